Context: an optimization exercise on an open-source flow, tuned for small area, a short achievable clock period and few clock cycles per item. The choices shown serve that exercise and are no tape-out recipe. At most, simulation tests tie the RTL to the original design; equivalence was not proved. The runs stand in the order in which they began. Some may have run side by side, so a run need not build on the results above it, and the first need not be the original design. Not every run is shown, and edits may drop behaviour that the tests do not exercise. Only the layout flow was run in run 2; the RTL was not checked for function there.

==> flow/design.v <==
module ycv32_crc8 (
    input  wire [31:0] r_in,
    input  wire [7:0]  v,
    output reg  [31:0] r_out
);
    integer i;
    always @* begin
        r_out = r_in ^ {24'd0, v};
        for (i = 0; i < 8; i = i + 1) begin
            if (r_out[0])
                r_out = (r_out >> 1) ^ 32'hEDB88320;
            else
                r_out = r_out >> 1;
        end
    end
endmodule
module ycv32 (
    input  wire        clk,
    input  wire        rst,           
    input  wire        cmd_valid,
    output wire        cmd_ready,
    input  wire [39:0] cmd_data,      
    output reg         rsp_valid,
    input  wire        rsp_ready,
    output reg  [39:0] rsp_data       
);
    localparam [1:0] PH_IDLE  = 2'd0;
    localparam [1:0] PH_BODY  = 2'd1;
    localparam [1:0] PH_DONE  = 2'd2;
    localparam [1:0] PH_FAULT = 2'd3;
    localparam [7:0] OP_SINIT   = 8'h01;
    localparam [7:0] OP_CFG     = 8'h02;
    localparam [7:0] OP_RDREG   = 8'h03;
    localparam [7:0] OP_PBEGIN  = 8'h10;
    localparam [7:0] OP_PBEGINM = 8'h11;
    localparam [7:0] OP_DATA    = 8'h12;
    localparam [7:0] OP_PEND    = 8'h13;
    localparam [7:0] OP_SEND    = 8'h14;
    localparam [7:0] OP_LDSIZEL = 8'h20;
    localparam [7:0] OP_LDSIZEH = 8'h21;
    localparam [7:0] OP_LDPCRC  = 8'h22;
    localparam [7:0] OP_LDCRC   = 8'h23;
    localparam [7:0] OP_CHKPART = 8'h24;
    localparam [7:0] RC_OK         = 8'h00;
    localparam [7:0] E_ILLEGAL     = 8'h01;
    localparam [7:0] E_PROTO       = 8'h02;
    localparam [7:0] E_TRUNC       = 8'h03;
    localparam [7:0] E_PART_ORDER  = 8'h04;
    localparam [7:0] E_SIZE        = 8'h05;
    localparam [7:0] E_CRC_PART    = 8'h06;
    localparam [7:0] E_NO_PARTS    = 8'h07;
    localparam [7:0] E_CRC_SESS    = 8'h08;
    localparam [7:0] E_OVERFLOW    = 8'h09;
    localparam [7:0] RC_DISCARDED  = 8'h7F;
    localparam [7:0] P_SHIFT     = 8'd42;
    localparam [7:0] P_ESC_SHIFT = 8'd64;
    localparam [7:0] P_ESC_BYTE  = 8'h3D;
    reg        sieve_en;
    reg [1:0]  phase;
    reg [7:0]  cause;
    reg        esc_pend;
    reg        multipart;
    reg [31:0] crc_part_raw;
    reg [31:0] crc_sess_raw;
    reg [63:0] len;
    reg [31:0] parts;
    reg [31:0] part_num;
    reg [63:0] exp_size;
    reg [31:0] exp_pcrc;
    reg        exp_pcrc_v;
    reg [31:0] exp_crc;
    reg        exp_crc_v;
    wire [7:0]  op  = cmd_data[39:32];
    wire [31:0] arg = cmd_data[31:0];
    wire arg_zero    = (arg == 32'd0);
    wire arg_hi24_z  = (arg[31:8] == 24'd0);
    wire is_sinit   = (op == OP_SINIT)   && arg_zero;
    wire is_cfg     = (op == OP_CFG)     && (arg[31:1] == 31'd0);
    wire is_rdreg   = (op == OP_RDREG)   && arg_hi24_z && (arg[7:0] <= 8'h0C);
    wire is_pbegin  = (op == OP_PBEGIN)  && arg_zero;
    wire is_pbeginm = (op == OP_PBEGINM);
    wire is_data    = (op == OP_DATA)    && arg_hi24_z;
    wire is_pend    = (op == OP_PEND)    && arg_zero;
    wire is_send    = (op == OP_SEND)    && arg_zero;
    wire is_ldsizel = (op == OP_LDSIZEL);
    wire is_ldsizeh = (op == OP_LDSIZEH);
    wire is_ldpcrc  = (op == OP_LDPCRC);
    wire is_ldcrc   = (op == OP_LDCRC);
    wire is_chkpart = (op == OP_CHKPART);
    wire is_legal = is_sinit | is_cfg | is_rdreg | is_pbegin | is_pbeginm |
                    is_data | is_pend | is_send | is_ldsizel | is_ldsizeh |
                    is_ldpcrc | is_ldcrc | is_chkpart;
    wire [31:0] crc_part_dig = ~crc_part_raw;
    wire [31:0] crc_sess_dig = ~crc_sess_raw;
    reg [31:0] view;
    always @* begin
        case (arg[3:0])
            4'h0:    view = {31'd0, sieve_en};
            4'h1:    view = {26'd0, exp_crc_v, exp_pcrc_v, multipart, esc_pend, phase};
            4'h2:    view = {24'd0, cause};
            4'h3:    view = part_num;
            4'h4:    view = parts;
            4'h5:    view = len[31:0];
            4'h6:    view = len[63:32];
            4'h7:    view = exp_size[31:0];
            4'h8:    view = exp_size[63:32];
            4'h9:    view = crc_part_dig;
            4'hA:    view = crc_sess_dig;
            4'hB:    view = exp_pcrc;
            4'hC:    view = exp_crc;
            default: view = 32'd0;
        endcase
    end
    wire [7:0] data_b = arg[7:0];
    reg        sv_emit;
    reg [7:0]  sv_byte;
    reg        sv_esc;
    always @* begin
        if (!sieve_en) begin
            sv_emit = 1'b1;
            sv_byte = data_b;
            sv_esc  = esc_pend;
        end else if (esc_pend) begin
            sv_emit = 1'b1;
            sv_byte = data_b - P_SHIFT - P_ESC_SHIFT;
            sv_esc  = 1'b0;
        end else if (data_b == P_ESC_BYTE) begin
            sv_emit = 1'b0;
            sv_byte = 8'd0;
            sv_esc  = 1'b1;
        end else begin
            sv_emit = 1'b1;
            sv_byte = data_b - P_SHIFT;
            sv_esc  = 1'b0;
        end
    end
    wire [31:0] crc_part_step;
    wire [31:0] crc_sess_step;
    ycv32_crc8 u_crc_part (.r_in(crc_part_raw), .v(sv_byte), .r_out(crc_part_step));
    ycv32_crc8 u_crc_sess (.r_in(crc_sess_raw), .v(sv_byte), .r_out(crc_sess_step));
    reg        n_sieve_en;
    reg [1:0]  n_phase;
    reg [7:0]  n_cause;
    reg        n_esc_pend;
    reg        n_multipart;
    reg [31:0] n_crc_part_raw;
    reg [31:0] n_crc_sess_raw;
    reg [63:0] n_len;
    reg [31:0] n_parts;
    reg [31:0] n_part_num;
    reg [63:0] n_exp_size;
    reg [31:0] n_exp_pcrc;
    reg        n_exp_pcrc_v;
    reg [31:0] n_exp_crc;
    reg        n_exp_crc_v;
    reg [7:0]  r_code;
    reg [31:0] r_val;
    reg        gate;
    reg [7:0]  err;       
    always @* begin
        n_sieve_en     = sieve_en;
        n_phase        = phase;
        n_cause        = cause;
        n_esc_pend     = esc_pend;
        n_multipart    = multipart;
        n_crc_part_raw = crc_part_raw;
        n_crc_sess_raw = crc_sess_raw;
        n_len          = len;
        n_parts        = parts;
        n_part_num     = part_num;
        n_exp_size     = exp_size;
        n_exp_pcrc     = exp_pcrc;
        n_exp_pcrc_v   = exp_pcrc_v;
        n_exp_crc      = exp_crc;
        n_exp_crc_v    = exp_crc_v;
        r_code         = RC_OK;
        r_val          = 32'd0;
        gate           = 1'b0;
        err            = 8'd0;
        if (is_sinit) begin
            n_phase        = PH_IDLE;
            n_cause        = 8'd0;
            n_esc_pend     = 1'b0;
            n_multipart    = 1'b0;
            n_exp_pcrc_v   = 1'b0;
            n_exp_pcrc     = 32'd0;
            n_exp_crc_v    = 1'b0;
            n_exp_crc      = 32'd0;
            n_crc_part_raw = 32'hFFFFFFFF;
            n_crc_sess_raw = 32'hFFFFFFFF;
            n_len          = 64'd0;
            n_parts        = 32'd0;
            n_part_num     = 32'd0;
            n_exp_size     = 64'd0;
        end else if (is_rdreg) begin
            r_val = view;
        end else if (phase == PH_FAULT) begin
            r_code = RC_DISCARDED;
        end else if (!is_legal) begin
            err = E_ILLEGAL;
        end else if (is_cfg) begin
            if (phase != PH_IDLE)
                err = E_PROTO;
            else
                n_sieve_en = arg[0];
        end else if (is_pbegin || is_pbeginm) begin
            if (phase != PH_IDLE) begin
                err = E_PROTO;
            end else begin
                n_esc_pend     = 1'b0;
                n_crc_part_raw = 32'hFFFFFFFF;
                n_len          = 64'd0;
                n_exp_size     = 64'd0;
                n_exp_pcrc     = 32'd0;
                n_exp_pcrc_v   = 1'b0;
                n_phase        = PH_BODY;
                if (is_pbeginm) begin
                    n_part_num  = arg;
                    n_multipart = 1'b1;
                end else begin
                    n_part_num  = 32'd0;
                end
            end
        end else if (is_data) begin
            if (phase != PH_BODY) begin
                err = E_PROTO;
            end else if (sv_emit && (len == 64'hFFFFFFFFFFFFFFFF)) begin
                err = E_OVERFLOW;
            end else begin
                n_esc_pend = sv_esc;
                if (sv_emit) begin
                    n_crc_part_raw = crc_part_step;
                    n_crc_sess_raw = crc_sess_step;
                    n_len          = len + 64'd1;
                    r_val          = {23'd0, 1'b1, sv_byte};
                end
            end
        end else if (is_send) begin
            if (phase == PH_BODY) begin
                err = E_TRUNC;
            end else if (phase == PH_DONE) begin
                err = E_PROTO;
            end else if (parts == 32'd0) begin
                err = E_NO_PARTS;
            end else begin
                gate = !multipart || (parts == part_num);
                if (gate && exp_crc_v) begin
                    if (crc_sess_dig != exp_crc) begin
                        err = E_CRC_SESS;
                    end else begin
                        n_phase = PH_DONE;
                        r_val   = 32'd1;
                    end
                end else begin
                    n_phase = PH_DONE;
                end
            end
        end else if (phase != PH_BODY) begin
            err = E_PROTO;
        end else if (is_pend) begin
            if (parts == 32'hFFFFFFFF) begin
                err = E_OVERFLOW;
            end else begin
                n_parts = parts + 32'd1;
                if (len != exp_size) begin
                    err = E_SIZE;
                end else if (exp_pcrc_v && (crc_part_dig != exp_pcrc)) begin
                    err = E_CRC_PART;
                end else begin
                    n_phase = PH_IDLE;
                    r_val   = {31'd0, exp_pcrc_v};
                end
            end
        end else if (is_ldsizel) begin
            n_exp_size = {exp_size[63:32], arg};
        end else if (is_ldsizeh) begin
            n_exp_size = {arg, exp_size[31:0]};
        end else if (is_ldpcrc) begin
            n_exp_pcrc   = arg;
            n_exp_pcrc_v = 1'b1;
        end else if (is_ldcrc) begin
            n_exp_crc   = arg;
            n_exp_crc_v = 1'b1;
        end else begin
            if (arg != part_num)
                err = E_PART_ORDER;
        end
        if (err != 8'd0) begin
            n_phase = PH_FAULT;
            n_cause = err;
            r_code  = err;
            r_val   = 32'd0;
        end
    end
    assign cmd_ready = !rsp_valid || rsp_ready;
    wire   accept    = cmd_valid && cmd_ready;
    always @(posedge clk) begin
        if (rst) begin
            sieve_en     <= 1'b1;
            phase        <= PH_IDLE;
            cause        <= 8'd0;
            esc_pend     <= 1'b0;
            multipart    <= 1'b0;
            crc_part_raw <= 32'hFFFFFFFF;
            crc_sess_raw <= 32'hFFFFFFFF;
            len          <= 64'd0;
            parts        <= 32'd0;
            part_num     <= 32'd0;
            exp_size     <= 64'd0;
            exp_pcrc     <= 32'd0;
            exp_pcrc_v   <= 1'b0;
            exp_crc      <= 32'd0;
            exp_crc_v    <= 1'b0;
            rsp_valid    <= 1'b0;
        end else begin
            if (accept) begin
                sieve_en     <= n_sieve_en;
                phase        <= n_phase;
                cause        <= n_cause;
                esc_pend     <= n_esc_pend;
                multipart    <= n_multipart;
                crc_part_raw <= n_crc_part_raw;
                crc_sess_raw <= n_crc_sess_raw;
                len          <= n_len;
                parts        <= n_parts;
                part_num     <= n_part_num;
                exp_size     <= n_exp_size;
                exp_pcrc     <= n_exp_pcrc;
                exp_pcrc_v   <= n_exp_pcrc_v;
                exp_crc      <= n_exp_crc;
                exp_crc_v    <= n_exp_crc_v;
                rsp_valid    <= 1'b1;
            end else if (rsp_ready) begin
                rsp_valid    <= 1'b0;
            end
        end
    end
    always @(posedge clk) begin
        if (accept)
            rsp_data <= {r_code, r_val};
    end
endmodule
==> flow/run.sh <==
#!/bin/bash
# synth_recipe.tcl (not shown) runs the flow's synth.tcl, then flattens the netlist and writes it again
# the make line also repeats each setting of config.mk as NAME=value (left out here)
make -C /OpenROAD-flow-scripts/flow DESIGN_CONFIG=/design/flow/config.mk WORK_HOME=/design/flow/orfs CLKGATE_MAP_FILE= SYNTH_SCRIPT=/design/flow/synth_recipe.tcl finish
==> flow/config.mk <==
export PLATFORM = sky130hd
export DESIGN_NAME = ycv32
export DESIGN_NICKNAME = ycv32
export VERILOG_FILES = /design/flow/design.v
export SDC_FILE = /design/flow/constraint.sdc
export NUM_CORES = 4
export LEC_CHECK = 0
export CAP_MARGIN = 20
export CORE_MARGIN = 2
export CORE_UTILIZATION = 40
export SLEW_MARGIN = 20
==> flow/constraint.sdc <==
create_clock -name core_clock -period 6.0 [get_ports {clk}]
set_input_delay 1.2000 -clock core_clock [delete_from_list [all_inputs] [get_ports {clk}]]
set_output_delay 1.2000 -clock core_clock [all_outputs]
set_load 0.01 [all_outputs]
==> results of run 1 <==
-- routing by layer --
metal | wire (um) | vias up | global-route usage
met3 | 12100 | 368 | 0.0986
met4 | 7880 | 6 | 0.215
met5 | 69 | - | 0
met1 | 40900 | 10600 | 0.469
li1 | - | 9527 | -
met2 | 43900 | 1461 | 0.545
-- synth_stat cells (all sizes together), types with 29 or more instances --
| cell | n |
|---|---|
| o21ai | 92 |
| nand4 | 60 |
| edfxtp | 37 |
| xnor2 | 177 |
| nand3 | 197 |
| nor3 | 51 |
| a31oi | 29 |
| a21oi | 233 |
| nor2 | 215 |
| nand2 | 326 |
| nor4 | 71 |
| buf | 55 |
| and3 | 30 |
| xor2 | 239 |
| a221oi | 57 |
| dfxtp | 332 |
| clkbuf | 174 |
-- worst max-delay path, delay by kind of cell --
family / cells / cell delay, ps
AO/OA/AOI/OAI: 3 / 920
AND/OR/NAND/NOR: 5 / 2530
buffers and inverters: 3 / 1140
-- kinds of logic after synthesis --
family,count (synthesis),share of synthesized area
other,1,0.000173
AOI/OAI and AO/OA,570,0.169
muxes,6,0.00346
DFF,369,0.357
xor gates and xnor gates,423,0.180
buffers and inverters,255,0.0488
and+or+nand+nor,1068,0.239
adders and majority gates,6,0.00334
-- metrics by stage --
step | util | std cells | worst slack (ps) | hold slack (ps)
3_5_place_dp | 0.436 | 3348 | 299 | 471
6_report | 0.464 | 3426 | 691 | 479
5_1_grt | 0.464 | 3426 | 548 | 501
4_1_cts | 0.464 | 3426 | 866 | 480
2_1_floorplan | - | 2698 | 1390 | 451
3_3_place_gp | 0.436 | 3348 | 381 | 462
-- worst paths after layout --
check,startpoint,to,cells past startpoint
setup / recovery,cmd_data[26],len[56],11
hold / removal,exp_size[35],exp_size[35],2
setup reg to reg,parts[6],phase[1],9
hold reg to reg,exp_size[35],exp_size[35],2
-- cell type report --
| class | count | area (um^2) |
|---|---|---|
| inverters | 26 | 97.6 |
| well taps | 696 | 871 |
| multi-input cells | 2074 | 13000 |
| flip-flops and latches | 369 | 7760 |
| clock inverters | 27 | 362 |
| repair buffers | 183 | 1690 |
| fillers | 5243 | 28800 |
| clock buffers | 51 | 1160 |
-- registers in the layout (all words and copies together), names as in the netlist, 2 cells and up --
name          flops
phase             2
len              64
crc_sess_raw     32
exp_crc          32
crc_part_raw     32
exp_size         64
parts            32
part_num         32
exp_pcrc         32
cause             4
rsp_data         37
==> impl_metrics.py, run 1 <==
metrics = {
    "floorplanning": {
        "die_x_um": 237,
        "coreArea_um2": 53700,
        "die_h_um": 237,
        "die_area_um2": 56200,
        "rows": 85,
        "initial_utilization": 0.404,
        "ioPinCount": 86,
    },
    "timing": {
        "setup-tns-final_ps": 0,
        "final-hold-violation-count": 0,
        "period_share": 0.885,
        "tightest_slew_ps": 1190,
        "fmax_mhz": 188,
        "rsz0062_at_grt": "no",
        "report.final.slew_viol_count": 0,
        "relSlewSlack": 0.186,
        "setup-violations-final": 0,
        "fin_worst_skew_ps": 25.8,
        "timing.final.crit_period_ps": 5310,
    },
    "synthesis": {
        "ys_async_sr_fraction": 0,
        "synth.area.top_cells": "dfxtp_1 31%, xor2_1 9.4%, xnor2_1 7.1%",
        "avgSynthCellArea_um2": 8.05,
        "synth_cells": 2698,
        "synth_seq_area_share": 0.357,
        "yosys_warnings": 2,
        "synth_area_um2": 21700,
        "synthesis.nets": 2747,
        "netlist.top_cell.by_area": "dfxtp_1",
        "ys_types": 91,
        "synth-edff-count": 37,
        "synth.top_cell.area_share": 0.306,
        "ys.flop_type": "dfxtp_1",
        "ys_ff_latch": 369,
    },
    "global_routing": {
        "grt_pass1_wl_um": 148000,
        "grt_pass1_vias": 20200,
        "antenna_found_initial": 3,
        "grt_max_degree": 79,
        "grt_usage": 0.364,
        "grt-ovfl-total": 0,
    },
    "setup_path": {
        "startpoint_type": "input port",
        "rrSetupSlack_ps": 1950,
        "path_cells": "clkdlybuf4s50_1 > nor4_1 > nand4_1 > buf_4 > or3_1 > a211o_1 > a2111oi_4 > buf_4 > nand3_1 > or4_1 > a21oi_1",
        "worstPathMaxFanout": 12,
        "crit_path_end_kind": "flip-flop",
        "crit_path_frequent_cell": "buf_4",
        "crit_arrival_ps": 5810,
        "slowest_stage": "nor4_1",
        "worstPathRequired_ps": 6500,
        "cpPeakStageDelay_ps": 850,
        "crit_type": "input port to flip-flop",
    },
    "drt": {
        "drtIter0Drc": 3416,
        "wl_per_cell_um": 30.6,
        "drc": 0,
        "routed_via_density": 6.41,
        "routed_wl_um": 105000,
        "drtPass1Iterations": 6,
        "antenna_left": 0,
        "dr_total_vias": 22000,
    },
    "placement": {
        "dpl-instance-area_um2": 23400,
        "hpwl_um": 77500,
        "port_buffers": 84,
        "gp_congestion": 1.04,
    },
    "clock_network": {
        "h-tree-depth": 2,
        "clk_latency_ps": 590,
        "path_clk_slew_ps": 70,
        "cts_tree": "done",
        "cts_resized": 0,
        "clkSinkCount": 369,
        "post_cts_buffers": 0,
        "max-clock-path-buffers": 3,
        "root_buffer": "clkbuf_16",
        "postCtsHoldBufs": 0,
        "cts_buffers": 43,
    },
    "cells_and_area": {
        "fin_area_um2": 24900,
        "drive_gt1_frac": 0.0868,
        "final_common_cell": "dfxtp_1",
        "areaGrowthSynthToFinish_pct": 14.7,
        "final_cell_mix": "332 x dfxtp_1, 325 x nand2_1, 233 x xor2_1, 232 x a21oi_1, 205 x nor2_1",
        "diodes": 0,
        "nNetsFinal": 2746,
    },
    "run_status": {
        "status": "timing/DRC/antenna clean",
    },
    "hold_path": {
        "hold_path_class": "flip-flop to flip-flop",
    },
    "run": {
        "cap_violations": 0,
    },
}
Testbench counts, summed over its fixed seeds: cycles 24,275, items 24,267.
Power of run 1 is not shown: the default activity estimate is doubtful for this run.
==> inputs of run 2 (changes only) <==
==> flow/design.v (replaced) <==
module ycv32_crc8 (
    input  wire [31:0] r_in,
    input  wire [7:0]  v,
    output reg  [31:0] r_out
);
    integer i;
    always @* begin
        r_out = r_in ^ {24'd0, v};
        for (i = 0; i < 8; i = i + 1) begin
            if (r_out[0])
                r_out = (r_out >> 1) ^ 32'hEDB88320;
            else
                r_out = r_out >> 1;
        end
    end
endmodule
module ycv32 (
    input  wire        clk,
    input  wire        rst,           
    input  wire        cmd_valid,
    output wire        cmd_ready,
    input  wire [39:0] cmd_data,      
    output reg         rsp_valid,
    input  wire        rsp_ready,
    output wire [39:0] rsp_data       
);
    localparam [1:0] PH_IDLE  = 2'd0;
    localparam [1:0] PH_BODY  = 2'd1;
    localparam [1:0] PH_DONE  = 2'd2;
    localparam [1:0] PH_FAULT = 2'd3;
    localparam [7:0] OP_SINIT   = 8'h01;
    localparam [7:0] OP_CFG     = 8'h02;
    localparam [7:0] OP_RDREG   = 8'h03;
    localparam [7:0] OP_PBEGIN  = 8'h10;
    localparam [7:0] OP_PBEGINM = 8'h11;
    localparam [7:0] OP_DATA    = 8'h12;
    localparam [7:0] OP_PEND    = 8'h13;
    localparam [7:0] OP_SEND    = 8'h14;
    localparam [7:0] OP_LDSIZEL = 8'h20;
    localparam [7:0] OP_LDSIZEH = 8'h21;
    localparam [7:0] OP_LDPCRC  = 8'h22;
    localparam [7:0] OP_LDCRC   = 8'h23;
    localparam [7:0] OP_CHKPART = 8'h24;
    localparam [3:0] E_ILLEGAL     = 4'h1;
    localparam [3:0] E_PROTO       = 4'h2;
    localparam [3:0] E_TRUNC       = 4'h3;
    localparam [3:0] E_PART_ORDER  = 4'h4;
    localparam [3:0] E_SIZE        = 4'h5;
    localparam [3:0] E_CRC_PART    = 4'h6;
    localparam [3:0] E_NO_PARTS    = 4'h7;
    localparam [3:0] E_CRC_SESS    = 4'h8;
    localparam [3:0] E_OVERFLOW    = 4'h9;
    localparam K_SINIT = 0, K_CFG = 1, K_RDREG = 2, K_PBEGIN = 3, K_PBEGINM = 4,
               K_DATA = 5, K_PEND = 6, K_SEND = 7, K_LDSIZEL = 8, K_LDSIZEH = 9,
               K_LDPCRC = 10, K_LDCRC = 11, K_CHKPART = 12, K_ILLEGAL = 13;
    reg        sieve_en;
    reg [1:0]  phase;
    reg [3:0]  cause;
    reg        esc_pend;
    reg        multipart;
    reg [31:0] crc_part_raw;
    reg [31:0] crc_sess_raw;
    reg [63:0] len;
    reg [31:0] parts;
    reg [31:0] part_num;
    reg [63:0] exp_size;
    reg [31:0] exp_pcrc;
    reg        exp_pcrc_v;
    reg [31:0] exp_crc;
    reg        exp_crc_v;
    reg        len_max;
    reg        parts_max;
    reg        parts_zero;
    wire [7:0]  c_op  = cmd_data[39:32];
    wire [31:0] c_arg = cmd_data[31:0];
    wire c_hi24_z = (c_arg[31:8] == 24'd0);
    wire c_hi31_z = c_hi24_z & (c_arg[7:1] == 7'd0);
    wire c_zero   = c_hi31_z & ~c_arg[0];
    wire [13:0] c_kind;
    assign c_kind[K_SINIT]   = (c_op == OP_SINIT)   & c_zero;
    assign c_kind[K_CFG]     = (c_op == OP_CFG)     & c_hi31_z;
    assign c_kind[K_RDREG]   = (c_op == OP_RDREG)   & c_hi24_z & (c_arg[7:0] <= 8'h0C);
    assign c_kind[K_PBEGIN]  = (c_op == OP_PBEGIN)  & c_zero;
    assign c_kind[K_PBEGINM] = (c_op == OP_PBEGINM);
    assign c_kind[K_DATA]    = (c_op == OP_DATA)    & c_hi24_z;
    assign c_kind[K_PEND]    = (c_op == OP_PEND)    & c_zero;
    assign c_kind[K_SEND]    = (c_op == OP_SEND)    & c_zero;
    assign c_kind[K_LDSIZEL] = (c_op == OP_LDSIZEL);
    assign c_kind[K_LDSIZEH] = (c_op == OP_LDSIZEH);
    assign c_kind[K_LDPCRC]  = (c_op == OP_LDPCRC);
    assign c_kind[K_LDCRC]   = (c_op == OP_LDCRC);
    assign c_kind[K_CHKPART] = (c_op == OP_CHKPART);
    assign c_kind[K_ILLEGAL] = ~(|c_kind[12:0]);
    wire       c_is3d = (c_arg[7:0] == 8'h3D);
    wire [7:0] c_b42  = c_arg[7:0] - 8'd42;
    reg        rst_q;
    reg        rdy;
    reg        a_v;
    reg [13:0] a_kind;        
    reg [31:0] arg;
    reg        a_is3d;
    reg [7:0]  a_b42;
    reg        s_v;
    reg        s_disc;
    reg [3:0]  s_code;
    reg        s_view;
    reg [8:0]  s_val;         
    reg [36:0] r_d;           
    assign cmd_ready = rdy;
    assign rsp_data  = {1'b0, {3{r_d[36]}}, r_d[35:0]};
    wire exec = a_v & ~s_v;                   
    wire free = ~rsp_valid | rsp_ready;       
    wire [13:0] k = a_kind & {14{~s_v}};
    wire ph_idle  = (phase == PH_IDLE);
    wire ph_body  = (phase == PH_BODY);
    wire ph_done  = (phase == PH_DONE);
    wire ph_fault = (phase == PH_FAULT);
    wire [31:0] crc_part_dig = ~crc_part_raw;
    wire [31:0] crc_sess_dig = ~crc_sess_raw;
    reg [31:0] view;
    always @* begin
        case (s_v ? s_val[3:0] : arg[3:0])
            4'h0:    view = {31'd0, sieve_en};
            4'h1:    view = {26'd0, exp_crc_v, exp_pcrc_v, multipart, esc_pend, phase};
            4'h2:    view = {28'd0, cause};
            4'h3:    view = part_num;
            4'h4:    view = parts;
            4'h5:    view = len[31:0];
            4'h6:    view = len[63:32];
            4'h7:    view = exp_size[31:0];
            4'h8:    view = exp_size[63:32];
            4'h9:    view = crc_part_dig;
            4'hA:    view = crc_sess_dig;
            4'hB:    view = exp_pcrc;
            4'hC:    view = exp_crc;
            default: view = 32'd0;
        endcase
    end
    wire       sv_emit = ~sieve_en | esc_pend | ~a_is3d;
    wire [7:0] sv_byte = ~sieve_en ? arg[7:0] :
                         esc_pend  ? {a_b42[7] ^ ~a_b42[6], ~a_b42[6], a_b42[5:0]} :
                                     a_b42;
    wire       sv_esc  = sieve_en ? (~esc_pend & a_is3d) : esc_pend;
    wire [31:0] crc_part_step;
    wire [31:0] crc_sess_step;
    ycv32_crc8 u_crc_part (.r_in(crc_part_raw), .v(sv_byte), .r_out(crc_part_step));
    ycv32_crc8 u_crc_sess (.r_in(crc_sess_raw), .v(sv_byte), .r_out(crc_sess_step));
    function [63:0] cmask64(input [63:0] x);
        integer j, i;
        reg [7:0] g;
        reg       cj, pi;
        begin
            for (j = 0; j < 8; j = j + 1)
                g[j] = &x[j*8 +: 8];
            for (j = 0; j < 8; j = j + 1) begin
                cj = &(g | ~((8'd1 << j) - 8'd1));
                for (i = 0; i < 8; i = i + 1) begin
                    pi = &(x[j*8 +: 8] | ~((8'd1 << i) - 8'd1));
                    cmask64[j*8+i] = cj & pi;
                end
            end
        end
    endfunction
    function [31:0] cmask32(input [31:0] x);
        integer j, i;
        reg [3:0] g;
        reg       cj, pi;
        begin
            for (j = 0; j < 4; j = j + 1)
                g[j] = &x[j*8 +: 8];
            for (j = 0; j < 4; j = j + 1) begin
                cj = &(g | ~((4'd1 << j) - 4'd1));
                for (i = 0; i < 8; i = i + 1) begin
                    pi = &(x[j*8 +: 8] | ~((8'd1 << i) - 8'd1));
                    cmask32[j*8+i] = cj & pi;
                end
            end
        end
    endfunction
    wire gate     = ~multipart | (parts == part_num);
    wire sess_bad = crc_sess_dig != exp_crc;
    wire size_bad = len != exp_size;
    wire pcrc_bad = exp_pcrc_v & (crc_part_dig != exp_pcrc);
    wire chk_bad  = arg != part_num;
    wire k_begin  = k[K_PBEGIN] | k[K_PBEGINM];
    wire k_ld     = k[K_LDSIZEL] | k[K_LDSIZEH] | k[K_LDPCRC] | k[K_LDCRC];
    wire k_body   = k_ld | k[K_PEND] | k[K_CHKPART];     
    wire r_cfg    = k[K_CFG] & ph_idle;
    wire r_begin  = k_begin & ph_idle;
    wire r_data   = k[K_DATA] & ph_body;
    wire r_pend   = k[K_PEND] & ph_body;
    wire r_send   = k[K_SEND] & ph_idle;
    wire ovf_data = sv_emit & len_max;
    wire ok_emit  = r_data & sv_emit & ~len_max;
    wire ok_data  = r_data & ~ovf_data;
    wire inc_parts = r_pend & ~parts_max;
    wire ok_pend  = inc_parts & ~size_bad & ~pcrc_bad;
    wire ok_send  = r_send & ~parts_zero & ~(gate & exp_crc_v & sess_bad);
    reg [3:0] err;
    always @* begin
        err = 4'd0;
        if (ph_fault)
            err = 4'd0;
        else if (k[K_ILLEGAL])
            err = E_ILLEGAL;
        else if ((k[K_CFG] | k_begin) & ~ph_idle)
            err = E_PROTO;
        else if (k[K_DATA])
            err = ~ph_body ? E_PROTO : ovf_data ? E_OVERFLOW : 4'd0;
        else if (k[K_SEND])
            err = ph_body ? E_TRUNC : ph_done ? E_PROTO :
                  parts_zero ? E_NO_PARTS :
                  (gate & exp_crc_v & sess_bad) ? E_CRC_SESS : 4'd0;
        else if (k_body & ~ph_body)
            err = E_PROTO;
        else if (k[K_PEND])
            err = parts_max ? E_OVERFLOW : size_bad ? E_SIZE :
                  pcrc_bad ? E_CRC_PART : 4'd0;
        else if (k[K_CHKPART])
            err = chk_bad ? E_PART_ORDER : 4'd0;
    end
    wire x_err   = (err != 4'd0);
    wire x_disc  = ph_fault & ~(k[K_SINIT] | k[K_RDREG]) & exec;
    wire        rd       = a_kind[K_RDREG];
    wire        data_val = ok_data & sv_emit;
    wire        val0     = (ok_pend & exp_pcrc_v) | (ok_send & gate & exp_crc_v);
    wire        res_disc = x_disc;
    wire [3:0]  res_code = x_disc ? 4'hF : err;
    wire [8:0]  res_lo   = {data_val, data_val ? sv_byte : 8'd0} | {8'd0, val0};
    wire [31:0] res_val  = rd ? view : {23'd0, res_lo};
    wire [36:0] s_rsp    = {s_disc, s_code, s_view ? view : {23'd0, s_val}};
    wire clr_sess = rst_q | k[K_SINIT];           
    wire clr_part = clr_sess | r_begin;           
    wire [31:0] argz = arg & {32{~rst_q & ~a_kind[K_PBEGINM]}};
    wire ld_ok = ph_body;
    always @(posedge clk) begin
        if (rst_q)
            sieve_en <= 1'b1;
        else if (r_cfg)
            sieve_en <= arg[0];
        if (clr_sess)
            phase <= PH_IDLE;
        else if (x_err)
            phase <= PH_FAULT;
        else if (r_begin)
            phase <= PH_BODY;
        else if (ok_pend)
            phase <= PH_IDLE;
        else if (ok_send)
            phase <= PH_DONE;
        if (clr_sess)
            cause <= 4'd0;
        else if (x_err)
            cause <= err;
        if (clr_part)
            esc_pend <= 1'b0;
        else if (ok_data)
            esc_pend <= sv_esc;
        if (clr_sess)
            multipart <= 1'b0;
        else if (r_begin & a_kind[K_PBEGINM])
            multipart <= 1'b1;
        if (clr_part | ok_emit)
            crc_part_raw <= crc_part_step | {32{clr_part}};
        if (clr_sess | ok_emit)
            crc_sess_raw <= crc_sess_step | {32{clr_sess}};
        len <= (len ^ (cmask64(len) & {64{ok_emit}})) & {64{~clr_part}};
        if (clr_part)
            len_max <= 1'b0;
        else if (ok_emit)
            len_max <= (&len[63:1]) & ~len[0];
        parts <= (parts ^ (cmask32(parts) & {32{inc_parts}})) & {32{~clr_sess}};
        if (clr_sess) begin
            parts_max  <= 1'b0;
            parts_zero <= 1'b1;
        end else if (inc_parts) begin
            parts_max  <= (&parts[31:1]) & ~parts[0];
            parts_zero <= 1'b0;
        end
        if (clr_sess | r_begin)
            part_num <= arg & {32{~rst_q}};
        if (clr_part | (k[K_LDSIZEL] & ld_ok))
            exp_size[31:0] <= argz;
        if (clr_part | (k[K_LDSIZEH] & ld_ok))
            exp_size[63:32] <= argz;
        if (clr_part | (k[K_LDPCRC] & ld_ok))
            exp_pcrc <= argz;
        if (clr_part)
            exp_pcrc_v <= 1'b0;
        else if (k[K_LDPCRC] & ld_ok)
            exp_pcrc_v <= 1'b1;
        if (clr_sess | (k[K_LDCRC] & ld_ok))
            exp_crc <= argz;
        if (clr_sess)
            exp_crc_v <= 1'b0;
        else if (k[K_LDCRC] & ld_ok)
            exp_crc_v <= 1'b1;
    end
    wire a_v_n = rdy ? cmd_valid : a_v;
    wire s_v_n = free ? 1'b0 : (s_v | exec);
    always @(posedge clk) begin
        rst_q <= rst;
        if (rst) begin
            rdy       <= 1'b0;
            a_v       <= 1'b0;
            a_kind    <= 14'd0;
            s_v       <= 1'b0;
            rsp_valid <= 1'b0;
        end else begin
            rdy       <= ~(a_v_n & s_v_n);
            a_v       <= a_v_n;
            s_v       <= s_v_n;
            if (rdy)
                a_kind <= c_kind & {14{cmd_valid}};
            if (free)
                rsp_valid <= s_v | exec;
        end
    end
    always @(posedge clk) begin
        if (rdy) begin
            arg    <= c_arg;
            a_is3d <= c_is3d;
            a_b42  <= c_b42;
        end
        if (exec) begin
            s_disc <= res_disc;
            s_code <= res_code;
            s_view <= rd;
            s_val  <= rd ? {5'd0, arg[3:0]} : res_lo;
        end
        r_d <= ((s_v ? s_rsp : {res_disc, res_code, res_val}) & {37{free}}) |
               (r_d & {37{~free}});
    end
endmodule
--- a/flow/config.mk
+++ b/flow/config.mk
@@ -7,5 +7,6 @@
 export LEC_CHECK = 0
 export CAP_MARGIN = 20
 export CORE_MARGIN = 2
-export CORE_UTILIZATION = 40
+export CORE_UTILIZATION = 55
+export SETUP_SLACK_MARGIN = 3.4
 export SLEW_MARGIN = 20
==> run 2 against run 1 <==
Still clean. Register-to-register slack improved by 1400 ps. Final area up 10%. Clock skew decreased by 8.8 ps. Global-route usage rose by 2.0 points. Core utilization rose by 21 points. Count of clock-buffer cells in the layout increased by 8. Flip-flop and latch count is 76 higher. Sequential share of layout area rose by 13 points. Non-clock buffer count up 27. Die area shrank 24%.
==> impl_metrics.py, run 2 <==
metrics = {
    "run_status": {
        "status": "timing/DRC/antenna clean",
    },
    "run": {
        "cap_violations": 0,
    },
    "drt": {
        "routed_via_density": 6.48,
        "antenna_left": 0,
        "drtPass1Iterations": 8,
        "routed_wl_um": 82100,
        "wl_per_cell_um": 30.0,
        "dr_total_vias": 17800,
        "drtIter0Drc": 2441,
        "drc": 0,
    },
    "placement": {
        "hpwl_um": 58200,
        "gp_congestion": 0.975,
        "port_buffers": 84,
        "place_inst": 2543,
    },
    "hold_path": {
        "hold_path_class": "flip-flop to flip-flop",
        "min_from": "a_kind[1]",
        "holdPathStages": 2,
        "min_to": "a_kind[1]",
    },
    "setup_path": {
        "worstPathMaxFanout": 6,
        "startpoint_type": "flip-flop",
        "worstRegToRegCells": 8,
        "r2r-start": "len[48]",
        "crit_type": "flip-flop to flip-flop",
        "crit_arrival_ps": 3020,
        "rrSetupSlack_ps": 3320,
        "crit_path_end_kind": "flip-flop",
        "worstPathRequired_ps": 6340,
    },
    "cells_and_area": {
        "diodes": 0,
        "ff_latch_area_um2": 12100,
        "areaGrowthSynthToFinish_pct": 21.9,
        "drive_gt1_frac": 0.184,
        "nFillCells": 3111,
        "final_common_cell": "edfxtp_1",
        "final_cell_mix": "316 x edfxtp_1, 198 x xor2_1, 190 x nand2_1, 169 x xnor2_1, 164 x nor2_1",
        "multi_input_area_um2": 10900,
        "nNetsFinal": 2216,
        "largestRegisters": "exp_size x64, len x64",
        "fin_cells": 2740,
    },
    "synthesis": {
        "ys_async_sr_fraction": 0,
        "synth-edff-count": 316,
        "ys_types": 85,
        "avgSynthCellArea_um2": 11.2,
        "synth_cells": 2012,
        "ys_ff_latch": 445,
        "synth_most_common_cell": "edfxtp_1",
        "synth_area_um2": 22600,
        "yosys_warnings": 2,
        "synthesis.nets": 2060,
        "synth.top_cell.area_share": 0.420,
        "synth_common_cells": "316 x edfxtp_1, 212 x xor2_1, 194 x nand2_1, 184 x xnor2_1, 175 x nor2_1",
        "ys.flop_type": "edfxtp_1",
        "netlist.top_cell.by_area": "edfxtp_1",
        "synth_seq_area_share": 0.535,
        "synth.area.top_cells": "edfxtp_1 42%, dfxtp_1 11%, xor2_1 8.2%",
    },
    "floorplanning": {
        "die_x_um": 207,
        "die_area_um2": 42700,
        "ioPinCount": 86,
        "initial_utilization": 0.555,
        "die_h_um": 207,
        "coreArea_um2": 40600,
        "rows": 74,
    },
    "timing": {
        "hold-worst-slack_ps": 521,
        "fin_worst_skew_ps": 17.1,
        "tightest_slew_ps": 752,
        "setup-tns-final_ps": 0,
        "final-hold-violation-count": 0,
        "period_share": 0.446,
        "setup-violations-final": 0,
        "rsz0062_at_grt": "yes",
        "relSlewSlack": 0.497,
        "fmax_mhz": 373,
        "timing.final.crit_period_ps": 2680,
        "report.final.slew_viol_count": 0,
    },
    "clock_network": {
        "cts_buffers": 48,
        "root_buffer": "clkbuf_16",
        "postCtsHoldBufs": 0,
        "clk_latency_ps": 610,
        "max-clock-path-buffers": 3,
        "cts_tree": "done",
        "clkSinkCount": 445,
        "h-tree-depth": 2,
        "path_clk_slew_ps": 60,
    },
    "global_routing": {
        "grt_usage": 0.384,
        "grt_max_degree": 59,
        "grt_pass1_wl_um": 115000,
        "antenna_found_initial": 1,
        "grt_pass1_vias": 16300,
        "grt-ovfl-total": 0,
    },
}
[run 2: cells by family (layout without fill, tap and decap cells)]
logic type,after synthesis,in the layout,synth area share
DFF,445,445,0.535
muxes,12,12,0.00942
xor gates and xnor gates,427,427,0.184
adders and majority gates,4,4,0.00222
other,1,1,0.000166
buffers and inverters,135,327,0.0247
AOI/OAI and AO/OA,306,306,0.0946
and+or+nand+nor,682,686,0.150
[run 2: routing by layer]
layer,track usage,up-vias,wire length (um)
met2,0.551,1202,34600
li1,-,7579,-
met5,0,-,8
met4,0.197,2,5120
met3,0.110,238,10700
met1,0.531,8747,31700
[run 2: worst max path at each step]
stage,from,to,cells past startpoint
global placement,cmd_data[20],a_kind[3],9
global route,s_v,flip-flop,8
detailed placement,cmd_data[20],a_kind[3],9
floorplan,phase[1],crc_part_raw[0],7
CTS,crc_sess_raw[30],flip-flop,8
finish,len[48],flip-flop,8
[run 2: per-stage QoR]
stage | area (um^2) | setup slack (ps) | utilization
after CTS | 26900 | 3360 | 0.661
after global placement | 23800 | 2040 | 0.587
after global routing | 27500 | 3280 | 0.677
final | 27500 | 3320 | 0.677
after detailed placement | 23800 | 2000 | 0.587
after floorplan | 22600 | 3370 | -
[run 2: critical path: stages, from the launching register on]
cell	delay, ps
dfxtp_1	540
xnor2_1	200
nand4_1	130
nor4_1	330
nand4_1	150
buf_6	180
o311a_4	340
or2_4	260
mux2_2	280
[run 2: final cells by class]
type,instances,share of cell area
timing repair buffer,210,0.0752
sequential,445,0.440
tap,532,0.0242
multi-input combinational,1436,0.397
clock buffer,59,0.0470
inverter,27,0.00437
clock inverter,31,0.0121
[run 2: what timing repair did]
action / 4_1_cts / 5_1_grt
endpoints found under the setup margin: 423 / 229
resized for setup: 186 / 88
gates cloned: 6 / 1
setup buffers: 71 / 29
hold endpoints to repair: 0 / 0
pin swaps: 42 / 44
Power of run 2 is not shown: the default activity estimate is doubtful for this run.
==> inputs of run 3 (changes only) <==
--- a/flow/design.v
+++ b/flow/design.v
@@ -110,7 +110,8 @@
     assign rsp_data  = {1'b0, {3{r_d[36]}}, r_d[35:0]};
     wire exec = a_v & ~s_v;                   
     wire free = ~rsp_valid | rsp_ready;       
-    wire [13:0] k = a_kind & {14{~s_v}};
+    wire [13:0] k  = a_kind;
+    wire        go = ~s_v;
     wire ph_idle  = (phase == PH_IDLE);
     wire ph_body  = (phase == PH_BODY);
     wire ph_done  = (phase == PH_DONE);
@@ -220,7 +221,7 @@
             err = chk_bad ? E_PART_ORDER : 4'd0;
     end
     wire x_err   = (err != 4'd0);
-    wire x_disc  = ph_fault & ~(k[K_SINIT] | k[K_RDREG]) & exec;
+    wire x_disc  = ph_fault & ~(k[K_SINIT] | k[K_RDREG]) & a_v;
     wire        rd       = a_kind[K_RDREG];
     wire        data_val = ok_data & sv_emit;
     wire        val0     = (ok_pend & exp_pcrc_v) | (ok_send & gate & exp_crc_v);
@@ -229,71 +230,73 @@
     wire [8:0]  res_lo   = {data_val, data_val ? sv_byte : 8'd0} | {8'd0, val0};
     wire [31:0] res_val  = rd ? view : {23'd0, res_lo};
     wire [36:0] s_rsp    = {s_disc, s_code, s_view ? view : {23'd0, s_val}};
-    wire clr_sess = rst_q | k[K_SINIT];           
-    wire clr_part = clr_sess | r_begin;           
+    wire clr_sess = rst_q | (k[K_SINIT] & go);    
+    wire clr_part = clr_sess | (r_begin & go);    
+    wire ld_go    = ph_body & go;
     wire [31:0] argz = arg & {32{~rst_q & ~a_kind[K_PBEGINM]}};
-    wire ld_ok = ph_body;
     always @(posedge clk) begin
         if (rst_q)
             sieve_en <= 1'b1;
-        else if (r_cfg)
+        else if (r_cfg & go)
             sieve_en <= arg[0];
         if (clr_sess)
             phase <= PH_IDLE;
-        else if (x_err)
-            phase <= PH_FAULT;
-        else if (r_begin)
-            phase <= PH_BODY;
-        else if (ok_pend)
-            phase <= PH_IDLE;
-        else if (ok_send)
-            phase <= PH_DONE;
+        else if (go) begin
+            if (x_err)
+                phase <= PH_FAULT;
+            else if (r_begin)
+                phase <= PH_BODY;
+            else if (ok_pend)
+                phase <= PH_IDLE;
+            else if (ok_send)
+                phase <= PH_DONE;
+        end
         if (clr_sess)
             cause <= 4'd0;
-        else if (x_err)
+        else if (x_err & go)
             cause <= err;
         if (clr_part)
             esc_pend <= 1'b0;
-        else if (ok_data)
+        else if (ok_data & go)
             esc_pend <= sv_esc;
         if (clr_sess)
             multipart <= 1'b0;
-        else if (r_begin & a_kind[K_PBEGINM])
+        else if (r_begin & a_kind[K_PBEGINM] & go)
             multipart <= 1'b1;
-        if (clr_part | ok_emit)
+        if (clr_part | (ok_emit & go))
             crc_part_raw <= crc_part_step | {32{clr_part}};
-        if (clr_sess | ok_emit)
+        if (clr_sess | (ok_emit & go))
             crc_sess_raw <= crc_sess_step | {32{clr_sess}};
-        len <= (len ^ (cmask64(len) & {64{ok_emit}})) & {64{~clr_part}};
+        len <= (len ^ (cmask64(len) & {64{ok_emit & go}})) & {64{~clr_part}};
         if (clr_part)
             len_max <= 1'b0;
-        else if (ok_emit)
+        else if (ok_emit & go)
             len_max <= (&len[63:1]) & ~len[0];
-        parts <= (parts ^ (cmask32(parts) & {32{inc_parts}})) & {32{~clr_sess}};
+        parts <= (parts ^ (cmask32(parts) & {32{inc_parts & go}})) & {32{~clr_sess}};
         if (clr_sess) begin
             parts_max  <= 1'b0;
             parts_zero <= 1'b1;
-        end else if (inc_parts) begin
+        end else if (inc_parts & go) begin
             parts_max  <= (&parts[31:1]) & ~parts[0];
             parts_zero <= 1'b0;
         end
-        if (clr_sess | r_begin)
+        if (clr_sess | (r_begin & go))
             part_num <= arg & {32{~rst_q}};
-        if (clr_part | (k[K_LDSIZEL] & ld_ok))
+        if (clr_part | (k[K_LDSIZEL] & ld_go))
             exp_size[31:0] <= argz;
-        if (clr_part | (k[K_LDSIZEH] & ld_ok))
+        if (clr_part | (k[K_LDSIZEH] & ld_go))
             exp_size[63:32] <= argz;
-        if (clr_part | (k[K_LDPCRC] & ld_ok))
+        if (clr_part | (k[K_LDPCRC] & ld_go))
             exp_pcrc <= argz;
         if (clr_part)
             exp_pcrc_v <= 1'b0;
-        else if (k[K_LDPCRC] & ld_ok)
+        else if (k[K_LDPCRC] & ld_go)
             exp_pcrc_v <= 1'b1;
-        if (clr_sess | (k[K_LDCRC] & ld_ok))
+        if (clr_sess | (k[K_LDCRC] & ld_go))
             exp_crc <= argz;
         if (clr_sess)
             exp_crc_v <= 1'b0;
-        else if (k[K_LDCRC] & ld_ok)
+        else if (k[K_LDCRC] & ld_go)
             exp_crc_v <= 1'b1;
     end
     wire a_v_n = rdy ? cmd_valid : a_v;
==> run 3 against run 2 <==
Critical path depth did not move. Worst setup slack got worse by 230 ps. First-iteration DRC count rose by 1.5%. Fmax fell by 7.9%. Sequential share of layout area rose by 0.36 points. Die area fell by 0.28%. Hold slack got worse by 5.6 ps. Final area fell by 0.74%. Highest routed layer is now met4.
==> impl_metrics.py, run 3 <==
metrics = {
    "timing": {
        "period_share": 0.485,
        "timing.final.crit_period_ps": 2910,
        "relSlewSlack": 0.431,
        "rsz0062_at_grt": "yes",
        "final-hold-violation-count": 0,
        "fin_worst_skew_ps": 17.9,
        "fmax_mhz": 344,
        "setup-violations-final": 0,
        "setup-tns-final_ps": 0,
        "report.final.slew_viol_count": 0,
        "tightest_slew_ps": 847,
    },
    "synthesis": {
        "netlist.top_cell.by_area": "edfxtp_1",
        "synth_area_um2": 22500,
        "synth_cells": 1997,
        "synthesis.nets": 2045,
        "synth_seq_area_share": 0.536,
        "ys_async_sr_fraction": 0,
        "ys.flop_type": "edfxtp_1",
        "yosys_warnings": 2,
        "synth_most_common_cell": "edfxtp_1",
        "ys_types": 86,
        "synth_common_cells": "316 x edfxtp_1, 276 x xor2_1, 192 x nand2_1, 181 x nor2_1, 129 x dfxtp_1",
        "synth.area.top_cells": "edfxtp_1 42%, dfxtp_1 11%, xor2_1 11%",
        "synth.top_cell.area_share": 0.422,
        "synth-edff-count": 316,
        "avgSynthCellArea_um2": 11.3,
        "ys_ff_latch": 445,
    },
    "clock_network": {
        "h-tree-depth": 2,
        "postCtsHoldBufs": 0,
        "clk_latency_ps": 610,
        "max-clock-path-buffers": 3,
        "cts_buffers": 49,
        "path_clk_slew_ps": 60,
        "cts_tree": "done",
        "clkSinkCount": 445,
        "root_buffer": "clkbuf_16",
    },
    "run": {
        "cap_violations": 0,
    },
    "drt": {
        "antenna_left": 0,
        "drtIter0Drc": 2478,
        "drtPass1Iterations": 6,
        "drc": 0,
        "routed_wl_um": 80800,
        "wl_per_cell_um": 29.5,
        "routed_via_density": 6.34,
        "dr_total_vias": 17400,
    },
    "setup_path": {
        "slowest_stage": "edfxtp_1",
        "worstRegToRegCells": 8,
        "crit_type": "flip-flop to flip-flop",
        "critical_path_depth": 8,
        "crit_path_frequent_cell": "nand2_2",
        "cpPeakStageDelay_ps": 560,
        "r2r-start": "crc_part_raw[19]",
        "path_cells": "xor2_1 > nand4_1 > nor4_1 > nand2_2 > a32o_2 > a2111oi_4 > nand2_2 > o221a_1",
        "startpoint_type": "flip-flop",
        "crit_buf_inv": 0,
        "worstPathRequired_ps": 6490,
        "crit_path_end_kind": "flip-flop",
        "worstPathMaxFanout": 5,
        "crit_arrival_ps": 3400,
        "crit_path_end": "phase[1]",
        "cp-startpoint": "crc_part_raw[19]",
        "r2r-end": "phase[1]",
        "rrSetupSlack_ps": 3090,
        "crit_family": "compound AO/OA/AOI/OAI gates",
    },
    "cells_and_area": {
        "final_cell_mix": "316 x edfxtp_1, 254 x xor2_1, 187 x nand2_1, 166 x nor2_1, 118 x xnor2_1",
        "nNetsFinal": 2215,
        "diodes": 0,
        "largestRegisters": "exp_size x64, len x64",
        "final_common_cell": "edfxtp_1",
        "drive_gt1_frac": 0.184,
        "areaGrowthSynthToFinish_pct": 21.3,
    },
    "floorplanning": {
        "die_area_um2": 42600,
        "rows": 74,
        "initial_utilization": 0.554,
        "die_h_um": 206,
        "die_x_um": 206,
        "coreArea_um2": 40600,
        "ioPinCount": 86,
    },
    "run_status": {
        "status": "timing/DRC/antenna clean",
    },
    "placement": {
        "gp_congestion": 0.977,
        "hpwl_um": 57000,
        "port_buffers": 84,
    },
    "global_routing": {
        "grt_usage": 0.381,
        "grt-ovfl-total": 0,
        "grt_max_degree": 54,
        "grt_pass1_wl_um": 114000,
        "antenna_found_initial": 0,
        "grt_pass1_vias": 16300,
    },
    "hold_path": {
        "hold_path_class": "flip-flop to flip-flop",
        "holdPathStages": 2,
    },
}
-- run 3: cell types whose count changed in the layout (fill, tap and decap cells not counted), sizes merged, moves of 6 or more --
cell	previous run	this run
o221ai	1	9
buf	122	132
inv	30	19
nand4	62	48
a21oi	44	50
a22oi	44	56
a221oi	56	46
xor2	216	280
a31oi	26	20
xnor2	210	144
nor4	42	53
a41oi	5	12
nor3	27	21
o21ai	67	57
-- run 3: layout make-up --
type | count | area (um^2)
clock inverter | 26 | 193
inverter | 20 | 98.8
clock buffer | 66 | 1380
sequential | 445 | 12100
fill | 3145 | 13300
tap | 532 | 666
multi-input combinational | 1432 | 10800
timing repair buffer | 219 | 2050
-- run 3: worst min path at each step --
| stage | start | end | slack [ps] |
|---|---|---|---|
| after floorplan | a_kind[1] | a_kind[1] | 450 |
| final | a_v | a_v | 520 |
| after global placement | len_max | len_max | 510 |
| after detailed placement | a_v | a_v | 510 |
| after CTS | a_v | a_v | 520 |
| after global routing | a_kind[11] | a_kind[11] | 550 |
-- run 3: repair_timing --
item / 4_1_cts / 5_1_grt
gates resized for setup: 145 / 97
cloned: 3 / 0
pin swaps: 29 / 27
endpoints found under the setup margin: 438 / 167
setup buffers: 77 / 27
-- run 3: per-layer routing --
metal,track usage,part of all wire
met1,0.507,0.38
met2,0.558,0.43
met3,0.115,0.13
met4,0.203,0.063
met5,0,0
-- run 3: kinds of logic after synthesis --
kind of cell | after synthesis | synth area share
AND/OR/NAND/NOR | 682 | 0.151
XOR/XNOR | 426 | 0.181
adder cells (fa/ha/maj) | 4 | 0.00222
flip-flops | 445 | 0.536
buffers and inverters | 121 | 0.0229
multiplexers | 15 | 0.0105
other | 1 | 0.000167
AO/OA/AOI/OAI | 303 | 0.0958
-- run 3: metrics by stage --
stage	setup WS (ps)	instances	hold slack [ps]	util	cell area, um^2
2_1_floorplan	3410	1997	454	-	22500
3_5_place_dp	1940	2541	509	0.586	23800
6_report	3090	2740	516	0.672	27300
5_1_grt	3060	2740	549	0.672	27300
4_1_cts	3190	2713	517	0.656	26700
3_3_place_gp	2070	2541	507	0.586	23800
-- run 3: tightest hold or removal path, delay by kind of cell (launching register included) --
kind               cells  cell delay [ps]
DFF                    1              340
AOI/OAI and AO/OA      1               60
and+or+nand+nor        1               70
Testbench counts for the RTL of run 3, summed over its fixed seeds: cycles 24,291, items 24,267.
Power of run 3 is not shown: the default activity estimate is doubtful for this run.
==> inputs of run 4 (changes only) <==
--- a/flow/design.v
+++ b/flow/design.v
@@ -97,6 +97,11 @@
     reg        rdy;
     reg        a_v;
     reg [13:0] a_kind;        
+    reg        a_k2;          
+    reg        c2;            
+    reg [3:0]  err_q;         
+    reg        ok2_q;         
+    reg        val0_q;        
     reg [31:0] arg;
     reg        a_is3d;
     reg [7:0]  a_b42;
@@ -108,10 +113,11 @@
     reg [36:0] r_d;           
     assign cmd_ready = rdy;
     assign rsp_data  = {1'b0, {3{r_d[36]}}, r_d[35:0]};
-    wire exec = a_v & ~s_v;                   
+    wire hold2 = a_k2 & ~c2;                  
+    wire go    = ~s_v & ~hold2;
+    wire exec  = a_v & go;                    
     wire free = ~rsp_valid | rsp_ready;       
     wire [13:0] k  = a_kind;
-    wire        go = ~s_v;
     wire ph_idle  = (phase == PH_IDLE);
     wire ph_body  = (phase == PH_BODY);
     wire ph_done  = (phase == PH_DONE);
@@ -195,36 +201,47 @@
     wire ok_emit  = r_data & sv_emit & ~len_max;
     wire ok_data  = r_data & ~ovf_data;
     wire inc_parts = r_pend & ~parts_max;
-    wire ok_pend  = inc_parts & ~size_bad & ~pcrc_bad;
-    wire ok_send  = r_send & ~parts_zero & ~(gate & exp_crc_v & sess_bad);
-    reg [3:0] err;
+    wire ok_pend  = k[K_PEND] & ok2_q;
+    wire ok_send  = k[K_SEND] & ok2_q;
+    reg [3:0] err1;
     always @* begin
-        err = 4'd0;
+        err1 = 4'd0;
         if (ph_fault)
-            err = 4'd0;
+            err1 = 4'd0;
         else if (k[K_ILLEGAL])
-            err = E_ILLEGAL;
+            err1 = E_ILLEGAL;
         else if ((k[K_CFG] | k_begin) & ~ph_idle)
-            err = E_PROTO;
+            err1 = E_PROTO;
         else if (k[K_DATA])
-            err = ~ph_body ? E_PROTO : ovf_data ? E_OVERFLOW : 4'd0;
+            err1 = ~ph_body ? E_PROTO : ovf_data ? E_OVERFLOW : 4'd0;
+        else if (k_ld & ~ph_body)
+            err1 = E_PROTO;
+    end
+    reg [3:0] err2;
+    always @* begin
+        err2 = 4'd0;
+        if (ph_fault)
+            err2 = 4'd0;
         else if (k[K_SEND])
-            err = ph_body ? E_TRUNC : ph_done ? E_PROTO :
-                  parts_zero ? E_NO_PARTS :
-                  (gate & exp_crc_v & sess_bad) ? E_CRC_SESS : 4'd0;
-        else if (k_body & ~ph_body)
-            err = E_PROTO;
+            err2 = ph_body ? E_TRUNC : ph_done ? E_PROTO :
+                   parts_zero ? E_NO_PARTS :
+                   (gate & exp_crc_v & sess_bad) ? E_CRC_SESS : 4'd0;
+        else if (~ph_body)
+            err2 = E_PROTO;
         else if (k[K_PEND])
-            err = parts_max ? E_OVERFLOW : size_bad ? E_SIZE :
-                  pcrc_bad ? E_CRC_PART : 4'd0;
-        else if (k[K_CHKPART])
-            err = chk_bad ? E_PART_ORDER : 4'd0;
+            err2 = parts_max ? E_OVERFLOW : size_bad ? E_SIZE :
+                   pcrc_bad ? E_CRC_PART : 4'd0;
+        else if (chk_bad)
+            err2 = E_PART_ORDER;
     end
+    wire ok2   = ~ph_fault & (err2 == 4'd0);
+    wire val02 = ok2 & (k[K_PEND] ? exp_pcrc_v : (gate & exp_crc_v));
+    wire [3:0] err = a_k2 ? err_q : err1;
     wire x_err   = (err != 4'd0);
     wire x_disc  = ph_fault & ~(k[K_SINIT] | k[K_RDREG]) & a_v;
     wire        rd       = a_kind[K_RDREG];
     wire        data_val = ok_data & sv_emit;
-    wire        val0     = (ok_pend & exp_pcrc_v) | (ok_send & gate & exp_crc_v);
+    wire        val0     = a_k2 & val0_q;
     wire        res_disc = x_disc;
     wire [3:0]  res_code = x_disc ? 4'hF : err;
     wire [8:0]  res_lo   = {data_val, data_val ? sv_byte : 8'd0} | {8'd0, val0};
@@ -299,19 +316,26 @@
         else if (k[K_LDCRC] & ld_go)
             exp_crc_v <= 1'b1;
     end
-    wire a_v_n = rdy ? cmd_valid : a_v;
-    wire s_v_n = free ? 1'b0 : (s_v | exec);
+    wire c_k2   = c_kind[K_PEND] | c_kind[K_SEND] | c_kind[K_CHKPART];
+    wire a_v_n  = rdy ? cmd_valid : a_v;
+    wire a_k2_n = rdy ? (cmd_valid & c_k2) : a_k2;
+    wire c2_n   = ~rdy & (c2 | a_k2);
+    wire s_v_n  = free ? 1'b0 : (s_v | exec);
     always @(posedge clk) begin
         rst_q <= rst;
         if (rst) begin
             rdy       <= 1'b0;
             a_v       <= 1'b0;
+            a_k2      <= 1'b0;
+            c2        <= 1'b0;
             a_kind    <= 14'd0;
             s_v       <= 1'b0;
             rsp_valid <= 1'b0;
         end else begin
-            rdy       <= ~(a_v_n & s_v_n);
+            rdy       <= ~(a_v_n & (s_v_n | (a_k2_n & ~c2_n)));
             a_v       <= a_v_n;
+            a_k2      <= a_k2_n;
+            c2        <= c2_n;
             s_v       <= s_v_n;
             if (rdy)
                 a_kind <= c_kind & {14{cmd_valid}};
@@ -325,6 +349,11 @@
             a_is3d <= c_is3d;
             a_b42  <= c_b42;
         end
+        if (hold2) begin
+            err_q  <= err2;
+            ok2_q  <= ok2;
+            val0_q <= val02;
+        end
         if (exec) begin
             s_disc <= res_disc;
             s_code <= res_code;
--- a/flow/config.mk
+++ b/flow/config.mk
@@ -7,6 +7,8 @@
 export LEC_CHECK = 0
 export CAP_MARGIN = 20
 export CORE_MARGIN = 2
-export CORE_UTILIZATION = 55
+export CORE_UTILIZATION = 70
+export CTS_CLUSTER_DIAMETER = 80
+export CTS_CLUSTER_SIZE = 20
 export SETUP_SLACK_MARGIN = 3.4
 export SLEW_MARGIN = 20
==> run 4 against run 3 <==
Wire length grew 1.4%. First-iteration DRC count rose by 47%. Critical path depth decreased by 1. Die area fell by 21%. Global-route usage rose by 9.2 points. Critical path type unchanged.
==> impl_metrics.py, run 4 <==
metrics = {
    "placement": {
        "hpwl_um": 55900,
        "gp_congestion": 1.07,
        "port_buffers": 84,
        "dpl-instance-area_um2": 23800,
    },
    "global_routing": {
        "gr-usage-met1": 0.608,
        "busiest_layer": "met2",
        "grt.met2_usage": 0.691,
        "grt_usage": 0.472,
        "grt_pass1_vias": 17300,
        "grt_max_degree": 59,
        "met3_usage": 0.171,
        "grt-ovfl-total": 0,
        "antenna_found_initial": 3,
        "grt_pass1_wl_um": 114000,
    },
    "floorplanning": {
        "rows": 65,
        "initial_utilization": 0.713,
        "die_x_um": 184,
        "coreArea_um2": 31700,
        "die_h_um": 184,
        "ioPinCount": 86,
        "die_area_um2": 33700,
    },
    "clock_network": {
        "cts_buffers": 26,
        "path_clk_slew_ps": 90,
        "clk_latency_ps": 590,
        "clkSinkCount": 452,
        "h-tree-depth": 1,
        "cts_tree": "done",
        "max-clock-path-buffers": 3,
        "root_buffer": "clkbuf_16",
    },
    "run": {
        "cap_violations": 0,
    },
    "timing": {
        "fmax_mhz": 353,
        "setup-tns-final_ps": 0,
        "setup-violations-final": 0,
        "fin_worst_skew_ps": 17.8,
        "timing.final.crit_period_ps": 2830,
        "tightest_slew_ps": 1090,
        "final-hold-violation-count": 0,
        "relSlewSlack": 0.275,
        "period_share": 0.472,
        "rsz0062_at_grt": "yes",
        "report.final.slew_viol_count": 0,
    },
    "setup_path": {
        "crit_arrival_ps": 3230,
        "r2r-start": "crc_part_raw[26]",
        "worstRegToRegCells": 7,
        "worstPathMaxFanout": 4,
        "r2r-end": "val0_q",
        "crit_path_end_kind": "flip-flop",
        "crit_type": "flip-flop to flip-flop",
        "startpoint_type": "flip-flop",
        "rrSetupSlack_ps": 3170,
        "worstPathRequired_ps": 6390,
    },
    "hold_path": {
        "hold_path_class": "flip-flop to flip-flop",
        "min_to": "c2",
        "holdPathStages": 2,
        "min_from": "c2",
    },
    "synthesis": {
        "synth_cells": 2011,
        "synth_common_cells": "322 x edfxtp_1, 269 x xnor2_1, 182 x nor2_1, 167 x nand2_1, 130 x dfxtp_1",
        "synth.top_cell.area_share": 0.428,
        "synth_most_common_cell": "edfxtp_1",
        "synthesis.nets": 2059,
        "ys.flop_type": "edfxtp_1",
        "avgSynthCellArea_um2": 11.2,
        "synth_seq_area_share": 0.543,
        "ys_async_sr_fraction": 0,
        "netlist.top_cell.by_area": "edfxtp_1",
        "ys_ff_latch": 452,
        "synth_area_um2": 22600,
        "synth-edff-count": 322,
        "synth.area.top_cells": "edfxtp_1 43%, dfxtp_1 12%, xnor2_1 10%",
        "ys_types": 82,
        "yosys_warnings": 2,
    },
    "drt": {
        "drc": 0,
        "routed_via_density": 7.28,
        "antenna_left": 0,
        "routed_wl_um": 81900,
        "drtPass1Iterations": 9,
        "drtIter0Drc": 3640,
        "wl_per_cell_um": 31.9,
        "dr_total_vias": 18700,
    },
    "cells_and_area": {
        "nFillCells": 1779,
        "nNetsFinal": 2191,
        "final_cell_mix": "322 x edfxtp_1, 253 x xnor2_1, 169 x nor2_1, 162 x nand2_1, 124 x xor2_1",
        "areaGrowthSynthToFinish_pct": 16.8,
        "fin_area_um2": 26400,
        "multi_input_area_um2": 10800,
        "drive_gt1_frac": 0.161,
        "final_common_cell": "edfxtp_1",
        "largestRegisters": "exp_size x64, len x64",
        "ff_latch_area_um2": 12400,
    },
    "run_status": {
        "status": "timing/DRC/antenna clean",
    },
}
run 4: changes by cell type after synthesis, moves of 9 or more:
cell	change
inv_1	+11
a2bb2oi_1	+9
xnor2_1	+146
a21oi_1	-9
o21ai_0	-14
xor2_1	-147
nand4_1	+12
o211ai_1	+9
xnor2_4	-9
a221oi_1	-10
nand2_1	-25
run 4: worst max path at each step:
stage | from | endpoint | slack, ps
detailed placement | len[4] | len[28] | 2370
floorplan | c2 | exp_pcrc[0] | 3270
global placement | len[3] | len[28] | 2520
finish | crc_part_raw[26] | val0_q | 3170
global route | crc_part_raw[26] | val0_q | 3200
CTS | a_b42[0] | crc_part_raw[23] | 3300
run 4: worst max-delay path, stage by stage, from the launching register on:
cell,delay (ps)
edfxtp_1,650
xor2_2,320
nand4_1,190
nor4_4,510
a2111oi_0,240
a311oi_1,240
nand2_1,150
nor4b_1,340
run 4: cell type report:
type	instances	area share
diodes	5	0.000474
clock buffers	47	0.0284
clock inverters	1	0.000332
inverters	31	0.00493
multi-input cells	1433	0.410
flip-flops and latches	452	0.468
well taps	402	0.0191
repair buffers	199	0.0691
run 4: cells by family after synthesis:
| kind of cell | count (synthesis) | synth area share |
|---|---|---|
| xor gates and xnor gates | 420 | 0.174 |
| DFF | 452 | 0.543 |
| adders and majority gates | 4 | 0.00221 |
| muxes | 11 | 0.00803 |
| and+or+nand+nor | 672 | 0.147 |
| other | 1 | 0.000166 |
| buffers and inverters | 132 | 0.0233 |
| AOI/OAI and AO/OA | 319 | 0.102 |
run 4: metrics by stage:
stage | worst slack, ps | hold slack, ps | utilization | std cells
3_5_place_dp | 2370 | 462 | 0.750 | 2419
3_3_place_gp | 2520 | 464 | 0.750 | 2419
5_1_grt | 3200 | 537 | 0.832 | 2567
4_1_cts | 3300 | 477 | 0.805 | 2524
6_report | 3170 | 478 | 0.832 | 2570
2_1_floorplan | 3270 | 449 | - | 2011
run 4: routing by layer:
layer  vias up  routed length [um]
met5         -                   0
met2      1860               34400
met3       421               14200
met1      8842               26500
met4         0                6870
li1       7577                   -
run 4: what timing repair did:
action,4_1_cts,5_1_grt
pin swaps,27,34
setup buffers,52,40
resized for setup,164,125
setup endpoints to repair,454,234
gates cloned,5,1
endpoints found under the hold margin,0,0
hold buffers,0,0
Testbench counts for the RTL of run 4, summed over its fixed seeds: cycles 24,718, items 24,267.
Power of run 4 is not shown: the default activity estimate is doubtful for this run.
==> inputs of run 5 (changes only) <==
==> flow/design.v: back to that of run 3 <==
==> run 5 against run 4 <==
Still clean. First-iteration DRC count is 0.25% higher. Final area increased by 1.9%. Flip-flop and latch count decreased by 7. Count of clock-buffer cells in the layout decreased by 2. Critical path depth up 1. Core utilization increased by 1.8 points. Non-clock buffer count is 51 higher. Area after synthesis decreased by 0.45%. Clock skew increased by 18 ps. Die area decreased by 0.45%.
==> impl_metrics.py, run 5 <==
metrics = {
    "run_status": {
        "status": "timing/DRC/antenna clean",
    },
    "setup_path": {
        "worstPathMaxFanout": 5,
        "crit_family": "compound AO/OA/AOI/OAI gates",
        "cpPeakStageDelay_ps": 730,
        "path_cells": "xor2_1 > nand4_1 > nor4_2 > nand2_1 > a32o_2 > a2111oi_4 > nand2_2 > o221a_1",
        "crit_path_end_kind": "flip-flop",
        "slowest_stage": "edfxtp_1",
        "crit_buf_inv": 0,
        "worstPathRequired_ps": 6490,
        "crit_arrival_ps": 3510,
        "startpoint_type": "flip-flop",
        "crit_type": "flip-flop to flip-flop",
    },
    "floorplanning": {
        "coreArea_um2": 31600,
        "initial_utilization": 0.711,
        "die_x_um": 183,
        "ioPinCount": 86,
        "die_area_um2": 33600,
        "die_h_um": 183,
        "rows": 65,
    },
    "timing": {
        "period_share": 0.503,
        "rsz0062_at_grt": "yes",
        "relSlewSlack": 0.395,
        "report.final.slew_viol_count": 0,
        "setup-tns-final_ps": 0,
        "setup-violations-final": 0,
        "fin_worst_skew_ps": 35.6,
        "final-hold-violation-count": 0,
        "tightest_slew_ps": 900,
        "fmax_mhz": 331,
        "timing.final.crit_period_ps": 3020,
    },
    "synthesis": {
        "synth.area.top_cells": "edfxtp_1 42%, dfxtp_1 11%, xor2_1 11%",
        "synth_seq_area_share": 0.536,
        "synth_cells": 1997,
        "synthesis.nets": 2045,
        "netlist.top_cell.by_area": "edfxtp_1",
        "synth-edff-count": 316,
        "synthXorXnorAreaFrac": 0.181,
        "ys_async_sr_fraction": 0,
        "synth_comb_area_leader": "XOR/XNOR gates",
        "synth-simple-area-share": 0.151,
        "yosys_warnings": 2,
        "synthAdderAreaFrac": 0.00222,
        "ys_types": 86,
        "synth.top_cell.area_share": 0.422,
        "avgSynthCellArea_um2": 11.3,
        "synth_common_cells": "316 x edfxtp_1, 276 x xor2_1, 192 x nand2_1, 181 x nor2_1, 129 x dfxtp_1",
        "synth_compound_area_frac": 0.0958,
        "synthMuxAreaShare": 0.0105,
        "ys_ff_latch": 445,
        "ys.flop_type": "edfxtp_1",
        "synth_most_common_cell": "edfxtp_1",
        "synth_area_um2": 22500,
    },
    "global_routing": {
        "grt_max_degree": 61,
        "antenna_found_initial": 2,
        "grt_pass1_vias": 17000,
        "grt_usage": 0.465,
        "grt_pass1_wl_um": 112000,
        "grt-ovfl-total": 0,
    },
    "clock_network": {
        "postCtsHoldBufs": 0,
        "h-tree-depth": 1,
        "cts_buffers": 26,
        "clkSinkCount": 445,
        "cts_tree": "done",
        "max-clock-path-buffers": 3,
        "root_buffer": "clkbuf_16",
        "path_clk_slew_ps": 100,
        "clk_latency_ps": 600,
    },
    "cells_and_area": {
        "largestRegisters": "exp_size x64, len x64",
        "drive_gt1_frac": 0.188,
        "multi_input_area_um2": 10900,
        "final_common_cell": "edfxtp_1",
        "areaGrowthSynthToFinish_pct": 19.6,
        "nFillCells": 1597,
        "nNetsFinal": 2223,
        "fin_area_um2": 26900,
        "final_cell_mix": "316 x edfxtp_1, 257 x xor2_1, 190 x nand2_1, 165 x nor2_1, 128 x buf_4",
        "ff_latch_area_um2": 12100,
    },
    "placement": {
        "hpwl_um": 54900,
        "dpl-instance-area_um2": 23600,
        "port_buffers": 84,
        "gp_congestion": 1.04,
    },
    "drt": {
        "drtIter0Drc": 3649,
        "routed_via_density": 7.36,
        "wl_per_cell_um": 32.9,
        "dr_total_vias": 19100,
        "antenna_left": 0,
        "routed_wl_um": 85500,
        "drc": 0,
        "drtPass1Iterations": 8,
    },
    "run": {
        "cap_violations": 0,
    },
    "hold_path": {
        "hold_path_class": "flip-flop to flip-flop",
    },
}
run 5: changes by cell type after synthesis, moves of 11 or more:
cell	previous run	this run
xor2_1	129	276
xnor2_1	269	123
inv_1	30	19
nand4_1	59	47
o21ai_0	40	54
nand2_1	167	192
run 5: kinds of logic after synthesis:
| kind of cell | after synthesis |
|---|---|
| other | 1 |
| buffers and inverters | 121 |
| flip-flops | 445 |
| XOR/XNOR | 426 |
| AND/OR/NAND/NOR | 682 |
| AO/OA/AOI/OAI | 303 |
| adder cells (fa/ha/maj) | 4 |
| multiplexers | 15 |
run 5: through the flow:
| stage | hold WS (ps) | utilization | instances | setup slack (ps) |
|---|---|---|---|---|
| after floorplan | 454 | - | 1997 | 3410 |
| after global placement | 502 | 0.747 | 2409 | 2250 |
| after detailed placement | 517 | 0.747 | 2409 | 2170 |
| after CTS | 540 | 0.806 | 2513 | 3260 |
| after global routing | 585 | 0.850 | 2597 | 3000 |
| final | 546 | 0.850 | 2598 | 2980 |
run 5: timing repair:
action	in CTS	in global routing
pin swaps	28	54
setup buffers	53	80
resized for setup	169	127
hold endpoints to repair	0	0
gates cloned	3	4
endpoints found under the setup margin	428	105
run 5: cell type report:
cell class	count	share of cell area
sequential	445	0.450
multi-input combinational	1432	0.406
timing repair buffer	250	0.0929
clock buffer	45	0.0276
tap	402	0.0187
inverter	20	0.00335
clock inverter	3	0.000744
antenna	1	0.0000930
run 5: worst reg2reg max path: cells and delay by family (launching register included):
family	cells	cell delay (ps)
AOI/OAI and AO/OA	3	1030
and+or+nand+nor	4	870
DFF	1	730
xor gates and xnor gates	1	310
run 5: metal layers:
layer / global-route usage / vias to the layer above / share of wire
li1: - / 7533 / -
met1: 0.624 / 9070 / 0.32
met2: 0.669 / 2017 / 0.41
met3: 0.144 / 506 / 0.17
met4: 0.280 / 2 / 0.093
met5: 0 / - / 0.00023
run 5: worst paths after layout:
kind / slack (ps) / start / cells after the start / endpoint
worst min register to register: 550 / a_kind[11] / 2 / a_kind[11]
worst max-delay path: 2980 / crc_part_raw[23] / 8 / phase[1]
worst max register to register: 2980 / crc_part_raw[23] / 8 / phase[1]
worst min-delay path: 550 / a_kind[11] / 2 / a_kind[11]
Testbench counts for the RTL of run 5, summed over its fixed seeds: cycles 24,291, items 24,267.
Power of run 5 is not shown: the default activity estimate is doubtful for this run.
==> inputs of run 6 (changes only) <==
==> flow/design.v: back to that of run 4 <==
==> flow/flow/run.sh (new file) <==
#!/bin/bash
# The standard layout (standard.sh: standard synthesis, then ORFS to
# finish), with one change: the buffers that global placement puts on every
# input and output port are sky130_fd_sc_hd__buf_4 cells instead of the
# delay-buffer cell buffer_ports picks on its own.
# make's full output goes to flow_make.log in the folder this runs in; each
# ORFS step also keeps its own log under orfs/logs/.
set -euo pipefail
bash standard.sh "BUFFER_PORTS_ARGS=-buffer_cell sky130_fd_sc_hd__buf_4" finish > flow_make.log 2>&1
==> flow/standard.sh (new file) <==
#!/bin/bash
# synth_recipe.tcl (not shown) runs the flow's synth.tcl, then flattens the netlist and writes it again
# the make line also repeats each setting of config.mk as NAME=value (left out here)
make -C /OpenROAD-flow-scripts/flow DESIGN_CONFIG=/design/flow/config.mk WORK_HOME=/design/flow/orfs CLKGATE_MAP_FILE= SYNTH_SCRIPT=/design/flow/synth_recipe.tcl "${@:-finish}"
--- a/flow/config.mk
+++ b/flow/config.mk
@@ -10,5 +10,5 @@
 export CORE_UTILIZATION = 70
 export CTS_CLUSTER_DIAMETER = 80
 export CTS_CLUSTER_SIZE = 20
-export SETUP_SLACK_MARGIN = 3.4
+export SETUP_SLACK_MARGIN = 3.5
 export SLEW_MARGIN = 20
removed: flow/run.sh
==> run 6 against run 5 <==
Register-to-register slack gained 90 ps. Highest routed layer unchanged. Clock skew decreased by 16 ps. Count of clock-buffer cells in the layout unchanged. Area after synthesis rose by 0.46%. Global-route usage is 2.1 points higher.
==> impl_metrics.py, run 6 <==
metrics = {
    "floorplanning": {
        "ioPinCount": 86,
        "rows": 65,
        "die_h_um": 184,
        "coreArea_um2": 31700,
        "initial_utilization": 0.713,
        "die_area_um2": 33700,
        "die_x_um": 184,
    },
    "clock_network": {
        "cts_tree": "done",
        "cts_buffers": 27,
        "postCtsHoldBufs": 0,
        "path_clk_slew_ps": 90,
        "h-tree-depth": 1,
        "clk_latency_ps": 590,
        "root_buffer": "clkbuf_16",
        "clkSinkCount": 452,
        "max-clock-path-buffers": 3,
    },
    "timing": {
        "setup-violations-final": 0,
        "hold-worst-slack_ps": 526,
        "rsz0062_at_grt": "yes",
        "setup-tns-final_ps": 0,
        "final-hold-violation-count": 0,
        "tightest_slew_ps": 1030,
        "fin_worst_skew_ps": 19.2,
        "period_share": 0.488,
        "fmax_mhz": 342,
        "timing.final.crit_period_ps": 2930,
        "report.final.slew_viol_count": 0,
        "relSlewSlack": 0.311,
    },
    "hold_path": {
        "min_to": "cause[1]",
        "holdPathStages": 2,
        "hold_path_class": "flip-flop to flip-flop",
        "min_from": "cause[1]",
    },
    "setup_path": {
        "worstPathRequired_ps": 6390,
        "startpoint_type": "flip-flop",
        "crit_arrival_ps": 3320,
        "r2r-start": "crc_part_raw[0]",
        "r2r-end": "val0_q",
        "crit_type": "flip-flop to flip-flop",
        "crit_path_end_kind": "flip-flop",
        "worstPathMaxFanout": 3,
        "worstRegToRegCells": 8,
        "rrSetupSlack_ps": 3070,
    },
    "cells_and_area": {
        "nNetsFinal": 2247,
        "areaGrowthSynthToFinish_pct": 19.4,
        "final_common_cell": "edfxtp_1",
        "ff_latch_area_um2": 12400,
        "drive_gt1_frac": 0.226,
        "final_cell_mix": "322 x edfxtp_1, 249 x xnor2_1, 216 x buf_4, 168 x nor2_1, 161 x nand2_1",
        "nFillCells": 1561,
        "multi_input_area_um2": 10900,
        "largestRegisters": "exp_size x64, len x64",
    },
    "synthesis": {
        "synth_common_cells": "322 x edfxtp_1, 269 x xnor2_1, 182 x nor2_1, 167 x nand2_1, 130 x dfxtp_1",
        "netlist.top_cell.by_area": "edfxtp_1",
        "ys_async_sr_fraction": 0,
        "ys_types": 82,
        "synth.area.top_cells": "edfxtp_1 43%, dfxtp_1 12%, xnor2_1 10%",
        "synth_cells": 2011,
        "yosys_warnings": 2,
        "avgSynthCellArea_um2": 11.2,
        "ys.flop_type": "edfxtp_1",
        "synth.top_cell.area_share": 0.428,
        "synth_area_um2": 22600,
        "synth-edff-count": 322,
        "synthesis.nets": 2059,
        "ys_ff_latch": 452,
        "synth_most_common_cell": "edfxtp_1",
        "synth_seq_area_share": 0.543,
    },
    "drt": {
        "routed_via_density": 7.51,
        "wl_met3_um": 15500,
        "wl_per_cell_um": 33.6,
        "drtPass1Iterations": 10,
        "top_layer": "met5",
        "dr_total_vias": 19700,
        "drtIter0Drc": 3968,
        "antenna_left": 0,
        "drc": 0,
        "routedLengthMet1_um": 28000,
        "wl_met2_um": 35700,
        "routed_wl_um": 88200,
    },
    "placement": {
        "hpwl_um": 55400,
        "gp_congestion": 1.05,
        "port_buffers": 84,
    },
    "global_routing": {
        "grt_pass1_wl_um": 117000,
        "grt-ovfl-total": 0,
        "grt_usage": 0.486,
        "antenna_found_initial": 6,
        "grt_max_degree": 56,
        "grt_pass1_vias": 17600,
    },
    "run_status": {
        "status": "timing/DRC/antenna clean",
    },
    "run": {
        "cap_violations": 0,
    },
}
## run 6: cell types whose count changed after synthesis, sizes merged, moves of 9 or more
| cell | change |
|---|---|
| o211ai | +9 |
| a21oi | -10 |
| nand4 | +11 |
| inv | +11 |
| nand2 | -26 |
| xor2 | -150 |
| xnor2 | +141 |
| a2bb2oi | +9 |
| a221oi | -10 |
| o21ai | -14 |
| nor4 | -13 |
## run 6: worst max-delay path by stage
stage | startpoint | endpoint | cells past startpoint
2_1_floorplan | cmd_data[4] | a_kind[13] | 7
3_5_place_dp | a_k2 | esc_pend | 10
4_1_cts | sieve_en | len[28] | 10
5_1_grt | crc_part_raw[0] | val0_q | 8
6_report | crc_part_raw[0] | val0_q | 8
3_3_place_gp | s_v | esc_pend | 8
## run 6: metal layers
metal	up-vias	track usage
li1	7692	-
met1	9198	0.616
met2	2162	0.707
met3	647	0.173
met4	4	0.323
met5	-	0
## run 6: worst max-delay path, stage by stage (launching register included)
cell	delay, ps
edfxtp_1	590
xor2_2	580
nand4_1	270
nor4_4	270
buf_6	180
a2111oi_4	70
a311oi_2	260
nand2_1	170
nor4b_2	340
## run 6: logic make-up after synthesis
family                     after synthesis  synth area share
buffers and inverters                  132            0.0233
and+or+nand+nor                        672             0.147
adders and majority gates                4           0.00221
xor gates and xnor gates               420             0.174
muxes                                   11           0.00803
other                                    1          0.000166
DFF                                    452             0.543
AOI/OAI and AO/OA                      319             0.102
## run 6: layout make-up
type,instances,area share
Clock buffer,45,0.0287
Tap cell,402,0.0186
Sequential cell,452,0.458
Clock inverter,5,0.00144
Timing Repair Buffer,253,0.0828
Multi-Input combinational cell,1434,0.405
Inverter,31,0.00538
Antenna cell,1,0.0000927
## run 6: repair_timing
item / 4_1_cts / 5_1_grt
pin swaps: 39 / 39
setup buffers: 89 / 62
gates cloned: 6 / 2
gates resized for setup: 155 / 99
setup endpoints to repair: 417 / 314
## run 6: metrics by stage
step	util	instance area (um^2)	setup slack, ps	instances
final	0.851	27000	3070	2623
after global routing	0.851	27000	3060	2622
after CTS	0.816	25900	3470	2558
after detailed placement	0.743	23600	1990	2413
after global placement	0.743	23600	2130	2413
after floorplan	-	22600	3270	2011
Testbench counts for the RTL of run 6, summed over its fixed seeds: cycles 24,718, items 24,267.
Power of run 6 is not shown: the default activity estimate is doubtful for this run.
==> inputs of run 7 (changes only) <==
--- a/flow/design.v
+++ b/flow/design.v
@@ -70,6 +70,8 @@
     reg        exp_crc_v;
     reg        len_max;
     reg        parts_max;
+    reg [7:0]  len_g;
+    reg [3:0]  parts_g;
     reg        parts_zero;
     wire [7:0]  c_op  = cmd_data[39:32];
     wire [31:0] c_arg = cmd_data[31:0];
@@ -110,13 +112,15 @@
     reg [3:0]  s_code;
     reg        s_view;
     reg [8:0]  s_val;         
+    reg [12:0] vsel;          
     reg [36:0] r_d;           
     assign cmd_ready = rdy;
     assign rsp_data  = {1'b0, {3{r_d[36]}}, r_d[35:0]};
     wire hold2 = a_k2 & ~c2;                  
     wire go    = ~s_v & ~hold2;
     wire exec  = a_v & go;                    
-    wire free = ~rsp_valid | rsp_ready;       
+    wire free  = ~rsp_valid | rsp_ready;      
+    wire s_v_n = free ? 1'b0 : (s_v | exec);
     wire [13:0] k  = a_kind;
     wire ph_idle  = (phase == PH_IDLE);
     wire ph_body  = (phase == PH_BODY);
@@ -124,25 +128,20 @@
     wire ph_fault = (phase == PH_FAULT);
     wire [31:0] crc_part_dig = ~crc_part_raw;
     wire [31:0] crc_sess_dig = ~crc_sess_raw;
-    reg [31:0] view;
-    always @* begin
-        case (s_v ? s_val[3:0] : arg[3:0])
-            4'h0:    view = {31'd0, sieve_en};
-            4'h1:    view = {26'd0, exp_crc_v, exp_pcrc_v, multipart, esc_pend, phase};
-            4'h2:    view = {28'd0, cause};
-            4'h3:    view = part_num;
-            4'h4:    view = parts;
-            4'h5:    view = len[31:0];
-            4'h6:    view = len[63:32];
-            4'h7:    view = exp_size[31:0];
-            4'h8:    view = exp_size[63:32];
-            4'h9:    view = crc_part_dig;
-            4'hA:    view = crc_sess_dig;
-            4'hB:    view = exp_pcrc;
-            4'hC:    view = exp_crc;
-            default: view = 32'd0;
-        endcase
-    end
+    wire [31:0] view =
+        ({32{vsel[0]}}  & {31'd0, sieve_en}) |
+        ({32{vsel[1]}}  & {26'd0, exp_crc_v, exp_pcrc_v, multipart, esc_pend, phase}) |
+        ({32{vsel[2]}}  & {28'd0, cause}) |
+        ({32{vsel[3]}}  & part_num) |
+        ({32{vsel[4]}}  & parts) |
+        ({32{vsel[5]}}  & len[31:0]) |
+        ({32{vsel[6]}}  & len[63:32]) |
+        ({32{vsel[7]}}  & exp_size[31:0]) |
+        ({32{vsel[8]}}  & exp_size[63:32]) |
+        ({32{vsel[9]}}  & crc_part_dig) |
+        ({32{vsel[10]}} & crc_sess_dig) |
+        ({32{vsel[11]}} & exp_pcrc) |
+        ({32{vsel[12]}} & exp_crc);
     wire       sv_emit = ~sieve_en | esc_pend | ~a_is3d;
     wire [7:0] sv_byte = ~sieve_en ? arg[7:0] :
                          esc_pend  ? {a_b42[7] ^ ~a_b42[6], ~a_b42[6], a_b42[5:0]} :
@@ -152,13 +151,10 @@
     wire [31:0] crc_sess_step;
     ycv32_crc8 u_crc_part (.r_in(crc_part_raw), .v(sv_byte), .r_out(crc_part_step));
     ycv32_crc8 u_crc_sess (.r_in(crc_sess_raw), .v(sv_byte), .r_out(crc_sess_step));
-    function [63:0] cmask64(input [63:0] x);
+    function [63:0] cmask64(input [63:0] x, input [7:0] g);
         integer j, i;
-        reg [7:0] g;
         reg       cj, pi;
         begin
-            for (j = 0; j < 8; j = j + 1)
-                g[j] = &x[j*8 +: 8];
             for (j = 0; j < 8; j = j + 1) begin
                 cj = &(g | ~((8'd1 << j) - 8'd1));
                 for (i = 0; i < 8; i = i + 1) begin
@@ -168,13 +164,10 @@
             end
         end
     endfunction
-    function [31:0] cmask32(input [31:0] x);
+    function [31:0] cmask32(input [31:0] x, input [3:0] g);
         integer j, i;
-        reg [3:0] g;
         reg       cj, pi;
         begin
-            for (j = 0; j < 4; j = j + 1)
-                g[j] = &x[j*8 +: 8];
             for (j = 0; j < 4; j = j + 1) begin
                 cj = &(g | ~((4'd1 << j) - 4'd1));
                 for (i = 0; i < 8; i = i + 1) begin
@@ -184,6 +177,22 @@
             end
         end
     endfunction
+    function [7:0] gnext64(input [63:0] x, input [7:0] g, input inc);
+        integer j;
+        begin
+            for (j = 0; j < 8; j = j + 1)
+                gnext64[j] = (inc & (&(g | ~((8'd1 << j) - 8'd1)))) ?
+                             (x[j*8 +: 8] == 8'hFE) : g[j];
+        end
+    endfunction
+    function [3:0] gnext32(input [31:0] x, input [3:0] g, input inc);
+        integer j;
+        begin
+            for (j = 0; j < 4; j = j + 1)
+                gnext32[j] = (inc & (&(g | ~((4'd1 << j) - 4'd1)))) ?
+                             (x[j*8 +: 8] == 8'hFE) : g[j];
+        end
+    endfunction
     wire gate     = ~multipart | (parts == part_num);
     wire sess_bad = crc_sess_dig != exp_crc;
     wire size_bad = len != exp_size;
@@ -247,6 +256,8 @@
     wire [8:0]  res_lo   = {data_val, data_val ? sv_byte : 8'd0} | {8'd0, val0};
     wire [31:0] res_val  = rd ? view : {23'd0, res_lo};
     wire [36:0] s_rsp    = {s_disc, s_code, s_view ? view : {23'd0, s_val}};
+    wire [3:0] vidx_n = s_v_n ? (s_v ? s_val[3:0] : arg[3:0]) :
+                                (rdy ? c_arg[3:0] : arg[3:0]);
     wire clr_sess = rst_q | (k[K_SINIT] & go);    
     wire clr_part = clr_sess | (r_begin & go);    
     wire ld_go    = ph_body & go;
@@ -284,12 +295,14 @@
             crc_part_raw <= crc_part_step | {32{clr_part}};
         if (clr_sess | (ok_emit & go))
             crc_sess_raw <= crc_sess_step | {32{clr_sess}};
-        len <= (len ^ (cmask64(len) & {64{ok_emit & go}})) & {64{~clr_part}};
+        len   <= (len ^ (cmask64(len, len_g) & {64{ok_emit & go}})) & {64{~clr_part}};
+        len_g <= gnext64(len, len_g, ok_emit & go) & {8{~clr_part}};
         if (clr_part)
             len_max <= 1'b0;
         else if (ok_emit & go)
             len_max <= (&len[63:1]) & ~len[0];
-        parts <= (parts ^ (cmask32(parts) & {32{inc_parts & go}})) & {32{~clr_sess}};
+        parts   <= (parts ^ (cmask32(parts, parts_g) & {32{inc_parts & go}})) & {32{~clr_sess}};
+        parts_g <= gnext32(parts, parts_g, inc_parts & go) & {4{~clr_sess}};
         if (clr_sess) begin
             parts_max  <= 1'b0;
             parts_zero <= 1'b1;
@@ -320,7 +333,6 @@
     wire a_v_n  = rdy ? cmd_valid : a_v;
     wire a_k2_n = rdy ? (cmd_valid & c_k2) : a_k2;
     wire c2_n   = ~rdy & (c2 | a_k2);
-    wire s_v_n  = free ? 1'b0 : (s_v | exec);
     always @(posedge clk) begin
         rst_q <= rst;
         if (rst) begin
@@ -349,6 +361,7 @@
             a_is3d <= c_is3d;
             a_b42  <= c_b42;
         end
+        vsel <= 13'd1 << vidx_n;     
         if (hold2) begin
             err_q  <= err2;
             ok2_q  <= ok2;
--- a/flow/config.mk
+++ b/flow/config.mk
@@ -7,7 +7,7 @@
 export LEC_CHECK = 0
 export CAP_MARGIN = 20
 export CORE_MARGIN = 2
-export CORE_UTILIZATION = 70
+export CORE_UTILIZATION = 55
 export CTS_CLUSTER_DIAMETER = 80
 export CTS_CLUSTER_SIZE = 20
 export SETUP_SLACK_MARGIN = 3.5
==> run 7 against run 6 <==
Wire length down 6.6%. Register-to-register slack better by 220 ps. Final area up 1.2%. Fmax up 8.2%. Sequential share of layout area up 0.86 points. Count of clock-buffer cells in the layout up 1. Core utilization down 20 points. Non-clock buffer count down 39. Critical path depth unchanged. Flip-flop and latch count up 23. Hold slack worse by 73 ps.
==> impl_metrics.py, run 7 <==
metrics = {
    "cells_and_area": {
        "nNetsFinal": 2267,
        "areaGrowthSynthToFinish_pct": 17.5,
        "final_cell_mix": "322 x edfxtp_1, 211 x nand2_1, 191 x xnor2_1, 184 x buf_4, 169 x xor2_1",
        "final_common_cell": "edfxtp_1",
        "fin_cells": 2783,
        "fin_util": 0.653,
        "largestRegisters": "exp_size x64, len x64",
        "drive_gt1_frac": 0.188,
    },
    "setup_path": {
        "crit_buf_inv": 1,
        "startpoint_type": "flip-flop",
        "crit_path_frequent_cell": "nand4_1",
        "crit_path_end_kind": "flip-flop",
        "path_cells": "xnor2_2 > nand4_1 > nor4_2 > nand4_1 > buf_6 > a41o_1 > or3b_1 > nor4bb_1",
        "worstPathRequired_ps": 6420,
        "cp-startpoint": "exp_size[35]",
        "cpPeakStageDelay_ps": 490,
        "crit_type": "flip-flop to flip-flop",
        "r2r-start": "exp_size[35]",
        "crit_family": "simple AND/OR/NAND/NOR gates",
        "slowest_stage": "edfxtp_1",
        "worstPathMaxFanout": 3,
        "crit_arrival_ps": 3130,
    },
    "floorplanning": {
        "coreArea_um2": 41900,
        "die_x_um": 210,
        "die_area_um2": 44000,
        "ioPinCount": 86,
        "die_h_um": 210,
        "initial_utilization": 0.556,
        "rows": 75,
    },
    "global_routing": {
        "grt_usage": 0.369,
        "antenna_found_initial": 0,
        "grt_pass1_vias": 16600,
        "grt-ovfl-total": 0,
        "grt_pass1_wl_um": 116000,
        "grt_max_degree": 73,
    },
    "timing": {
        "period_share": 0.451,
        "setup-tns-final_ps": 0,
        "final-hold-violation-count": 0,
        "fmax_mhz": 370,
        "rsz0062_at_grt": "yes",
        "tightest_slew_ps": 1020,
        "timing.final.crit_period_ps": 2710,
        "relSlewSlack": 0.323,
        "fin_worst_skew_ps": 18.2,
        "setup-violations-final": 0,
        "report.final.slew_viol_count": 0,
    },
    "synthesis": {
        "synth.top_cell.area_share": 0.416,
        "synth.area.top_cells": "edfxtp_1 42%, dfxtp_1 13%, xnor2_1 8.3%",
        "ys_types": 77,
        "netlist.top_cell.by_area": "edfxtp_1",
        "synth_cells": 2075,
        "ys_async_sr_fraction": 0,
        "synth_most_common_cell": "edfxtp_1",
        "ys.flop_type": "edfxtp_1",
        "synth_seq_area_share": 0.547,
        "yosys_warnings": 2,
        "synth_common_cells": "322 x edfxtp_1, 220 x xnor2_1, 217 x nand2_1, 180 x xor2_1, 166 x nor2_1",
        "ys_ff_latch": 475,
        "synth_area_um2": 23300,
        "synth-edff-count": 322,
        "avgSynthCellArea_um2": 11.2,
        "synthesis.nets": 2123,
    },
    "drt": {
        "wl_per_cell_um": 29.6,
        "drtIter0Drc": 2568,
        "routed_via_density": 6.40,
        "dr_total_vias": 17800,
        "drtPass1Iterations": 5,
        "routed_wl_um": 82300,
        "antenna_left": 0,
        "drc": 0,
    },
    "placement": {
        "port_buffers": 84,
        "hpwl_um": 58700,
        "gp_congestion": 0.981,
        "place_inst": 2612,
    },
    "clock_network": {
        "cts_tree": "done",
        "root_buffer": "clkbuf_16",
        "max-clock-path-buffers": 3,
        "path_clk_slew_ps": 90,
        "clk_latency_ps": 630,
        "cts_buffers": 31,
        "clkSinkCount": 475,
        "h-tree-depth": 1,
    },
    "run_status": {
        "status": "timing/DRC/antenna clean",
    },
    "hold_path": {
        "hold_path_class": "flip-flop to flip-flop",
        "min_from": "c2",
    },
    "run": {
        "cap_violations": 0,
    },
}
## run 7: cell types whose count changed after synthesis, moves of 16 or more
| cell | change |
|---|---|
| clkbuf_1 | +16 |
| xor2_1 | +51 |
| o21ai_0 | +47 |
| a22oi_1 | -26 |
| nand2_1 | +50 |
| nor2_1 | -16 |
| dfxtp_1 | +23 |
| xnor2_1 | -49 |
| a221oi_1 | +31 |
## run 7: cell type report
| class | count | area, um^2 |
|---|---|---|
| tap | 539 | 674 |
| inverter | 22 | 116 |
| sequential | 475 | 12800 |
| timing repair inverter | 1 | 7.51 |
| multi-input combinational | 1474 | 10800 |
| fill | 3241 | 14500 |
| clock buffer | 46 | 866 |
| timing repair buffer | 214 | 1930 |
| clock inverter | 11 | 173 |
| antenna | 1 | 2.50 |
## run 7: worst reg2reg max path, stage by stage (launching register included)
cell and delay (ps):
edfxtp_1 490, xnor2_2 280, nand4_1 170, nor4_2 330
nand4_1 160, buf_6 180, a41o_1 200, or3b_1 390
nor4bb_1 310
## run 7: kinds of logic (layout without fill, tap and decap cells)
kind of cell | Yosys count | count (layout) | share of synthesized area
XOR/XNOR | 432 | 432 | 0.179
adder cells (fa/ha/maj) | 5 | 5 | 0.00258
other | 1 | 2 | 0.000161
multiplexers | 14 | 14 | 0.00947
buffers and inverters | 126 | 294 | 0.0222
flip-flops | 475 | 475 | 0.547
AND/OR/NAND/NOR | 712 | 712 | 0.149
AO/OA/AOI/OAI | 310 | 310 | 0.0907
## run 7: final timing paths
kind / cells past startpoint / endpoint / slack [ps]
setup / recovery: 8 / val0_q / 3290
hold / removal: 1 / c2 / 450
setup reg to reg: 8 / val0_q / 3290
hold reg to reg: 1 / c2 / 450
## run 7: timing repair
item,in CTS,in global routing
cloned,3,1
pin swaps,52,45
setup endpoints to repair,436,218
hold buffers,0,0
resized for setup,79,67
setup buffers,82,27
## run 7: stage by stage
step,hold slack (ps),setup WS (ps),area (um^2)
global placement,429,2290,24400
finish,452,3290,27300
CTS,453,3290,26700
global route,481,3290,27300
detailed placement,433,2210,24400
floorplan,419,3010,23300
## run 7: layer usage
metal,GRT usage,share of wire,vias up
met2,0.552,0.43,1045
met5,0,0,-
met3,0.0651,0.10,209
li1,-,-,7716
met1,0.519,0.40,8831
met4,0.186,0.067,0
Testbench counts for the RTL of run 7, summed over its fixed seeds: cycles 24,718, items 24,267.
Power of run 7 is not shown: the default activity estimate is doubtful for this run.
==> inputs of run 8 (changes only) <==
--- a/flow/design.v
+++ b/flow/design.v
@@ -101,9 +101,11 @@
     reg [13:0] a_kind;        
     reg        a_k2;          
     reg        c2;            
-    reg [3:0]  err_q;         
-    reg        ok2_q;         
-    reg        val0_q;        
+    reg [3:0]  eq_size;       
+    reg [1:0]  eq_pcrc;       
+    reg [1:0]  eq_sess;       
+    reg [1:0]  eq_parts;      
+    reg [1:0]  eq_chk;        
     reg [31:0] arg;
     reg        a_is3d;
     reg [7:0]  a_b42;
@@ -193,11 +195,21 @@
                              (x[j*8 +: 8] == 8'hFE) : g[j];
         end
     endfunction
-    wire gate     = ~multipart | (parts == part_num);
-    wire sess_bad = crc_sess_dig != exp_crc;
-    wire size_bad = len != exp_size;
-    wire pcrc_bad = exp_pcrc_v & (crc_part_dig != exp_pcrc);
-    wire chk_bad  = arg != part_num;
+    function [3:0] eq16x4(input [63:0] a, input [63:0] b);
+        integer j;
+        for (j = 0; j < 4; j = j + 1)
+            eq16x4[j] = (a[j*16 +: 16] == b[j*16 +: 16]);
+    endfunction
+    function [1:0] eq16x2(input [31:0] a, input [31:0] b);
+        integer j;
+        for (j = 0; j < 2; j = j + 1)
+            eq16x2[j] = (a[j*16 +: 16] == b[j*16 +: 16]);
+    endfunction
+    wire gate     = ~multipart | (&eq_parts);
+    wire sess_bad = ~(&eq_sess);
+    wire size_bad = ~(&eq_size);
+    wire pcrc_bad = exp_pcrc_v & ~(&eq_pcrc);
+    wire chk_bad  = ~(&eq_chk);
     wire k_begin  = k[K_PBEGIN] | k[K_PBEGINM];
     wire k_ld     = k[K_LDSIZEL] | k[K_LDSIZEH] | k[K_LDPCRC] | k[K_LDCRC];
     wire k_body   = k_ld | k[K_PEND] | k[K_CHKPART];     
@@ -210,8 +222,8 @@
     wire ok_emit  = r_data & sv_emit & ~len_max;
     wire ok_data  = r_data & ~ovf_data;
     wire inc_parts = r_pend & ~parts_max;
-    wire ok_pend  = k[K_PEND] & ok2_q;
-    wire ok_send  = k[K_SEND] & ok2_q;
+    wire ok_pend  = k[K_PEND] & ok2;
+    wire ok_send  = k[K_SEND] & ok2;
     reg [3:0] err1;
     always @* begin
         err1 = 4'd0;
@@ -245,12 +257,12 @@
     end
     wire ok2   = ~ph_fault & (err2 == 4'd0);
     wire val02 = ok2 & (k[K_PEND] ? exp_pcrc_v : (gate & exp_crc_v));
-    wire [3:0] err = a_k2 ? err_q : err1;
+    wire [3:0] err = a_k2 ? err2 : err1;
     wire x_err   = (err != 4'd0);
     wire x_disc  = ph_fault & ~(k[K_SINIT] | k[K_RDREG]) & a_v;
     wire        rd       = a_kind[K_RDREG];
     wire        data_val = ok_data & sv_emit;
-    wire        val0     = a_k2 & val0_q;
+    wire        val0     = a_k2 & val02;
     wire        res_disc = x_disc;
     wire [3:0]  res_code = x_disc ? 4'hF : err;
     wire [8:0]  res_lo   = {data_val, data_val ? sv_byte : 8'd0} | {8'd0, val0};
@@ -362,11 +374,11 @@
             a_b42  <= c_b42;
         end
         vsel <= 13'd1 << vidx_n;     
-        if (hold2) begin
-            err_q  <= err2;
-            ok2_q  <= ok2;
-            val0_q <= val02;
-        end
+        eq_size  <= eq16x4(len, exp_size);
+        eq_pcrc  <= eq16x2(crc_part_dig, exp_pcrc);
+        eq_sess  <= eq16x2(crc_sess_dig, exp_crc);
+        eq_parts <= eq16x2(parts, part_num);
+        eq_chk   <= eq16x2(arg, part_num);
         if (exec) begin
             s_disc <= res_disc;
             s_code <= res_code;
==> run 8 against run 7 <==
Global-route usage is 3.3 points lower. Final cell count is 0.18% lower. First-iteration DRC count is 16% lower. Critical path depth is 1 higher. Clock skew is 1.0 ps higher. Final area is 1.3% lower. Register-to-register slack better by 210 ps.
==> impl_metrics.py, run 8 <==
metrics = {
    "synthesis": {
        "ys_types": 80,
        "avgSynthCellArea_um2": 11.1,
        "ys_ff_latch": 481,
        "ys.flop_type": "edfxtp_1",
        "yosys_warnings": 2,
        "synth.area.top_cells": "edfxtp_1 41%, dfxtp_1 14%, xnor2_1 9.5%",
        "synth-edff-count": 316,
        "synth_common_cells": "316 x edfxtp_1, 254 x xnor2_1, 220 x nand2_1, 166 x nor2_1, 165 x dfxtp_1",
        "synth_cells": 2094,
        "synth.top_cell.area_share": 0.407,
        "synth_most_common_cell": "edfxtp_1",
        "synth_area_um2": 23300,
        "netlist.top_cell.by_area": "edfxtp_1",
        "synthesis.nets": 2142,
        "synth_seq_area_share": 0.548,
        "ys_async_sr_fraction": 0,
    },
    "drt": {
        "routed_wl_um": 74300,
        "drtPass1Iterations": 5,
        "drc": 0,
        "wl_per_cell_um": 26.7,
        "routed_via_density": 6.23,
        "dr_total_vias": 17300,
        "antenna_left": 0,
        "drtIter0Drc": 2157,
    },
    "clock_network": {
        "root_buffer": "clkbuf_16",
        "clkSinkCount": 481,
        "postCtsHoldBufs": 0,
        "h-tree-depth": 2,
        "max-clock-path-buffers": 3,
        "clk_latency_ps": 570,
        "path_clk_slew_ps": 80,
        "cts_tree": "done",
        "cts_buffers": 34,
    },
    "global_routing": {
        "grt_pass1_wl_um": 108000,
        "antenna_found_initial": 0,
        "grt_max_degree": 78,
        "grt_usage": 0.336,
        "grt_pass1_vias": 16400,
        "grt-ovfl-total": 0,
    },
    "setup_path": {
        "crit_arrival_ps": 2800,
        "crit_buf_inv": 2,
        "cpPeakStageDelay_ps": 410,
        "crit_family": "XOR/XNOR gates",
        "rrSetupSlack_ps": 3500,
        "critical_path_depth": 9,
        "crit_path_end_kind": "flip-flop",
        "worstPathRequired_ps": 6300,
        "startpoint_type": "flip-flop",
        "path_cells": "buf_12 > mux2i_4 > buf_12 > xnor2_4 > xor3_2 > xnor2_4 > xor2_2 > xnor2_1 > nand2_1",
        "worstPathMaxFanout": 7,
        "slowest_stage": "xor3_2",
        "crit_type": "flip-flop to flip-flop",
        "worstRegToRegCells": 9,
    },
    "timing": {
        "report.final.slew_viol_count": 0,
        "period_share": 0.417,
        "final-hold-violation-count": 0,
        "relSlewSlack": 0.347,
        "fmax_mhz": 400,
        "timing.final.crit_period_ps": 2500,
        "rsz0062_at_grt": "yes",
        "setup-violations-final": 0,
        "tightest_slew_ps": 979,
        "fin_worst_skew_ps": 19.2,
        "setup-tns-final_ps": 0,
    },
    "hold_path": {
        "holdPathStages": 2,
        "hold_path_class": "flip-flop to flip-flop",
    },
    "placement": {
        "gp_congestion": 0.945,
        "hpwl_um": 54100,
        "port_buffers": 84,
    },
    "run_status": {
        "status": "timing/DRC/antenna clean",
    },
    "floorplanning": {
        "coreArea_um2": 41900,
        "ioPinCount": 86,
        "die_x_um": 210,
        "die_area_um2": 44100,
        "die_h_um": 210,
        "initial_utilization": 0.556,
        "rows": 75,
    },
    "cells_and_area": {
        "final_common_cell": "edfxtp_1",
        "drive_gt1_frac": 0.160,
        "largestRegisters": "exp_size x64, len x64",
        "areaGrowthSynthToFinish_pct": 15.6,
        "final_cell_mix": "316 x edfxtp_1, 247 x xnor2_1, 215 x nand2_1, 164 x nor2_1, 159 x buf_4",
        "nFillCells": 3334,
        "nNetsFinal": 2260,
    },
    "run": {
        "cap_violations": 0,
    },
}
run 8: final cells by class:
type	instances	area, um^2	share of cell area
Tap cell	539	674	0.0250
Inverter	28	121	0.00450
Timing Repair Buffer	185	1620	0.0602
Clock buffer	53	1130	0.0420
Multi-Input combinational cell	1482	10500	0.390
Sequential cell	481	12800	0.475
Antenna cell	1	2.50	0.0000928
Clock inverter	9	93.8	0.00348
run 8: metrics by stage:
stage / setup slack (ps) / util / hold slack [ps] / cell area (um^2) / cells
6_report: 3500 / 0.643 / 512 / 27000 / 2778
4_1_cts: 3450 / 0.627 / 509 / 26300 / 2732
3_5_place_dp: 2150 / 0.583 / 495 / 24400 / 2636
3_3_place_gp: 2260 / 0.582 / 469 / 24400 / 2635
2_1_floorplan: 3100 / - / 406 / 23400 / 2094
5_1_grt: 3400 / 0.643 / 537 / 27000 / 2777
run 8: repair_timing:
| action | in CTS | in global routing |
|---|---|---|
| setup buffers | 33 | 44 |
| pin swaps | 11 | 37 |
| gates resized for setup | 64 | 47 |
| setup endpoints to repair | 408 | 270 |
| gates cloned | 1 | 1 |
run 8: worst paths after layout:
path                                         end       from
worst max-delay path            crc_sess_raw[20]   sieve_en
worst min-delay path                   a_kind[1]  a_kind[1]
worst max register to register  crc_sess_raw[20]   sieve_en
worst min register to register         a_kind[1]  a_kind[1]
run 8: routing by layer:
metal	GRT usage	up-vias	share of wire
met4	0.102	0	0.026
li1	-	7714	-
met2	0.475	941	0.43
met1	0.487	8531	0.42
met3	0.116	113	0.13
met5	0	-	0
run 8: worst register-to-register path: cells and delay by family, from the launching register on:
kind,cells,cell delay (ps)
XOR/XNOR,5,1330
buffers and inverters,2,300
flip-flops,1,360
multiplexers,1,190
AND/OR/NAND/NOR,1,60
run 8: logic make-up (layout without fill, tap and decap cells):
logic type,after synthesis,in the layout,share of synthesized area
xor+xnor,432,432,0.176
compound gates,317,317,0.0916
mux,15,15,0.00912
buf+inv,132,275,0.0236
fa+ha+maj,4,4,0.00215
flops,481,481,0.548
other cells,1,2,0.000161
simple gates,712,713,0.149
Testbench counts for the RTL of run 8, summed over its fixed seeds: cycles 24,718, items 24,267.
Power of run 8 is not shown: the default activity estimate is doubtful for this run.
==> inputs of run 9 (changes only) <==
==> flow/flow/run.sh (replaced) <==
#!/bin/bash
# The standard layout (standard.sh: standard synthesis, then ORFS to
# finish), with one change: the buffers that global placement puts on every
# input and output port are sky130_fd_sc_hd__buf_2 cells instead of the
# delay-buffer cell buffer_ports picks on its own.
# make's full output goes to flow_make.log in the folder this runs in; each
# ORFS step also keeps its own log under orfs/logs/.
set -euo pipefail
bash standard.sh "BUFFER_PORTS_ARGS=-buffer_cell sky130_fd_sc_hd__buf_2" finish > flow_make.log 2>&1
--- a/flow/config.mk
+++ b/flow/config.mk
@@ -10,5 +10,5 @@
 export CORE_UTILIZATION = 55
 export CTS_CLUSTER_DIAMETER = 80
 export CTS_CLUSTER_SIZE = 20
-export SETUP_SLACK_MARGIN = 3.5
+export SETUP_SLACK_MARGIN = 3.65
 export SLEW_MARGIN = 20
==> run 9 against run 8 <==
Final cell count is 0.97% higher. Hold slack worse by 18 ps. Core utilization is 0.73 points higher. Register-to-register slack better by 70 ps. First-iteration DRC count is 12% higher. Clock skew is 7.1 ps higher. Via count is 1.2% higher. Die area stayed put. Fmax is 2.9% higher. Critical path type is now flip-flop to primary output. Critical endpoint is now cmd_ready.
==> impl_metrics.py, run 9 <==
metrics = {
    "global_routing": {
        "grt-ovfl-total": 0,
        "antenna_found_initial": 1,
        "grt_max_degree": 45,
        "grt_pass1_wl_um": 107000,
        "grt_usage": 0.332,
        "grt_pass1_vias": 16300,
    },
    "timing": {
        "relSlewSlack": 0.352,
        "fin_worst_skew_ps": 26.2,
        "fmax_mhz": 411,
        "timing.final.crit_period_ps": 2430,
        "final-hold-violation-count": 0,
        "rsz0062_at_grt": "yes",
        "tightest_slew_ps": 973,
        "setup-tns-final_ps": 0,
        "setup-violations-final": 0,
        "period_share": 0.405,
        "report.final.slew_viol_count": 0,
    },
    "drt": {
        "dr_total_vias": 17500,
        "antenna_left": 0,
        "wl_met3_um": 9560,
        "drc": 0,
        "drtPass1Iterations": 8,
        "routed_via_density": 6.24,
        "top_layer": "met5",
        "drtIter0Drc": 2425,
        "wl_met2_um": 32800,
        "routedLengthMet1_um": 32000,
        "routed_wl_um": 76100,
        "wl_per_cell_um": 27.1,
    },
    "hold_path": {
        "hold_path_class": "flip-flop to flip-flop",
    },
    "synthesis": {
        "yosys_warnings": 2,
        "synth_cells": 2094,
        "synth.area.top_cells": "edfxtp_1 41%, dfxtp_1 14%, xnor2_1 9.5%",
        "ys.flop_type": "edfxtp_1",
        "synthesis.nets": 2142,
        "synth_seq_area_share": 0.548,
        "ys_types": 80,
        "ys_ff_latch": 481,
        "avgSynthCellArea_um2": 11.1,
        "synth-edff-count": 316,
        "synth_common_cells": "316 x edfxtp_1, 254 x xnor2_1, 220 x nand2_1, 166 x nor2_1, 165 x dfxtp_1",
        "synth_area_um2": 23300,
        "netlist.top_cell.by_area": "edfxtp_1",
        "synth.top_cell.area_share": 0.407,
        "ys_async_sr_fraction": 0,
        "synth_most_common_cell": "edfxtp_1",
    },
    "setup_path": {
        "r2r-start": "sieve_en",
        "rrSetupSlack_ps": 3570,
        "cp-startpoint": "rdy",
        "path_cells": "buf_12 > buf_6",
        "r2r-end": "crc_part_raw[23]",
        "crit_type": "flip-flop to primary output",
        "crit_path_end_kind": "primary output",
        "worstRegToRegCells": 8,
        "slowest_stage": "dfxtp_4",
        "crit_path_end": "cmd_ready",
        "cpPeakStageDelay_ps": 360,
        "worstPathRequired_ps": 4800,
        "crit_arrival_ps": 1230,
        "worstPathMaxFanout": 2,
        "startpoint_type": "flip-flop",
    },
    "floorplanning": {
        "die_h_um": 210,
        "rows": 75,
        "coreArea_um2": 41900,
        "die_area_um2": 44100,
        "die_x_um": 210,
        "initial_utilization": 0.556,
        "ioPinCount": 86,
    },
    "placement": {
        "gp_congestion": 0.959,
        "hpwl_um": 53200,
        "port_buffers": 84,
    },
    "cells_and_area": {
        "final_common_cell": "edfxtp_1",
        "nNetsFinal": 2289,
        "drive_gt1_frac": 0.186,
        "nFillCells": 3261,
        "final_cell_mix": "316 x edfxtp_1, 230 x xnor2_1, 208 x nand2_1, 164 x nor2_1, 153 x dfxtp_1",
        "largestRegisters": "exp_size x64, len x64",
        "areaGrowthSynthToFinish_pct": 17.0,
    },
    "clock_network": {
        "path_clk_slew_ps": 80,
        "root_buffer": "clkbuf_16",
        "h-tree-depth": 1,
        "cts_tree": "done",
        "cts_buffers": 31,
        "clkSinkCount": 481,
        "max-clock-path-buffers": 3,
        "clk_latency_ps": 630,
    },
    "run_status": {
        "status": "timing/DRC/antenna clean",
    },
    "run": {
        "cap_violations": 0,
    },
}
run 9: cell types whose count changed in the layout (fill, tap and decap cells not counted), sizes merged:
cell    before  now
buf        183  211
clkbuf      55   46
clkinv       3    6
bufbuf       0    2
nand2      221  223
bufinv       0    1
run 9: how the worst min path moves through the flow:
stage	from	endpoint	cells past startpoint
after global placement	parts_zero	parts_zero	2
after detailed placement	parts_zero	parts_zero	2
after floorplan	a_kind[2]	s_view	0
final	parts_zero	parts_zero	2
after CTS	parts_zero	parts_zero	2
after global routing	parts_zero	parts_zero	2
run 9: logic make-up after synthesis:
kind of cell	share of synthesized area
AO/OA/AOI/OAI	0.0916
other	0.000161
AND/OR/NAND/NOR	0.149
adder cells (fa/ha/maj)	0.00215
buffers and inverters	0.0236
XOR/XNOR	0.176
multiplexers	0.00912
flip-flops	0.548
run 9: layout make-up:
cell class / count / area [um^2] / area share
flip-flops and latches: 481 / 12800 / 0.470
multi-input cells: 1484 / 11000 / 0.401
repair buffers: 213 / 1700 / 0.0623
clock buffers: 46 / 877 / 0.0321
well taps: 539 / 674 / 0.0247
clock inverters: 11 / 121 / 0.00445
inverters: 28 / 121 / 0.00445
repair inverters: 2 / 20.0 / 0.000734
diodes: 1 / 2.50 / 0.0000917
run 9: what timing repair did:
item	CTS	global route
setup buffers	59	48
pin swaps	32	48
gates cloned	3	5
resized for setup	95	90
hold buffers	0	0
setup endpoints to repair	479	360
run 9: through the flow:
step                      std cells  area [um^2]   util  hold WS (ps)  setup WS [ps]
after floorplan                2094        23400      -           406           3100
after global placement         2632        24200  0.578           472           2460
after detailed placement       2632        24200  0.578           479           2370
after CTS                      2751        26400  0.630           493           3540
after global routing           2804        27300  0.650           514           3460
final                          2805        27300  0.650           494           3570
run 9: per-layer routing:
metal / vias to the layer above / track usage
met1: 8654 / 0.498
met2: 959 / 0.485
li1: 7782 / -
met3: 105 / 0.0927
met4: 2 / 0.0655
met5: - / 0
run 9: worst max-delay path, delay by kind of cell, from the launching register on:
kind | cells | cell delay (ps)
DFF | 1 | 360
buffers and inverters | 2 | 240
Power of run 9 is not shown: the default activity estimate is doubtful for this run.

afterwards: timing with drivers on the ports:
The flow's constraints put no driver on any port. The routed layouts listed below were extracted and timed again, unchanged, in two steps.
Step 1, drivers: a clkbuf_16 drives clk and a buf_2 each remaining input, both assumed.
Step 2 also shifts input and output timing later by t, the mid clock arrival at the registers, as if the neighbouring blocks saw the same clock.
Slacks: ideal / step 1 / step 2; pairs: ideal / step 1.
run | shift t [ns] | setup WS [ns] | worst setup path after step 2 | worst register clock-pin slew, ns | worst slew at a driven data input, ns
run 1 | 0.639 | 0.691 / 0.725 / 0.086 | input to register | 0.07 / 0.07 | 0.04
run 2 | 0.659 | 3.323 / 3.323 / 2.891 | input to register | 0.07 / 0.07 | 0.07
run 3 | 0.655 | 3.093 / 3.093 / 2.864 | input to register | 0.06 / 0.06 | 0.05
run 4 | 0.641 | 3.167 / 3.167 / 2.782 | input to register | 0.10 / 0.10 | 0.05
run 5 | 0.639 | 2.982 / 2.982 / 2.827 | input to register | 0.10 / 0.10 | 0.06
run 6 | 0.637 | 3.072 / 3.072 / 2.890 | input to register | 0.10 / 0.10 | 0.05
run 7 | 0.675 | 3.294 / 3.294 / 2.882 | input to register | 0.10 / 0.10 | 0.04
run 8 | 0.615 | 3.499 / 3.472 / 3.003 | input to register | 0.09 / 0.09 | 0.06
run 9 | 0.675 | 3.569 / 3.510 / 3.104 | input to register | 0.09 / 0.09 | 0.04
After both steps every run listed still meets setup and hold. The setup slack of run 1, which loses most, moves by +0.034 ns with the drivers and by -0.605 ns with both steps.
